Context: an optimization exercise on an open-source flow, tuned for small area, a short achievable clock period and few clock cycles per item. The choices shown serve that exercise and are no tape-out recipe.
In this exercise RTL edits were held to simulation tests only and were not proved equivalent to the original.
Order is by start time. A run may have started before the one above it ended, and the first run may already hold edits.
The series may have gaps, and a smaller design here may also do less where the tests do not look.

==> design.v <==
module cse_tohsv (
    input  wire [7:0] r,
    input  wire [7:0] g,
    input  wire [7:0] b,
    output wire [7:0] h,
    output wire [7:0] s,
    output wire [7:0] v
);
    wire [7:0] mx = (r >= g) ? ((r >= b) ? r : b) : ((g >= b) ? g : b);
    wire [7:0] mn = (r <= g) ? ((r <= b) ? r : b) : ((g <= b) ? g : b);
    wire [7:0] delta = mx - mn;
    wire [15:0] s_num = delta * 16'd255;
    wire [15:0] s_quo = s_num / {8'd0, mx};
    wire [7:0]  s_val = (mx == 8'd0) ? 8'd0 : s_quo[7:0];
    reg signed [9:0]  diff;
    reg signed [11:0] base;
    always @(*) begin
        if (r == mx) begin
            diff = $signed({2'b00, g}) - $signed({2'b00, b});
            base = 12'sd0;
        end else if (g == mx) begin
            diff = $signed({2'b00, b}) - $signed({2'b00, r});
            base = 12'sd510;
        end else begin
            diff = $signed({2'b00, r}) - $signed({2'b00, g});
            base = 12'sd1020;
        end
    end
    wire signed [17:0] sec_den = (delta == 8'd0) ? 18'sd255 : $signed({10'd0, delta});
    wire signed [17:0] sec_num = diff * 18'sd255;
    wire signed [17:0] sec_quo = sec_num / sec_den;
    wire signed [17:0] x       = sec_quo + base;
    wire signed [17:0] hd_raw = (x * 18'sd60) / 18'sd255;
    wire signed [17:0] hd     = (hd_raw < 0)       ? hd_raw + 18'sd360 :
                                (hd_raw >= 18'sd360) ? hd_raw - 18'sd360 : hd_raw;
    wire [17:0] h_quo = ($unsigned(hd) * 18'd255) / 18'd360;
    assign v = mx;
    assign s = s_val;
    assign h = (s_val == 8'd0) ? 8'd0 : h_quo[7:0];
endmodule
module cse_torgb (
    input  wire [7:0] h,
    input  wire [7:0] s,
    input  wire [7:0] v,
    output reg  [7:0] r,
    output reg  [7:0] g,
    output reg  [7:0] b
);
    wire [16:0] hd   = ({9'd0, h} * 17'd360) / 17'd255;    
    wire [16:0] sec  = hd / 17'd60;                         
    wire [16:0] f    = hd % 17'd60;                         
    wire [2:0]  i    = (sec == 17'd6) ? 3'd0 : sec[2:0];
    wire [23:0] p_num = {16'd0, v} * (24'd255 - {16'd0, s});
    wire [23:0] q_num = {16'd0, v} * (24'd15045 - {16'd0, s} * f[7:0]);
    wire [23:0] t_num = {16'd0, v} * (24'd15045 - {16'd0, s} * (8'd59 - f[7:0]));
    wire [23:0] p_quo = p_num / 24'd255;
    wire [23:0] q_quo = q_num / 24'd15045;
    wire [23:0] t_quo = t_num / 24'd15045;
    wire [7:0]  p = p_quo[7:0];
    wire [7:0]  q = q_quo[7:0];
    wire [7:0]  t = t_quo[7:0];
    always @(*) begin
        if (s == 8'd0) begin
            r = v; g = v; b = v;
        end else begin
            case (i)
                3'd0:    begin r = v; g = t; b = p; end
                3'd1:    begin r = q; g = v; b = p; end
                3'd2:    begin r = p; g = v; b = t; end
                3'd3:    begin r = p; g = q; b = v; end
                3'd4:    begin r = t; g = p; b = v; end
                default: begin r = v; g = p; b = q; end
            endcase
        end
    end
endmodule
module cse_stretch (
    input  wire [7:0] x,
    input  wire [7:0] hi,
    output wire [7:0] y
);
    wire [15:0] num = {8'd0, x} * 16'd255;
    wire [15:0] quo = num / {8'd0, hi};
    assign y = (hi == 8'd0)       ? x :
               (quo > 16'd255)    ? 8'd255 : quo[7:0];
endmodule
module cse_pixel (
    input  wire       clk,
    input  wire       rst,
    input  wire       in_valid,
    output wire       in_ready,
    input  wire [2:0] in_op,
    input  wire [7:0] in_a,
    input  wire [7:0] in_b,
    input  wire [7:0] in_c,
    input  wire [7:0] in_k,
    input  wire [7:0] in_shi,
    input  wire [7:0] in_vhi,
    output reg        out_valid,
    input  wire       out_ready,
    output reg  [7:0] out_a,
    output reg  [7:0] out_b,
    output reg  [7:0] out_c,
    output reg  [7:0] out_k
);
    localparam OP_RGB2HSV    = 3'd0;
    localparam OP_HSV2RGB    = 3'd1;
    localparam OP_SV_STRETCH = 3'd2;
    localparam OP_ENH_FWD    = 3'd3;
    localparam OP_ENH_BWD    = 3'd4;
    wire [7:0] c0 = 8'd255 - in_a;
    wire [7:0] m0 = 8'd255 - in_b;
    wire [7:0] y0 = 8'd255 - in_c;
    wire [7:0] kk = (c0 <= m0) ? ((c0 <= y0) ? c0 : y0) : ((m0 <= y0) ? m0 : y0);
    wire       use_cmy = (in_op == OP_ENH_FWD);
    wire [7:0] hsv_r = use_cmy ? c0 - kk : in_a;
    wire [7:0] hsv_g = use_cmy ? m0 - kk : in_b;
    wire [7:0] hsv_b = use_cmy ? y0 - kk : in_c;
    wire [7:0] hsv_h, hsv_s, hsv_v;
    cse_tohsv u_tohsv (
        .r(hsv_r), .g(hsv_g), .b(hsv_b),
        .h(hsv_h), .s(hsv_s), .v(hsv_v)
    );
    wire [7:0] s_str, v_str;
    cse_stretch u_str_s (.x(in_b), .hi(in_shi), .y(s_str));
    cse_stretch u_str_v (.x(in_c), .hi(in_vhi), .y(v_str));
    reg  [7:0] rgb_s, rgb_v;
    always @(*) begin
        case (in_op)
            OP_SV_STRETCH: begin rgb_s = s_str; rgb_v = v_str; end
            OP_ENH_BWD:    begin rgb_s = in_b;  rgb_v = v_str; end
            default:       begin rgb_s = in_b;  rgb_v = in_c;  end
        endcase
    end
    wire [7:0] rgb_r, rgb_g, rgb_b;
    cse_torgb u_torgb (
        .h(in_a), .s(rgb_s), .v(rgb_v),
        .r(rgb_r), .g(rgb_g), .b(rgb_b)
    );
    wire [8:0] c_sum = {1'b0, rgb_r} + {1'b0, in_k};
    wire [8:0] m_sum = {1'b0, rgb_g} + {1'b0, in_k};
    wire [8:0] y_sum = {1'b0, rgb_b} + {1'b0, in_k};
    wire [7:0] c_cl  = c_sum[8] ? 8'd255 : c_sum[7:0];
    wire [7:0] m_cl  = m_sum[8] ? 8'd255 : m_sum[7:0];
    wire [7:0] y_cl  = y_sum[8] ? 8'd255 : y_sum[7:0];
    reg [7:0] res_a, res_b, res_c, res_k;
    always @(*) begin
        res_k = 8'd0;
        case (in_op)
            OP_RGB2HSV: begin
                res_a = hsv_h; res_b = hsv_s; res_c = hsv_v;
            end
            OP_HSV2RGB, OP_SV_STRETCH: begin
                res_a = rgb_r; res_b = rgb_g; res_c = rgb_b;
            end
            OP_ENH_FWD: begin
                res_a = hsv_h; res_b = hsv_s; res_c = hsv_v; res_k = kk;
            end
            OP_ENH_BWD: begin
                res_a = 8'd255 - c_cl; res_b = 8'd255 - m_cl; res_c = 8'd255 - y_cl;
            end
            default: begin
                res_a = 8'd0; res_b = 8'd0; res_c = 8'd0;
            end
        endcase
    end
    assign in_ready = !out_valid || out_ready;
    always @(posedge clk) begin
        if (rst) begin
            out_valid <= 1'b0;
        end else if (in_ready) begin
            out_valid <= in_valid;
        end
    end
    always @(posedge clk) begin
        if (in_valid && in_ready) begin
            out_a <= res_a;
            out_b <= res_b;
            out_c <= res_c;
            out_k <= res_k;
        end
    end
endmodule
==> run.sh <==
#!/bin/bash
# synth_recipe.tcl (not shown) runs the flow's synth.tcl, then flattens the netlist and writes it again
# the make line also repeats each setting of config.mk as NAME=value (left out here)
make -C /OpenROAD-flow-scripts/flow DESIGN_CONFIG=/design/flow/config.mk WORK_HOME=/design/flow/orfs CLKGATE_MAP_FILE= SYNTH_SCRIPT=/design/flow/synth_recipe.tcl finish
==> config.mk <==
export PLATFORM = sky130hd
export DESIGN_NAME = cse_pixel
export DESIGN_NICKNAME = cse_pixel
export VERILOG_FILES = /design/flow/design.v
export SDC_FILE = /design/flow/constraint.sdc
export NUM_CORES = 4
export LEC_CHECK = 0
export CAP_MARGIN = 20
export CORE_MARGIN = 2
export CORE_UTILIZATION = 40
export SLEW_MARGIN = 20
==> constraint.sdc <==
create_clock -name core_clock -period 95.0 [get_ports {clk}]
set_input_delay 19.0000 -clock core_clock [delete_from_list [all_inputs] [get_ports {clk}]]
set_output_delay 19.0000 -clock core_clock [all_outputs]
set_load 0.01 [all_outputs]
==> qor.yml, run 1 <==
setup_path:
  crit_path_required_time_ps: 95170
  slowest_stage_delay_cp_ps: 640
  critPathLaunchType: "input pin"
  crit_path_top_cell_by_count: "o21a_1"
  cpLargestDelayFamily: "compound AO/OA/AOI/OAI gates"
  crit_path_top_delay_cell: "or4_4"
  critical_path_class: "in -> reg"
  cp.arrival_ps: 92700
  buffers_and_inverters_on_the_worst_path: 46
  critical_path_peak_fanout: 20
  end_kind: "flip-flop"
routing:
  first_iter_violations: 5903
  vias: 76968
  post_drt_via_cell_ratio: 5.89
  ant_nets: 0
  post_detailed_route_drc_marker_count: 0
  drt_first_pass_iters: 9
  wire_per_inst_um: 19.1
  wl_um: 250000
logic_synthesis:
  synth-seq-cells: 33
  ys_dominant_reg_cell: "edfxtp_1"
  synth-edff-count: 32
  synthDominantCellAreaShare_pct: 15.8
  post_synthesis_async_set_or_reset_flop_share_pct: 0
  synth.yosys.warnings: 3
  synth_seq_area_share_pct: 1.32
  synth_most_common_cell: "inv_1"
  synthesis.area_um2: 74300
  postSynthCellCount: 10117
  yosysTopAreaCell: "ha_1"
  synth.top_cells.by_area: "ha_1, fa_1, xnor2_1, inv_1, nand2_1"
  post_synth_num_cell_types: 137
  ys_top_cells_by_count: "inv_1, nand2_1, ha_1"
  post_synth.cell_area_avg_um2: 7.34
clocking:
  tritoncts: "built"
  clk_pin_slew_ps: 70
  ctsHoldBuffers: 0
  max-clock-path-buffers: 2
  tritoncts.num_buffers: 5
  clock_latency_ps: 340
  cts_root_buf: "clkbuf_16"
  clock-sinks: 33
  cts_htree_levels: 2
cells_and_area:
  fin_cells: 13076
  postLayoutCoreUtil_pct: 46.0
  antennaDiodeCount: 0
  final_net_count: 12167
  final_layout_size_suffix_gt1_share_pct: 12.8
  area_growth_syn_to_layout_pct: 14.6
  filler_cell_count: 18561
global_routing:
  maximum_number_of_pins_on_one_net_before_global_route_repair: 47
  grtUsageMet2_pct: 42.8
  globalRoute.busiestLayer: "met2"
  grt_antenna_before_repair: 4
  overflow: 0
  grt_first_pass_wirelength_um: 397000
  groute.usage.overall_pct: 25.1
  global_route.usage.met1_pct: 33.8
  globalRouteMet3Util_pct: 1.59
  vias_in_the_first_global_route: 74583
sta:
  timing_worst_slew_pin_value_ps: 1160
  timing.final.hold_violations: 0
  timing_max_transition_violations_final: 0
  skew_ps: 12.8
  setup_viol: 0
  relative_slew_slack_pct: 22.2
  max_freq_mhz: 10.8
  final.period_utilization_pct: 97.4
  hold_slack_ps: 526
  layout_min_cycle_time_ps: 92530
status:
  run_status: "timing/DRC/antenna clean"
placed_design:
  io_buffers: 88
  placedCellCount: 12869
  detailedPlacementHpwl_um: 204000
  routabilityCongestion: 0.989
flow_run:
  maxCapViolCount: 0
die:
  die_width_um: 435
  dieArea_um2: 189000
  start_util_pct: 40.2
  floorplan.core_area_um2: 185000
  vert_die_dim_um: 435
  fp-row-count: 158
  io-pin-count: 89
hold_path:
  hp-class: "reg -> reg"
[final cells by class]
cell class	instances	area, um2	area share (%)
Timing Repair Buffer	731	5890	6.92
Clock buffer	5	125	0.147
Tap cell	2480	3100	3.65
Sequential cell	33	981	1.15
Inverter	1111	4180	4.91
Multi-Input combinational cell	8713	70800	83.2
Clock inverter	3	46.3	0.0544
[state kept, by name, summed over array words and instances (netlist names)]
register,cells
out_a,8
out_c,8
out_k,8
out_valid,1
out_b,8
[cell families after synthesis]
kind of cell             synth area share (%)
XOR/XNOR                                 8.79
adder cells (fa/ha/maj)                  31.8
AO/OA/AOI/OAI                            26.1
buffers and inverters                    7.09
multiplexers                             3.38
AND/OR/NAND/NOR                          21.6
other                                 0.00505
flip-flops                               1.32
[routing by layer]
metal | part of all wire (%) | vias up
met2 | 47 | 2348
met4 | 3.6 | 2
met5 | 0.0052 | -
met1 | 44 | 37072
li1 | - | 37090
met3 | 5.0 | 456
[placed cells by master, fill, tap and decap left out, types with 33 or more instances in the layout]
cell type,n
a211o_1,44
a211oi_1,76
a21o_1,139
a21oi_1,548
a21oi_2,68
a22oi_1,34
a31oi_1,93
and2_1,110
and3_1,76
buf_4,614
clkdlybuf4s50_1,64
fa_1,577
ha_1,899
inv_1,1073
mux2_2,105
mux2i_1,103
nand2_1,1009
nand2b_1,122
nand3_1,223
nand4_1,95
nor2_1,850
nor2_2,33
nor2b_1,70
nor3_1,410
nor4_1,41
o211ai_1,116
o21a_1,319
o21ai_0,372
o21ai_1,45
o21bai_1,145
o221ai_1,38
o22ai_1,56
o31ai_1,172
or2_2,39
or3_1,69
xnor2_1,532
xor2_1,164
[timing repair]
| item | in CTS | in global routing |
|---|---|---|
| setup buffers | 13 | 179 |
| setup endpoints to repair | 4 | 19 |
| pin swaps | 14 | 273 |
| gates resized for setup | 43 | 496 |
| gates cloned | 0 | 7 |
[worst paths after layout]
kind | start | endpoint | slack, ps | cells after the start
worst min-delay path | out_valid | out_valid | 530 | 2
worst min register to register | out_valid | out_valid | 530 | 2
worst max register to register | out_valid | out_b[3] | 93540 | 3
worst max-delay path | in_b[5] | out_a[1] | 2470 | 404
[worst min-delay path, delay by kind of cell, from the launching register on]
family             cells  cell delay (ps)
DFF                    1              320
and+or+nand+nor        1              100
AOI/OAI and AO/OA      1               70
[metrics by stage]
| stage | worst slack, ps | area (um2) | setup TNS [ps] |
|---|---|---|---|
| final | 2470 | 85100 | 0 |
| after detailed placement | -1830 | 80900 | -5560 |
| after floorplan | 66.6 | 74500 | 0 |
| after global placement | -530 | 80900 | -1020 |
| after CTS | 0.718 | 81400 | 0 |
| after global routing | -1230 | 85100 | -3440 |
Testbench counts, summed over its fixed seeds: cycles 32,008, items 32,000.
Power of run 1 is left out: the tool's default activity adds up to more than one toggle a clock period on the data nets, which glitch-free logic cannot reach.
==> run 2, diff against run 1 <==
==> design.v (replaced) <==
module cse_tohsv (
    input  wire [7:0] a,
    input  wire [7:0] b,
    input  wire [7:0] c,
    input  wire       fwd,
    output wire [7:0] mx,
    output wire [7:0] delta,
    output wire [7:0] hb_s,     
    output wire [7:0] lb_s,
    output wire [7:0] hb_u,     
    output wire [7:0] lb_u,
    output wire [1:0] sel,      
    output wire       neg       
);
    wire [7:0] x_ab, x_ba, x_bc, x_cb, x_ca, x_ac;
    wire       g_ab, g_ba, g_bc, g_cb, g_ca, g_ac;
    cse_rca #(8) u_ab (.a(a), .b(~b), .ci(1'b0), .s(x_ab), .co(g_ab));
    cse_rca #(8) u_ba (.a(b), .b(~a), .ci(1'b0), .s(x_ba), .co(g_ba));
    cse_rca #(8) u_bc (.a(b), .b(~c), .ci(1'b0), .s(x_bc), .co(g_bc));
    cse_rca #(8) u_cb (.a(c), .b(~b), .ci(1'b0), .s(x_cb), .co(g_cb));
    cse_rca #(8) u_ca (.a(c), .b(~a), .ci(1'b0), .s(x_ca), .co(g_ca));
    cse_rca #(8) u_ac (.a(a), .b(~c), .ci(1'b0), .s(x_ac), .co(g_ac));
    wire amax = ~g_ba & ~g_ca;               
    wire bmax = ~amax & ~g_cb;               
    wire amin = ~g_ab & ~g_ac;               
    wire bmin = ~amin & ~g_bc;
    assign mx = amax ? a : bmax ? b : c;
    wire [7:0] mn = amin ? a : bmin ? b : c;
    wire [7:0] dl;
    wire       dc;
    cse_rca #(8) u_dl (.a(mx), .b(~mn), .ci(1'b1), .s(dl), .co(dc));
    assign delta = dl;
    reg [7:0] dm1;
    always @(*) begin
        if (amax)      dm1 = (amin | bmin) ? x_ab : x_ac;    
        else if (bmax) dm1 = amin ? x_ba : x_bc;
        else           dm1 = amin ? x_ca : x_cb;
    end
    wire dnz = (dl != 8'd0);
    assign hb_s = dm1 & {8{dnz}};
    assign lb_s = ~dm1 & {8{dnz}};
    wire sa = fwd ? amin : amax;
    wire sb = fwd ? bmin : bmax;
    assign sel = sa ? 2'd0 : sb ? 2'd1 : 2'd2;
    reg [7:0] am1;         
    reg       gt, lt;
    always @(*) begin
        if (sa)      begin gt = g_bc; lt = g_cb; am1 = g_bc ? x_bc : x_cb; end
        else if (sb) begin gt = g_ca; lt = g_ac; am1 = g_ca ? x_ca : x_ac; end
        else         begin gt = g_ab; lt = g_ba; am1 = g_ab ? x_ab : x_ba; end
    end
    wire anz = gt | lt;
    assign hb_u = am1 & {8{anz}};
    assign lb_u = ~am1 & {8{anz}};
    assign neg  = lt ^ fwd;
endmodule
module cse_hue (
    input  wire [1:0] sel,
    input  wire       neg,
    input  wire [7:0] u,
    output wire [7:0] h
);
    wire signed [5:0] dd = $signed({2'b00, u[3:0]}) - $signed({2'b00, u[7:4]});
    reg [4:0] rho;
    integer k;
    always @(*) begin
        rho = 5'd0;
        for (k = -15; k <= 15; k = k + 1)
            if (dd == k) rho = ((4 * k) % 17 + 17) % 17;
    end
    wire nz = (u != 8'd0);
    wire nr = neg & nz & (sel == 2'd0);
    wire ng = neg & nz & (sel != 2'd0);
    wire [4:0]  adj = ng ? ((rho == 5'd0) ? 5'd0 : 5'd17 - rho) : (5'd0 - rho);
    wire [12:0] w;
    wire        c0;
    cse_rca #(13) u_w (.a({3'b000, u, 2'b00}),
                       .b(ng ? {8'd0, adj} : {{8{adj != 5'd0}}, adj}),
                       .ci(1'b0), .s(w), .co(c0));
    wire [12:0] K = nr ? 13'd6120 : (sel == 2'd0) ? 13'd0 : (sel == 2'd1) ? 13'd2040 : 13'd4080;
    wire        sb = nr | ng;
    wire [12:0] Y;
    wire        c1;
    cse_rca #(13) u_y (.a(K), .b(sb ? ~w : w), .ci(sb), .s(Y), .co(c1));
    wire [9:0] y8 = Y[12:3];
    reg  [7:0] q3;
    reg  [1:0] r3;
    reg  [2:0] t3;
    integer j;
    always @(*) begin
        r3 = 2'd0;
        for (j = 9; j >= 0; j = j - 1) begin
            t3 = {r3, y8[j]};
            if (j < 8) q3[j] = (t3 >= 3'd3);
            r3 = (t3 >= 3'd3) ? t3 - 3'd3 : t3[1:0];
        end
    end
    assign h = (nr & (u < 8'd5)) ? 8'd0 : q3;     
endmodule
module cse_torgb_if (
    input  wire [7:0] h,
    output reg  [2:0] i,
    output wire [5:0] fq
);
    reg [8:0] base;
    always @(*) begin
        if      (h == 8'd255) begin i = 3'd0; base = 9'd510; end
        else if (h >= 8'd213) begin i = 3'd5; base = 9'd425; end
        else if (h >= 8'd170) begin i = 3'd4; base = 9'd340; end
        else if (h >= 8'd128) begin i = 3'd3; base = 9'd255; end
        else if (h >= 8'd85)  begin i = 3'd2; base = 9'd170; end
        else if (h >= 8'd43)  begin i = 3'd1; base = 9'd85;  end
        else                  begin i = 3'd0; base = 9'd0;   end
    end
    wire [8:0] us;
    wire       uc;
    cse_rca #(9) u_u (.a({h, 1'b0}), .b(~base), .ci(1'b1), .s(us), .co(uc));
    wire [6:0] uu = us[6:0];                        
    wire signed [4:0] dd = $signed({1'b0, uu[3:0]}) - $signed({2'b00, uu[6:4]});
    reg [4:0] rho;
    integer k;
    always @(*) begin
        rho = 5'd0;
        for (k = -7; k <= 15; k = k + 1)
            if (dd == k) rho = ((12 * k) % 17 + 17) % 17;
    end
    wire [5:0] y = {uu[3:0], 2'b00} + {uu[2:0], 3'b000} - {1'b0, rho};
    wire [5:0] f = y + {y[0], 5'b00000} + {y[1:0], 4'b0000};
    assign fq = i[0] ? f : 6'd59 - f;
endmodule
module cse_torgb_mul (
    input  wire [7:0]  v,
    input  wire [7:0]  s,
    input  wire [5:0]  fq,
    output wire [7:0]  pc,       
    output wire [13:0] n59
);
    wire [15:0] A;
    cse_mul #(8, 8) u_a (.a(v), .b(s), .p(A));
    wire [7:0] xs;
    wire       xc;
    cse_rca #(8) u_x (.a(A[15:8]), .b(A[7:0]), .ci(1'b0), .s(xs), .co(xc));
    wire ge = xc | (&xs);                           
    wire [7:0] p1, r2;
    wire       c1, c2;
    cse_rca #(8) u_p1 (.a(A[15:8]), .b(8'd0), .ci(ge), .s(p1), .co(c1));
    cse_rca #(8) u_r2 (.a(xs), .b(8'd0), .ci(ge), .s(r2), .co(c2));
    wire [7:0] pcs;
    wire       c3;
    cse_rca #(8) u_pc (.a(p1), .b(8'd0), .ci(r2 != 8'd0), .s(pc), .co(c3));
    wire [13:0] rf;
    cse_mul #(8, 6) u_rf (.a(r2), .b(fq), .p(rf));
    wire [7:0] zs;
    wire       zc;
    cse_rca #(8) u_z (.a({2'b00, rf[13:8]}), .b(rf[7:0]), .ci(1'b0), .s(zs), .co(zc));
    wire [1:0] cadd = {1'b0, (zs != 8'd0) | zc} + {1'b0, zc};
    wire [13:0] pf;
    cse_mul #(8, 6) u_pf (.a(p1), .b(fq), .p(pf));
    wire [13:0] t1;
    wire        c4;
    cse_rca #(14) u_t1 (.a(pf), .b({8'd0, rf[13:8]}), .ci(1'b0), .s(t1), .co(c4));
    wire        c5;
    cse_rca #(14) u_t2 (.a(t1), .b({12'd0, cadd} + 14'd58), .ci(1'b0), .s(n59), .co(c5));
endmodule
module cse_d59 (
    input  wire [5:0] rem,
    input  wire       nb,
    output wire       q,
    output wire [5:0] ro
);
    wire [6:0] t = {rem, nb};
    assign q  = (t >= 7'd59);
    assign ro = q ? t - 7'd59 : t[5:0];
endmodule
module cse_torgb_out (
    input  wire [2:0] i,
    input  wire       sz,        
    input  wire [7:0] v,
    input  wire [7:0] pc,
    input  wire [7:0] xq,        
    output reg  [7:0] r,
    output reg  [7:0] g,
    output reg  [7:0] b
);
    wire [7:0] p, x;
    wire       c1, c2;
    cse_rca #(8) u_p (.a(v), .b(~pc), .ci(1'b1), .s(p), .co(c1));
    cse_rca #(8) u_x (.a(v), .b(~xq), .ci(1'b1), .s(x), .co(c2));
    always @(*) begin
        if (sz) begin
            r = v; g = v; b = v;
        end else begin
            case (i)
                3'd0:    begin r = v; g = x; b = p; end
                3'd1:    begin r = x; g = v; b = p; end
                3'd2:    begin r = p; g = v; b = x; end
                3'd3:    begin r = p; g = x; b = v; end
                3'd4:    begin r = x; g = p; b = v; end
                default: begin r = v; g = p; b = x; end
            endcase
        end
    end
endmodule
module cse_rca #(parameter W = 8) (
    input  wire [W-1:0] a,
    input  wire [W-1:0] b,
    input  wire         ci,
    output reg  [W-1:0] s,
    output reg          co
);
    integer i;
    reg c;
    always @(*) begin
        c = ci;
        for (i = 0; i < W; i = i + 1) begin
            s[i] = a[i] ^ b[i] ^ c;
            c    = (a[i] & b[i]) | (a[i] & c) | (b[i] & c);
        end
        co = c;
    end
endmodule
module cse_mul #(parameter WA = 8, parameter WB = 8) (
    input  wire [WA-1:0]    a,
    input  wire [WB-1:0]    b,
    output wire [WA+WB-1:0] p
);
    localparam W = WA + WB;
    reg [W-1:0] s, c, z, ns, nc, res;
    reg cy;
    integer r, k;
    always @(*) begin
        s = {{WB{1'b0}}, a & {WA{b[0]}}};
        c = {W{1'b0}};
        for (r = 1; r < WB; r = r + 1) begin
            z = {{WB{1'b0}}, a & {WA{b[r]}}} << r;
            for (k = 0; k < W; k = k + 1) begin
                ns[k] = s[k] ^ c[k] ^ z[k];
                nc[k] = (s[k] & c[k]) | (s[k] & z[k]) | (c[k] & z[k]);
            end
            s = ns;
            c = {nc[W-2:0], 1'b0};
        end
        cy = 1'b0;
        for (k = 0; k < W; k = k + 1) begin
            res[k] = s[k] ^ c[k] ^ cy;
            cy     = (s[k] & c[k]) | (s[k] & cy) | (c[k] & cy);
        end
    end
    assign p = res;
endmodule
module cse_stretch (
    input  wire [7:0] x,
    input  wire [7:0] hi,
    output wire [7:0] d,
    output wire [7:0] hb,       
    output wire [7:0] lb        
);
    assign d = (hi == 8'd0) ? 8'd255 : hi;
    wire [7:0] df;
    wire       ge;              
    cse_rca #(8) u_cmp (.a(x), .b(~d), .ci(1'b1), .s(df), .co(ge));
    wire [7:0] n = ge ? d : x;
    wire [7:0] m;
    wire       mc;
    cse_rca #(8) u_dec (.a(n), .b(8'hff), .ci(1'b0), .s(m), .co(mc));
    assign hb = m & {8{mc}};    
    assign lb = ~m & {8{mc}};
endmodule
module cse_dstep (
    input  wire [7:0] rem,
    input  wire       nb,
    input  wire [7:0] d,
    output wire       q,
    output wire [7:0] ro
);
    wire [8:0] r2 = {rem, nb};
    wire [8:0] df;
    wire       co;
    cse_rca #(9) u_sub (.a(r2), .b(~{1'b0, d}), .ci(1'b1), .s(df), .co(co));
    assign q  = co;
    assign ro = co ? df[7:0] : r2[7:0];
endmodule
module cse_pixel (
    input  wire       clk,
    input  wire       rst,
    input  wire       in_valid,
    output wire       in_ready,
    input  wire [2:0] in_op,
    input  wire [7:0] in_a,
    input  wire [7:0] in_b,
    input  wire [7:0] in_c,
    input  wire [7:0] in_k,
    input  wire [7:0] in_shi,
    input  wire [7:0] in_vhi,
    output reg        out_valid,
    input  wire       out_ready,
    output reg  [7:0] out_a,
    output reg  [7:0] out_b,
    output reg  [7:0] out_c,
    output reg  [7:0] out_k
);
    localparam OP_RGB2HSV    = 3'd0;
    localparam OP_HSV2RGB    = 3'd1;
    localparam OP_SV_STRETCH = 3'd2;
    localparam OP_ENH_FWD    = 3'd3;
    localparam OP_ENH_BWD    = 3'd4;
    reg  kv;                     
    wire adv = ~kv;              
    assign in_ready = ~kv;
    reg       v0;
    reg [2:0] op0;
    reg [7:0] a0, b0, c0, k0, shi0, vhi0;
    always @(posedge clk) begin
        if (adv) begin
            op0 <= in_op; a0 <= in_a; b0 <= in_b; c0 <= in_c;
            k0 <= in_k; shi0 <= in_shi; vhi0 <= in_vhi;
        end
    end
    wire fwd1 = (op0 == OP_ENH_FWD);
    wire hsv1 = (op0 == OP_RGB2HSV) | fwd1;
    wire [7:0] mx1, dl1, hbs1, lbs1, hbu1, lbu1;
    wire [1:0] sel1;
    wire       neg1;
    cse_tohsv u_hsv (
        .a(a0), .b(b0), .c(c0), .fwd(fwd1),
        .mx(mx1), .delta(dl1), .hb_s(hbs1), .lb_s(lbs1), .hb_u(hbu1), .lb_u(lbu1),
        .sel(sel1), .neg(neg1)
    );
    wire [7:0] dsa, hsa, lsa, dsb, hsb, lsb;
    cse_stretch u_sa (.x(b0), .hi((op0 == OP_SV_STRETCH) ? shi0 : 8'd0),
                      .d(dsa), .hb(hsa), .lb(lsa));
    cse_stretch u_sb (.x(c0), .hi((op0 == OP_SV_STRETCH || op0 == OP_ENH_BWD) ? vhi0 : 8'd0),
                      .d(dsb), .hb(hsb), .lb(lsb));
    wire [2:0] i1;
    wire [5:0] fq1;
    cse_torgb_if u_if (.h(a0), .i(i1), .fq(fq1));
    wire [7:0] da1 = hsv1 ? mx1  : dsa;
    wire [7:0] ha1 = hsv1 ? hbs1 : hsa;
    wire [7:0] la1 = hsv1 ? lbs1 : lsa;
    wire [7:0] db1 = hsv1 ? dl1  : dsb;
    wire [7:0] hb1 = hsv1 ? hbu1 : hsb;
    wire [7:0] lb1 = hsv1 ? lbu1 : lsb;
    wire [8:0] x1  = hsv1 ? {6'd0, neg1, sel1} : {i1, fq1};
    wire [7:0] ra1a, ra1b, rb1a, rb1b;
    wire       qa17, qa16, qb17, qb16;
    cse_dstep u_a7 (.rem(ha1),  .nb(la1[7]), .d(da1), .q(qa17), .ro(ra1a));
    cse_dstep u_a6 (.rem(ra1a), .nb(la1[6]), .d(da1), .q(qa16), .ro(ra1b));
    cse_dstep u_b7 (.rem(hb1),  .nb(lb1[7]), .d(db1), .q(qb17), .ro(rb1a));
    cse_dstep u_b6 (.rem(rb1a), .nb(lb1[6]), .d(db1), .q(qb16), .ro(rb1b));
    reg       v1;
    reg [2:0] op1;
    reg [7:0] k1, da2, ra2, db2, rb2;
    reg [5:0] la2, lb2;
    reg [1:0] qa2, qb2;
    reg [8:0] x2;
    always @(posedge clk) begin
        if (adv) begin
            op1 <= op0; k1 <= k0; x2 <= x1;
            da2 <= da1; ra2 <= ra1b; la2 <= la1[5:0]; qa2 <= {qa17, qa16};
            db2 <= db1; rb2 <= rb1b; lb2 <= lb1[5:0]; qb2 <= {qb17, qb16};
        end
    end
    wire [7:0] ra [0:4];
    wire [7:0] rb [0:4];
    wire [3:0] qa4, qb4;
    assign ra[0] = ra2;
    assign rb[0] = rb2;
    genvar j;
    generate for (j = 0; j < 4; j = j + 1) begin : g_s2
        cse_dstep u_sa (.rem(ra[j]), .nb(la2[5-j]), .d(da2), .q(qa4[3-j]), .ro(ra[j+1]));
        cse_dstep u_sb (.rem(rb[j]), .nb(lb2[5-j]), .d(db2), .q(qb4[3-j]), .ro(rb[j+1]));
    end endgenerate
    reg       v2;
    reg [2:0] op2;
    reg [7:0] k2, da3, ra3, db3, rb3;
    reg [1:0] la3, lb3;
    reg [5:0] qa3, qb3;
    reg [8:0] x3;
    always @(posedge clk) begin
        if (adv) begin
            op2 <= op1; k2 <= k1; x3 <= x2;
            da3 <= da2; ra3 <= ra[4]; la3 <= la2[1:0]; qa3 <= {qa2, qa4};
            db3 <= db2; rb3 <= rb[4]; lb3 <= lb2[1:0]; qb3 <= {qb2, qb4};
        end
    end
    wire [7:0] ra3a, ra3b, rb3a, rb3b;
    wire       qa31, qa30, qb31, qb30;
    cse_dstep u_a1 (.rem(ra3),  .nb(la3[1]), .d(da3), .q(qa31), .ro(ra3a));
    cse_dstep u_a0 (.rem(ra3a), .nb(la3[0]), .d(da3), .q(qa30), .ro(ra3b));
    cse_dstep u_b1 (.rem(rb3),  .nb(lb3[1]), .d(db3), .q(qb31), .ro(rb3a));
    cse_dstep u_b0 (.rem(rb3a), .nb(lb3[0]), .d(db3), .q(qb30), .ro(rb3b));
    wire [7:0] qa = {qa3, qa31, qa30};
    wire [7:0] qb = {qb3, qb31, qb30};
    wire       dz3 = (db3 == 8'd0);
    wire [7:0] hue3;
    cse_hue u_hue (.sel(x3[1:0]), .neg(x3[2]), .u(qb), .h(hue3));
    wire [31:0] hsv3 = (op2 == OP_ENH_FWD) ?
        {dz3 ? 8'd0 : hue3, dz3 ? 8'd0 : 8'd255, db3, ~da3} :
        {dz3 ? 8'd0 : hue3, dz3 ? 8'd0 : qa, da3, 8'd0};
    wire [7:0]  pc3;
    wire [13:0] n3;
    cse_torgb_mul u_mul (.v(qb), .s(qa), .fq(x3[5:0]), .pc(pc3), .n59(n3));
    reg       v3;
    reg [2:0] op3;
    reg [7:0] k3, v4, pc4;
    reg [13:0] n4;
    reg [2:0] i4;
    reg       sz4;
    reg [31:0] hsv4;
    always @(posedge clk) begin
        if (adv) begin
            op3 <= op2; k3 <= k2; v4 <= qb; pc4 <= pc3; n4 <= n3; i4 <= x3[8:6];
            sz4 <= (qa == 8'd0); hsv4 <= hsv3;
        end
    end
    wire [5:0] r59 [0:8];
    wire [7:0] xq4;
    assign r59[0] = n4[13:8];
    generate for (j = 0; j < 8; j = j + 1) begin : g_59
        cse_d59 u_d (.rem(r59[j]), .nb(n4[7-j]), .q(xq4[7-j]), .ro(r59[j+1]));
    end endgenerate
    reg       v4r;
    reg [2:0] op4;
    reg [7:0] k4, v5, pc5, xq5;
    reg [2:0] i5;
    reg       sz5;
    reg [31:0] hsv5;
    always @(posedge clk) begin
        if (adv) begin
            op4 <= op3; k4 <= k3; v5 <= v4; pc5 <= pc4; xq5 <= xq4; i5 <= i4;
            sz5 <= sz4; hsv5 <= hsv4;
        end
    end
    wire [7:0] rr5, rg5, rb5;
    cse_torgb_out u_out (.i(i5), .sz(sz5), .v(v5), .pc(pc5), .xq(xq5),
                         .r(rr5), .g(rg5), .b(rb5));
    wire [7:0] er, eg, eb;
    wire       cr, cg, cb;
    cse_rca #(8) u_er (.a(~rr5), .b(~k4), .ci(1'b1), .s(er), .co(cr));
    cse_rca #(8) u_eg (.a(~rg5), .b(~k4), .ci(1'b1), .s(eg), .co(cg));
    cse_rca #(8) u_eb (.a(~rb5), .b(~k4), .ci(1'b1), .s(eb), .co(cb));
    reg [31:0] res;
    always @(*) begin
        case (op4)
            OP_RGB2HSV, OP_ENH_FWD:   res = hsv5;
            OP_HSV2RGB, OP_SV_STRETCH: res = {rr5, rg5, rb5, 8'd0};
            OP_ENH_BWD: res = {er & {8{cr}}, eg & {8{cg}}, eb & {8{cb}}, 8'd0};
            default:    res = 32'd0;
        endcase
    end
    reg [31:0] skid;
    always @(posedge clk) begin
        if (rst) begin
            v0 <= 1'b0; v1 <= 1'b0; v2 <= 1'b0; v3 <= 1'b0; v4r <= 1'b0;
            out_valid <= 1'b0; kv <= 1'b0;
        end else begin
            if (adv) begin
                v0 <= in_valid; v1 <= v0; v2 <= v1; v3 <= v2; v4r <= v3;
            end
            if (kv) begin
                if (out_ready) begin
                    out_valid <= 1'b1;
                    kv <= 1'b0;
                end
            end else if (out_ready || !out_valid) begin
                out_valid <= v4r;
            end else if (v4r) begin
                kv <= 1'b1;
            end
        end
    end
    always @(posedge clk) begin
        if (kv) begin
            if (out_ready) {out_a, out_b, out_c, out_k} <= skid;
        end else if (out_ready || !out_valid) begin
            {out_a, out_b, out_c, out_k} <= res;
        end else begin
            skid <= res;
        end
    end
endmodule
==> qor.yml, run 2 <==
global_routing:
  globalRoute.busiestLayer: "met2"
  maximum_number_of_pins_on_one_net_before_global_route_repair: 171
  overflow: 0
  global_route.usage.met1_pct: 23.9
  grtUsageMet2_pct: 29.4
  groute.usage.overall_pct: 17.6
  vias_in_the_first_global_route: 21180
  grt_antenna_before_repair: 0
  globalRouteMet3Util_pct: 2.41
  grt_first_pass_wirelength_um: 115000
sta:
  timing.final.hold_violations: 0
  timing_max_transition_violations_final: 0
  timing_worst_slew_pin_value_ps: 1010
  layout_min_cycle_time_ps: 25270
  hold_slack_ps: 402
  max_freq_mhz: 39.6
  grt_setup_unrepaired: "false"
  final.period_utilization_pct: 26.6
  skew_ps: 30.6
  final.setup.tns_ps: 0
  relative_slew_slack_pct: 32.5
  setup_viol: 0
clocking:
  tritoncts: "built"
  ctsHoldBuffers: 0
  clk_pin_slew_ps: 60
  clock_latency_ps: 600
  cts_htree_levels: 2
  cts_repair_resize_count: 0
  cts_root_buf: "clkbuf_16"
  clock-sinks: 406
  max-clock-path-buffers: 3
  post-cts-setup-buffers: 0
  tritoncts.num_buffers: 46
setup_path:
  crit_path_top_cell_by_count: "fa_1"
  buffers_and_inverters_on_the_worst_path: 19
  slowest_stage_delay_cp_ps: 540
  critical_path_class: "reg -> reg"
  cpLargestDelayFamily: "adder cells"
  critical_path_peak_fanout: 20
  crit_path_top_delay_cell: "fa_1"
  ff2ff_setup_slack_ps: 69730
  end_kind: "flip-flop"
  crit_path_required_time_ps: 95350
  length_in_cells_of_the_worst_reg_to_reg_path: 98
  cp.arrival_ps: 25610
  critPathLaunchType: "flip-flop"
  worst-path-stages: 98
routing:
  ant_nets: 0
  wl_um: 70000
  first_iter_violations: 1327
  post_detailed_route_drc_marker_count: 0
  wire_per_inst_um: 18.3
  vias: 20253
  post_drt_via_cell_ratio: 5.29
  drt_first_pass_iters: 5
logic_synthesis:
  postSynthCellCount: 2673
  synthesis.area_um2: 31500
  synthDominantCellAreaShare_pct: 38.1
  post_synth.cell_area_avg_um2: 11.8
  synth_most_common_cell: "edfxtp_1"
  synth.top_cells.by_area: "edfxtp_1, fa_1, ha_1, inv_1, mux2i_1"
  ys_top_cells_by_count: "edfxtp_1, fa_1, inv_1"
  synth.yosys.warnings: 11
  synth-edff-count: 399
  ys_dominant_reg_cell: "edfxtp_1"
  post_synthesis_async_set_or_reset_flop_share_pct: 0
  synth-seq-cells: 406
  synth_seq_area_share_pct: 38.5
  yosysTopAreaCell: "edfxtp_1"
  post_synth_num_cell_types: 107
die:
  dieArea_um2: 80900
  die_width_um: 284
  vert_die_dim_um: 284
  floorplan.core_area_um2: 77600
  io-pin-count: 89
  start_util_pct: 40.5
  fp-row-count: 102
status:
  run_status: "timing/DRC/antenna clean"
hold_path:
  holdPathStages: 0
  hp-class: "reg -> reg"
cells_and_area:
  mostFrequentLayoutCell: "edfxtp_1"
  final_net_count: 3278
  final_cell_area_um2: 35100
  final_cell_mix: "edfxtp_1, fa_1, inv_1, nand2_1"
  antennaDiodeCount: 0
  final_layout_size_suffix_gt1_share_pct: 8.07
  area_growth_syn_to_layout_pct: 11.5
  largestRegisters: "hsv4 x32, hsv5 x32, skid x32"
placed_design:
  io_buffers: 88
  detailedPlacementHpwl_um: 54500
  placed_area_um2: 33500
  routabilityCongestion: 0.887
flow_run:
  maxCapViolCount: 0
## run 2: cell count changes after synthesis, moves of 144 or more
cell      before  now
nand2_1     1021  195
inv_1       1099  305
ha_1         935  146
nor2_1       893  149
a21oi_1      621  118
xnor2_1      563   61
nor3_1       427   26
edfxtp_1      32  399
o21a_1       322   19
o21ai_0      394  110
fa_1         582  325
nand3_1      230   17
o31ai_1      179    4
o21bai_1     148    4
## run 2: per-layer routing
metal  share of wire (%)  up-vias
li1                    -     9521
met1                  45    10175
met2                  48      438
met3                 3.8      119
met4                 3.1        0
met5                   0        -
## run 2: worst reg2reg max path: cells and delay by family (launching register included)
kind | cells | cell delay, ps
AO/OA/AOI/OAI | 6 | 1190
XOR/XNOR | 3 | 680
adder cells (fa/ha/maj) | 64 | 20090
buffers and inverters | 19 | 1170
flip-flops | 1 | 380
AND/OR/NAND/NOR | 6 | 1490
## run 2: final timing paths
path,from,endpoint
max,la3[1],n4[13]
min,la2[0],la3[0]
max reg2reg,la3[1],n4[13]
min reg2reg,la2[0],la3[0]
## run 2: layout make-up
cell class,instances,area [um2]
inverters,309,1170
clock inverters,22,254
flip-flops and latches,406,12100
multi-input cells,1873,17800
repair buffers,116,1100
well taps,1040,1300
clock buffers,61,1270
fillers,7147,42500
## run 2: per-stage QoR
stage	utilization [%]	worst slack, ps	std cells
after floorplan	-	65990	2673
after global placement	43.2	70140	3744
after detailed placement	43.2	69750	3744
after CTS	45.2	69710	3827
after global routing	45.2	68380	3827
final	45.2	69730	3827
## run 2: kinds of logic (layout without fill, tap and decap cells)
logic type | count (synthesis) | after routing | synth area share (%)
AOI/OAI and AO/OA | 463 | 463 | 10.0
xor gates and xnor gates | 92 | 92 | 2.59
adders and majority gates | 499 | 499 | 27.4
buffers and inverters | 394 | 508 | 4.76
DFF | 406 | 406 | 38.5
muxes | 191 | 191 | 6.66
and+or+nand+nor | 628 | 628 | 10.0
Testbench counts for the RTL of run 2, summed over its fixed seeds: cycles 32,048, items 32,000.
Power of run 2 is left out for the same reason.
==> run 3, diff against run 2 <==
--- a/design.v
+++ b/design.v
@@ -135,6 +135,7 @@
     output wire [7:0]  pc,       
-    output wire [13:0] n59
+    output wire [13:0] pf,       
+    output wire [6:0]  w         
 );
     wire [15:0] A;
-    cse_mul #(8, 8) u_a (.a(v), .b(s), .p(A));
+    cse_mul #(8, 8) u_a (.a(v), .b(s), .c(16'd0), .p(A));
     wire [7:0] xs;
@@ -151,3 +152,3 @@
     wire [13:0] rf;
-    cse_mul #(8, 6) u_rf (.a(r2), .b(fq), .p(rf));
+    cse_mul #(8, 6) u_rf (.a(r2), .b(fq), .c(14'd0), .p(rf));
     wire [7:0] zs;
@@ -155,10 +156,7 @@
     cse_rca #(8) u_z (.a({2'b00, rf[13:8]}), .b(rf[7:0]), .ci(1'b0), .s(zs), .co(zc));
-    wire [1:0] cadd = {1'b0, (zs != 8'd0) | zc} + {1'b0, zc};
-    wire [13:0] pf;
-    cse_mul #(8, 6) u_pf (.a(p1), .b(fq), .p(pf));
-    wire [13:0] t1;
-    wire        c4;
-    cse_rca #(14) u_t1 (.a(pf), .b({8'd0, rf[13:8]}), .ci(1'b0), .s(t1), .co(c4));
-    wire        c5;
-    cse_rca #(14) u_t2 (.a(t1), .b({12'd0, cadd} + 14'd58), .ci(1'b0), .s(n59), .co(c5));
+    wire [6:0] w1;
+    wire       wc;
+    cse_rca #(7) u_w (.a({1'b0, rf[13:8]}), .b(7'd58), .ci(zc), .s(w1), .co(wc));
+    assign w = w1 + {6'd0, (zs != 8'd0) | zc};
+    cse_mul #(8, 6) u_pf (.a(p1), .b(fq), .c(14'd0), .p(pf));
 endmodule
@@ -176,3 +174,2 @@
     input  wire [2:0] i,
-    input  wire       sz,        
     input  wire [7:0] v,
@@ -189,14 +186,10 @@
     always @(*) begin
-        if (sz) begin
-            r = v; g = v; b = v;
-        end else begin
-            case (i)
-                3'd0:    begin r = v; g = x; b = p; end
-                3'd1:    begin r = x; g = v; b = p; end
-                3'd2:    begin r = p; g = v; b = x; end
-                3'd3:    begin r = p; g = x; b = v; end
-                3'd4:    begin r = x; g = p; b = v; end
-                default: begin r = v; g = p; b = x; end
-            endcase
-        end
+        case (i)
+            3'd0:    begin r = v; g = x; b = p; end
+            3'd1:    begin r = x; g = v; b = p; end
+            3'd2:    begin r = p; g = v; b = x; end
+            3'd3:    begin r = p; g = x; b = v; end
+            3'd4:    begin r = x; g = p; b = v; end
+            default: begin r = v; g = p; b = x; end
+        endcase
     end
@@ -224,2 +217,3 @@
     input  wire [WB-1:0]    b,
+    input  wire [WA+WB-1:0] c,
     output wire [WA+WB-1:0] p
@@ -227,3 +221,3 @@
     localparam W = WA + WB;
-    reg [W-1:0] s, c, z, ns, nc, res;
+    reg [W-1:0] s, cc, z, ns, nc, res;
     reg cy;
@@ -231,12 +225,12 @@
     always @(*) begin
-        s = {{WB{1'b0}}, a & {WA{b[0]}}};
-        c = {W{1'b0}};
-        for (r = 1; r < WB; r = r + 1) begin
+        s  = c;
+        cc = {W{1'b0}};
+        for (r = 0; r < WB; r = r + 1) begin
             z = {{WB{1'b0}}, a & {WA{b[r]}}} << r;
             for (k = 0; k < W; k = k + 1) begin
-                ns[k] = s[k] ^ c[k] ^ z[k];
-                nc[k] = (s[k] & c[k]) | (s[k] & z[k]) | (c[k] & z[k]);
+                ns[k] = s[k] ^ cc[k] ^ z[k];
+                nc[k] = (s[k] & cc[k]) | (s[k] & z[k]) | (cc[k] & z[k]);
             end
-            s = ns;
-            c = {nc[W-2:0], 1'b0};
+            s  = ns;
+            cc = {nc[W-2:0], 1'b0};
         end
@@ -244,4 +238,4 @@
         for (k = 0; k < W; k = k + 1) begin
-            res[k] = s[k] ^ c[k] ^ cy;
-            cy     = (s[k] & c[k]) | (s[k] & cy) | (c[k] & cy);
+            res[k] = s[k] ^ cc[k] ^ cy;
+            cy     = (s[k] & cc[k]) | (s[k] & cy) | (cc[k] & cy);
         end
@@ -307,4 +301,5 @@
     reg  kv;                     
+    reg  rdy;                    
     wire adv = ~kv;              
-    assign in_ready = ~kv;
+    assign in_ready = rdy;
     reg       v0;
@@ -343,8 +338,10 @@
     wire [8:0] x1  = hsv1 ? {6'd0, neg1, sel1} : {i1, fq1};
-    wire [7:0] ra1a, ra1b, rb1a, rb1b;
-    wire       qa17, qa16, qb17, qb16;
+    wire [7:0] ra1a, ra1b, ra1c, rb1a, rb1b, rb1c;
+    wire       qa17, qa16, qa15, qb17, qb16, qb15;
     cse_dstep u_a7 (.rem(ha1),  .nb(la1[7]), .d(da1), .q(qa17), .ro(ra1a));
     cse_dstep u_a6 (.rem(ra1a), .nb(la1[6]), .d(da1), .q(qa16), .ro(ra1b));
+    cse_dstep u_a5 (.rem(ra1b), .nb(la1[5]), .d(da1), .q(qa15), .ro(ra1c));
     cse_dstep u_b7 (.rem(hb1),  .nb(lb1[7]), .d(db1), .q(qb17), .ro(rb1a));
     cse_dstep u_b6 (.rem(rb1a), .nb(lb1[6]), .d(db1), .q(qb16), .ro(rb1b));
+    cse_dstep u_b5 (.rem(rb1b), .nb(lb1[5]), .d(db1), .q(qb15), .ro(rb1c));
     reg       v1;
@@ -352,4 +349,4 @@
     reg [7:0] k1, da2, ra2, db2, rb2;
-    reg [5:0] la2, lb2;
-    reg [1:0] qa2, qb2;
+    reg [4:0] la2, lb2;
+    reg [2:0] qa2, qb2;
     reg [8:0] x2;
@@ -358,9 +355,9 @@
             op1 <= op0; k1 <= k0; x2 <= x1;
-            da2 <= da1; ra2 <= ra1b; la2 <= la1[5:0]; qa2 <= {qa17, qa16};
-            db2 <= db1; rb2 <= rb1b; lb2 <= lb1[5:0]; qb2 <= {qb17, qb16};
+            da2 <= da1; ra2 <= ra1c; la2 <= la1[4:0]; qa2 <= {qa17, qa16, qa15};
+            db2 <= db1; rb2 <= rb1c; lb2 <= lb1[4:0]; qb2 <= {qb17, qb16, qb15};
         end
     end
-    wire [7:0] ra [0:4];
-    wire [7:0] rb [0:4];
-    wire [3:0] qa4, qb4;
+    wire [7:0] ra [0:5];
+    wire [7:0] rb [0:5];
+    wire [4:0] qa5, qb5;
     assign ra[0] = ra2;
@@ -368,5 +365,5 @@
     genvar j;
-    generate for (j = 0; j < 4; j = j + 1) begin : g_s2
-        cse_dstep u_sa (.rem(ra[j]), .nb(la2[5-j]), .d(da2), .q(qa4[3-j]), .ro(ra[j+1]));
-        cse_dstep u_sb (.rem(rb[j]), .nb(lb2[5-j]), .d(db2), .q(qb4[3-j]), .ro(rb[j+1]));
+    generate for (j = 0; j < 5; j = j + 1) begin : g_s2
+        cse_dstep u_sa (.rem(ra[j]), .nb(la2[4-j]), .d(da2), .q(qa5[4-j]), .ro(ra[j+1]));
+        cse_dstep u_sb (.rem(rb[j]), .nb(lb2[4-j]), .d(db2), .q(qb5[4-j]), .ro(rb[j+1]));
     end endgenerate
@@ -374,5 +371,3 @@
     reg [2:0] op2;
-    reg [7:0] k2, da3, ra3, db3, rb3;
-    reg [1:0] la3, lb3;
-    reg [5:0] qa3, qb3;
+    reg [7:0] k2, da3, db3, qa, qb;
     reg [8:0] x3;
@@ -381,36 +376,42 @@
             op2 <= op1; k2 <= k1; x3 <= x2;
-            da3 <= da2; ra3 <= ra[4]; la3 <= la2[1:0]; qa3 <= {qa2, qa4};
-            db3 <= db2; rb3 <= rb[4]; lb3 <= lb2[1:0]; qb3 <= {qb2, qb4};
+            da3 <= da2; qa <= {qa2, qa5};
+            db3 <= db2; qb <= {qb2, qb5};
         end
     end
-    wire [7:0] ra3a, ra3b, rb3a, rb3b;
-    wire       qa31, qa30, qb31, qb30;
-    cse_dstep u_a1 (.rem(ra3),  .nb(la3[1]), .d(da3), .q(qa31), .ro(ra3a));
-    cse_dstep u_a0 (.rem(ra3a), .nb(la3[0]), .d(da3), .q(qa30), .ro(ra3b));
-    cse_dstep u_b1 (.rem(rb3),  .nb(lb3[1]), .d(db3), .q(qb31), .ro(rb3a));
-    cse_dstep u_b0 (.rem(rb3a), .nb(lb3[0]), .d(db3), .q(qb30), .ro(rb3b));
-    wire [7:0] qa = {qa3, qa31, qa30};
-    wire [7:0] qb = {qb3, qb31, qb30};
-    wire       dz3 = (db3 == 8'd0);
+    wire       dz3  = (db3 == 8'd0);
+    wire       fw3  = (op2 == OP_ENH_FWD);
+    wire       hsv3 = (op2 == OP_RGB2HSV) | fw3;
     wire [7:0] hue3;
     cse_hue u_hue (.sel(x3[1:0]), .neg(x3[2]), .u(qb), .h(hue3));
-    wire [31:0] hsv3 = (op2 == OP_ENH_FWD) ?
-        {dz3 ? 8'd0 : hue3, dz3 ? 8'd0 : 8'd255, db3, ~da3} :
-        {dz3 ? 8'd0 : hue3, dz3 ? 8'd0 : qa, da3, 8'd0};
     wire [7:0]  pc3;
-    wire [13:0] n3;
-    cse_torgb_mul u_mul (.v(qb), .s(qa), .fq(x3[5:0]), .pc(pc3), .n59(n3));
+    wire [13:0] pf3;
+    wire [6:0]  w3;
+    cse_torgb_mul u_mul (.v(qb), .s(qa), .fq(x3[5:0]), .pc(pc3), .pf(pf3), .w(w3));
     reg       v3;
     reg [2:0] op3;
-    reg [7:0] k3, v4, pc4;
-    reg [13:0] n4;
-    reg [2:0] i4;
-    reg       sz4;
-    reg [31:0] hsv4;
+    reg [7:0] fv4, fp4, fk4;
+    reg [13:0] fn4;
+    reg [6:0] fw4;
+    reg [2:0] fi4;
     always @(posedge clk) begin
         if (adv) begin
-            op3 <= op2; k3 <= k2; v4 <= qb; pc4 <= pc3; n4 <= n3; i4 <= x3[8:6];
-            sz4 <= (qa == 8'd0); hsv4 <= hsv3;
+            op3 <= op2;
+            fi4 <= x3[8:6];
+            fw4 <= w3;
+            if (hsv3) begin
+                fv4 <= dz3 ? 8'd0 : hue3;
+                fp4 <= dz3 ? 8'd0 : fw3 ? 8'd255 : qa;
+                fn4 <= {6'd0, fw3 ? db3 : da3};
+                fk4 <= fw3 ? ~da3 : 8'd0;
+            end else begin
+                fv4 <= qb;
+                fp4 <= pc3;
+                fn4 <= pf3;
+                fk4 <= k2;
+            end
         end
     end
+    wire [13:0] n4;
+    wire        nc4;
+    cse_rca #(14) u_n (.a(fn4), .b({7'd0, fw4}), .ci(1'b0), .s(n4), .co(nc4));
     wire [5:0] r59 [0:8];
@@ -421,16 +422,9 @@
     end endgenerate
-    reg       v4r;
-    reg [2:0] op4;
-    reg [7:0] k4, v5, pc5, xq5;
-    reg [2:0] i5;
-    reg       sz5;
-    reg [31:0] hsv5;
-    always @(posedge clk) begin
-        if (adv) begin
-            op4 <= op3; k4 <= k3; v5 <= v4; pc5 <= pc4; xq5 <= xq4; i5 <= i4;
-            sz5 <= sz4; hsv5 <= hsv4;
-        end
-    end
+    wire [2:0] op4 = op3;
+    wire [7:0] fv5 = fv4, fp5 = fp4, fk5 = fk4;
+    wire [2:0] fi5 = fi4;
+    wire [7:0] fx5 = fn4[7:0];
+    wire       v4r = v3;
     wire [7:0] rr5, rg5, rb5;
-    cse_torgb_out u_out (.i(i5), .sz(sz5), .v(v5), .pc(pc5), .xq(xq5),
+    cse_torgb_out u_out (.i(fi5), .v(fv5), .pc(fp5), .xq(xq4),
                          .r(rr5), .g(rg5), .b(rb5));
@@ -438,5 +432,5 @@
     wire       cr, cg, cb;
-    cse_rca #(8) u_er (.a(~rr5), .b(~k4), .ci(1'b1), .s(er), .co(cr));
-    cse_rca #(8) u_eg (.a(~rg5), .b(~k4), .ci(1'b1), .s(eg), .co(cg));
-    cse_rca #(8) u_eb (.a(~rb5), .b(~k4), .ci(1'b1), .s(eb), .co(cb));
+    cse_rca #(8) u_er (.a(~rr5), .b(~fk5), .ci(1'b1), .s(er), .co(cr));
+    cse_rca #(8) u_eg (.a(~rg5), .b(~fk5), .ci(1'b1), .s(eg), .co(cg));
+    cse_rca #(8) u_eb (.a(~rb5), .b(~fk5), .ci(1'b1), .s(eb), .co(cb));
     reg [31:0] res;
@@ -444,3 +438,3 @@
         case (op4)
-            OP_RGB2HSV, OP_ENH_FWD:   res = hsv5;
+            OP_RGB2HSV, OP_ENH_FWD:    res = {fv5, fp5, fx5, fk5};
             OP_HSV2RGB, OP_SV_STRETCH: res = {rr5, rg5, rb5, 8'd0};
@@ -453,7 +447,7 @@
         if (rst) begin
-            v0 <= 1'b0; v1 <= 1'b0; v2 <= 1'b0; v3 <= 1'b0; v4r <= 1'b0;
-            out_valid <= 1'b0; kv <= 1'b0;
+            v0 <= 1'b0; v1 <= 1'b0; v2 <= 1'b0; v3 <= 1'b0;
+            out_valid <= 1'b0; kv <= 1'b0; rdy <= 1'b1;
         end else begin
             if (adv) begin
-                v0 <= in_valid; v1 <= v0; v2 <= v1; v3 <= v2; v4r <= v3;
+                v0 <= in_valid; v1 <= v0; v2 <= v1; v3 <= v2;
             end
@@ -463,2 +457,3 @@
                     kv <= 1'b0;
+                    rdy <= 1'b1;
                 end
@@ -468,2 +463,3 @@
                 kv <= 1'b1;
+                rdy <= 1'b0;
             end
==> qor.yml, run 3 <==
status:
  run_status: "timing/DRC/antenna clean"
logic_synthesis:
  ys_dominant_reg_cell: "edfxtp_1"
  synth.yosys.warnings: 12
  ys_top_cells_by_count: "fa_1, inv_1, edfxtp_1"
  synth-edff-count: 286
  synth_most_common_cell: "fa_1"
  postSynthCellCount: 2615
  post_synthesis_async_set_or_reset_flop_share_pct: 0
  synthDominantCellAreaShare_pct: 30.4
  post_synth_num_cell_types: 101
  post_synth.cell_area_avg_um2: 10.8
  synth-seq-cells: 293
  synthesis.area_um2: 28300
  synth.top_cells.by_area: "edfxtp_1, fa_1, ha_1, inv_1, mux2i_1"
  yosysTopAreaCell: "edfxtp_1"
  synth_seq_area_share_pct: 30.9
die:
  vert_die_dim_um: 270
  fp-row-count: 97
  dieArea_um2: 72800
  floorplan.core_area_um2: 70000
  die_width_um: 270
  io-pin-count: 89
  start_util_pct: 40.4
cells_and_area:
  area_growth_syn_to_layout_pct: 10.1
  final_cell_mix: "fa_1, inv_1, edfxtp_1, nand2_1, ha_1"
  seqCellArea_um2: 8730
  antennaDiodeCount: 0
  final_net_count: 3188
  filler_cell_count: 6566
  largestRegisters: "skid x32, fn4 x14"
  registers.top_by_ff_count: "skid"
  final_layout_size_suffix_gt1_share_pct: 7.24
  area_of_the_multi_input_gates_um2: 17900
  largest_register_ff_count: 32
  mostFrequentLayoutCell: "fa_1"
clocking:
  tritoncts.num_buffers: 31
  cts_repair_resize_count: 0
  cts_root_buf: "clkbuf_16"
  max-clock-path-buffers: 3
  ctsHoldBuffers: 0
  cts_htree_levels: 1
  clock-sinks: 293
  tritoncts: "built"
  post-cts-setup-buffers: 0
  clock_latency_ps: 580
  clk_pin_slew_ps: 70
routing:
  wl_um: 65100
  vias: 19478
  post_detailed_route_drc_marker_count: 0
  drt_first_pass_iters: 8
  first_iter_violations: 1202
  post_drt_via_cell_ratio: 5.38
  wire_per_inst_um: 18.0
  ant_nets: 0
global_routing:
  groute.usage.overall_pct: 18.2
  maximum_number_of_pins_on_one_net_before_global_route_repair: 118
  grt_first_pass_wirelength_um: 108000
  grt_antenna_before_repair: 0
  overflow: 0
  vias_in_the_first_global_route: 20096
sta:
  max_freq_mhz: 48.7
  final.period_utilization_pct: 21.6
  timing_max_transition_violations_final: 0
  skew_ps: 16.7
  layout_min_cycle_time_ps: 20550
  timing_worst_slew_pin_value_ps: 1020
  timing.final.hold_violations: 0
  setup_viol: 0
  relative_slew_slack_pct: 32.2
  final.setup.tns_ps: 0
  grt_setup_unrepaired: "false"
setup_path:
  crit_path_required_time_ps: 76000
  crit_path_top_delay_cell: "clkdlybuf4s50_1"
  worstSetupStartpoint: "out_valid"
  cpLargestDelayFamily: "buffers and inverters"
  critPathLaunchType: "flip-flop"
  setup.worst_path.end: "out_valid"
  worstReg2RegStart: "qb[7]"
  buffers_and_inverters_on_the_worst_path: 1
  slowest_stage_delay_cp_ps: 570
  ff2ff_setup_slack_ps: 76660
  path_cells: "clkdlybuf4s50_1"
  end_kind: "primary output"
  critical_path_peak_fanout: 4
  worst-path-stages: 1
  critical_path_class: "reg -> out"
  length_in_cells_of_the_worst_reg_to_reg_path: 65
  worst_r2r_endpoint: "fw4[6]"
  cp.arrival_ps: 1550
placed_design:
  detailedPlacementHpwl_um: 52700
  routabilityCongestion: 0.926
  io_buffers: 88
flow_run:
  maxCapViolCount: 0
hold_path:
  hp-class: "reg -> reg"
[run 3: stage by stage]
stage	hold WS [ps]	util, %	cells	cell area, um2	worst slack, ps
2_1_floorplan	400	-	2615	28300	74070
3_3_place_gp	406	43.0	3562	30100	74460
3_5_place_dp	405	43.0	3562	30100	74390
4_1_cts	420	44.5	3620	31100	74410
5_1_grt	421	44.5	3620	31100	74380
6_report	415	44.5	3620	31100	74450
[run 3: metal layers]
layer | part of all wire [%] | vias to the layer above | global-route usage [%] | wire length, um
met5 | 0 | - | 0 | 0
met4 | 3.3 | 0 | 5.44 | 2150
met3 | 3.3 | 103 | 1.79 | 2180
met2 | 51 | 423 | 32.9 | 33400
met1 | 42 | 9811 | 22.9 | 27400
li1 | - | 9141 | - | -
[run 3: cell type report]
cell class / instances / share of cell area, %
inverters: 329 / 3.99
repair buffers: 113 / 3.43
clock buffers: 37 / 2.56
multi-input cells: 1887 / 57.5
clock inverters: 21 / 0.727
well taps: 940 / 3.78
flip-flops and latches: 293 / 28.0
[run 3: how the worst min path moves through the flow]
| stage | from | cells after the start | slack (ps) | endpoint |
|---|---|---|---|---|
| final | op1[2] | 0 | 420 | op2[2] |
| after detailed placement | qa2[0] | 0 | 410 | qa[5] |
| after global routing | op1[2] | 0 | 420 | op2[2] |
| after floorplan | x3[6] | 0 | 400 | fi4[0] |
| after global placement | x3[6] | 0 | 410 | fi4[0] |
| after CTS | qa2[0] | 0 | 420 | qa[5] |
[run 3: cell families after synthesis]
family          share of synthesized area, %
flops                                   30.9
fa+ha+maj                               31.0
simple gates                            10.9
compound gates                          11.8
mux                                     7.21
buf+inv                                 5.87
xor+xnor                                2.32
Testbench counts for the RTL of run 3, summed over its fixed seeds: cycles 32,040, items 32,000.
Power of run 3 is left out for the same reason.
==> run 4, diff against run 3 <==
--- a/config.mk
+++ b/config.mk
@@ -7,2 +7,3 @@
 export LEC_CHECK = 0
+export ABC_AREA = 1
 export CAP_MARGIN = 20
@@ -10,2 +11,4 @@
 export CORE_UTILIZATION = 40
+export CTS_BUF_LIST = sky130_fd_sc_hd__clkbuf_4 sky130_fd_sc_hd__clkbuf_8
+export CTS_CLUSTER_SIZE = 20
 export SLEW_MARGIN = 20
==> qor.yml, run 4 <==
sta:
  timing_worst_slew_pin_value_ps: 1030
  timing_max_transition_violations_final: 0
  timing.final.hold_violations: 0
  relative_slew_slack_pct: 30.5
  setup_viol: 0
  final.period_utilization_pct: 21.6
  grt_setup_unrepaired: "false"
  max_freq_mhz: 48.7
  layout_min_cycle_time_ps: 20520
  layout_setup_ws_ps: 74480
  final.setup.tns_ps: 0
  skew_ps: 44.7
cells_and_area:
  fin_cells: 4126
  filler_cell_count: 6846
  final_layout_size_suffix_gt1_share_pct: 5.93
  mostFrequentLayoutCell: "nand2_1"
  antennaDiodeCount: 0
  area_growth_syn_to_layout_pct: 10.6
  final_net_count: 3683
  registers.top_by_ff_count: "skid"
  largest_register_ff_count: 32
  largestRegisters: "skid x32, fn4 x14"
  final_cell_mix: "nand2_1, inv_1, fa_1, edfxtp_1, nor2_1"
global_routing:
  overflow: 0
  vias_in_the_first_global_route: 20531
  grt_antenna_before_repair: 0
  grt_first_pass_wirelength_um: 111000
  groute.usage.overall_pct: 19.4
  maximum_number_of_pins_on_one_net_before_global_route_repair: 136
setup_path:
  cp.arrival_ps: 1520
  cpLargestDelayFamily: "buffers and inverters"
  critical_path_class: "reg -> out"
  end_kind: "primary output"
  path_cells: "clkdlybuf4s50_1"
  critPathLaunchType: "flip-flop"
  critical_path_peak_fanout: 3
  buffers_and_inverters_on_the_worst_path: 1
  crit_path_required_time_ps: 76000
  slowest_stage_delay_cp_ps: 550
  crit_path_top_delay_cell: "clkdlybuf4s50_1"
clocking:
  tritoncts.num_buffers: 52
  tritoncts: "built"
  clock_latency_ps: 640
  post-cts-setup-buffers: 0
  ctsHoldBuffers: 0
  clock-sinks: 293
  max-clock-path-buffers: 3
  cts_htree_levels: 2
  clk_pin_slew_ps: 60
  cts_repair_resize_count: 0
  cts_root_buf: "clkbuf_8"
logic_synthesis:
  post_synth.cell_area_avg_um2: 9.15
  synth.yosys.warnings: 12
  post_synth_num_cell_types: 66
  synthesis.area_um2: 28100
  synth-seq-cells: 293
  ys_dominant_reg_cell: "edfxtp_1"
  synth.top_cells.by_area: "edfxtp_1, fa_1, nand2_1, inv_1, ha_1"
  synth-edff-count: 286
  synthDominantCellAreaShare_pct: 30.6
  post_synthesis_async_set_or_reset_flop_share_pct: 0
  synth_most_common_cell: "nand2_1"
  synth_seq_area_share_pct: 31.1
  yosysTopAreaCell: "edfxtp_1"
  ys_top_cells_by_count: "nand2_1, inv_1, fa_1"
  postSynthCellCount: 3068
die:
  io-pin-count: 89
  start_util_pct: 40.2
  dieArea_um2: 72300
  vert_die_dim_um: 269
  die_width_um: 269
  fp-row-count: 97
  floorplan.core_area_um2: 69800
routing:
  vias: 20571
  post_detailed_route_drc_marker_count: 0
  ant_nets: 0
  drt_first_pass_iters: 5
  wire_per_inst_um: 16.2
  post_drt_via_cell_ratio: 4.99
  wl_um: 66800
  first_iter_violations: 1269
hold_path:
  hp-class: "reg -> reg"
flow_run:
  maxCapViolCount: 0
placed_design:
  detailedPlacementHpwl_um: 53200
  routabilityCongestion: 0.922
  placedCellCount: 4036
  detailedPlace.worstSlack_ps: 74580
  io_buffers: 88
status:
  run_status: "timing/DRC/antenna clean"
## run 4: cell count changes in the layout (fill, tap and decap cells not counted), sizes merged, moves of 66 or more
| cell | delta |
|---|---|
| nand2 | +469 |
| nand3 | +84 |
| inv | +255 |
| mux2i | -66 |
| nor2 | +90 |
| and2 | -99 |
## run 4: metrics by stage
step | hold WS [ps] | util, % | instance area [um2]
floorplan | 400 | - | 28100
global placement | 402 | 43.0 | 30000
detailed placement | 405 | 43.0 | 30000
CTS | 417 | 44.5 | 31000
global route | 424 | 44.5 | 31000
finish | 416 | 44.5 | 31000
## run 4: kinds of logic (layout without fill, tap and decap cells)
family	Yosys count	in the layout	synth area share [%]
adder cells (fa/ha/maj)	488	488	30.7
AO/OA/AOI/OAI	435	435	9.27
AND/OR/NAND/NOR	1062	1062	15.8
flip-flops	293	293	31.1
buffers and inverters	673	791	9.06
multiplexers	54	54	1.93
XOR/XNOR	63	63	2.13
## run 4: layer usage
layer	global-route usage, %	wire length (um)
met1	25.5	29300
met2	33.5	32400
met3	2.13	2810
met4	6.29	2200
met5	0	0
## run 4: final cells by class
class / instances / area, um2 / share of cell area, %
clock buffers: 65 / 820 / 2.64
clock inverters: 25 / 215 / 0.694
inverters: 591 / 2230 / 7.17
multi-input cells: 2102 / 16800 / 54.2
flip-flops and latches: 293 / 8730 / 28.1
well taps: 940 / 1180 / 3.79
repair buffers: 110 / 1050 / 3.37
## run 4: final timing paths
| path | end | startpoint | cells past startpoint | slack [ps] |
|---|---|---|---|---|
| setup reg to reg | ra2[1] | b0[0] | 65 | 76400 |
| hold reg to reg | k2[7] | k1[7] | 0 | 420 |
| hold / removal | k2[7] | k1[7] | 0 | 420 |
| setup / recovery | out_valid | out_valid | 1 | 74480 |
Power of run 4 is left out for the same reason.
==> run 5, diff against run 4 <==
--- a/design.v
+++ b/design.v
@@ -306,7 +306,7 @@
     reg [2:0] op0;
-    reg [7:0] a0, b0, c0, k0, shi0, vhi0;
+    reg [7:0] a0, b0, c0, ks0, vhi0;
     always @(posedge clk) begin
         if (adv) begin
-            op0 <= in_op; a0 <= in_a; b0 <= in_b; c0 <= in_c;
-            k0 <= in_k; shi0 <= in_shi; vhi0 <= in_vhi;
+            op0 <= in_op; a0 <= in_a; b0 <= in_b; c0 <= in_c; vhi0 <= in_vhi;
+            ks0 <= (in_op == OP_ENH_BWD) ? in_k : in_shi;
         end
@@ -324,3 +324,3 @@
     wire [7:0] dsa, hsa, lsa, dsb, hsb, lsb;
-    cse_stretch u_sa (.x(b0), .hi((op0 == OP_SV_STRETCH) ? shi0 : 8'd0),
+    cse_stretch u_sa (.x(b0), .hi((op0 == OP_SV_STRETCH) ? ks0 : 8'd0),
                       .d(dsa), .hb(hsa), .lb(lsa));
@@ -346,5 +346,6 @@
     cse_dstep u_b5 (.rem(rb1b), .nb(lb1[5]), .d(db1), .q(qb15), .ro(rb1c));
+    wire pass1 = (op0 == OP_HSV2RGB) | (op0 == OP_ENH_BWD);
     reg       v1;
     reg [2:0] op1;
-    reg [7:0] k1, da2, ra2, db2, rb2;
+    reg [7:0] da2, ra2, db2, rb2;
     reg [4:0] la2, lb2;
@@ -354,4 +355,4 @@
         if (adv) begin
-            op1 <= op0; k1 <= k0; x2 <= x1;
-            da2 <= da1; ra2 <= ra1c; la2 <= la1[4:0]; qa2 <= {qa17, qa16, qa15};
+            op1 <= op0; x2 <= x1;
+            da2 <= pass1 ? ks0 : da1; ra2 <= ra1c; la2 <= la1[4:0]; qa2 <= {qa17, qa16, qa15};
             db2 <= db1; rb2 <= rb1c; lb2 <= lb1[4:0]; qb2 <= {qb17, qb16, qb15};
@@ -362,2 +363,4 @@
     wire [4:0] qa5, qb5;
+    wire       pass2 = (op1 == OP_HSV2RGB) | (op1 == OP_ENH_BWD);
+    wire [7:0] dae2  = da2 | {8{pass2}};
     assign ra[0] = ra2;
@@ -366,3 +369,3 @@
     generate for (j = 0; j < 5; j = j + 1) begin : g_s2
-        cse_dstep u_sa (.rem(ra[j]), .nb(la2[4-j]), .d(da2), .q(qa5[4-j]), .ro(ra[j+1]));
+        cse_dstep u_sa (.rem(ra[j]), .nb(la2[4-j]), .d(dae2), .q(qa5[4-j]), .ro(ra[j+1]));
         cse_dstep u_sb (.rem(rb[j]), .nb(lb2[4-j]), .d(db2), .q(qb5[4-j]), .ro(rb[j+1]));
@@ -371,3 +374,3 @@
     reg [2:0] op2;
-    reg [7:0] k2, da3, db3, qa, qb;
+    reg [7:0] da3, db3, qa, qb;
     reg [8:0] x3;
@@ -375,3 +378,3 @@
         if (adv) begin
-            op2 <= op1; k2 <= k1; x3 <= x2;
+            op2 <= op1; x3 <= x2;
             da3 <= da2; qa <= {qa2, qa5};
@@ -409,3 +412,3 @@
                 fn4 <= pf3;
-                fk4 <= k2;
+                fk4 <= da3;          
             end
--- a/config.mk
+++ b/config.mk
@@ -11,4 +11,4 @@
 export CORE_UTILIZATION = 40
-export CTS_BUF_LIST = sky130_fd_sc_hd__clkbuf_4 sky130_fd_sc_hd__clkbuf_8
-export CTS_CLUSTER_SIZE = 20
+export CTS_CLUSTER_DIAMETER = 150
+export CTS_CLUSTER_SIZE = 30
 export SLEW_MARGIN = 20
==> qor.yml, run 5 <==
sta:
  timing.final.hold_violations: 0
  relative_slew_slack_pct: 31.2
  skew_ps: 15.4
  layout_min_cycle_time_ps: 20490
  timing_worst_slew_pin_value_ps: 1030
  final.setup.tns_ps: 0
  max_freq_mhz: 48.8
  timing_max_transition_violations_final: 0
  setup_viol: 0
  final.period_utilization_pct: 21.6
  grt_setup_unrepaired: "false"
placed_design:
  routabilityCongestion: 0.960
  io_buffers: 88
  detailedPlacementHpwl_um: 52900
setup_path:
  crit_path_top_delay_cell: "clkdlybuf4s50_1"
  end_kind: "primary output"
  critPathLaunchType: "flip-flop"
  critical_path_peak_fanout: 3
  critical_path_class: "reg -> out"
  cp.arrival_ps: 1490
  crit_path_required_time_ps: 76000
  slowest_stage_delay_cp_ps: 560
  cpLargestDelayFamily: "buffers and inverters"
  buffers_and_inverters_on_the_worst_path: 1
  path_cells: "clkdlybuf4s50_1"
logic_synthesis:
  yosysTopAreaCell: "edfxtp_1"
  synth_seq_area_share_pct: 29.1
  synthesis.area_um2: 27600
  synth-edff-count: 262
  postSynthCellCount: 3084
  post_synthesis_async_set_or_reset_flop_share_pct: 0
  synth_most_common_cell: "nand2_1"
  ys_dominant_reg_cell: "edfxtp_1"
  synth.top_cells.by_area: "edfxtp_1, fa_1, nand2_1, inv_1, ha_1"
  ys_top_cells_by_count: "nand2_1, inv_1, fa_1"
  synth-seq-cells: 269
  post_synth_num_cell_types: 63
  post_synth.cell_area_avg_um2: 8.93
  synthDominantCellAreaShare_pct: 28.6
  synth.yosys.warnings: 12
global_routing:
  grt_antenna_before_repair: 0
  maximum_number_of_pins_on_one_net_before_global_route_repair: 88
  vias_in_the_first_global_route: 20275
  groute.usage.overall_pct: 18.9
  overflow: 0
  grt_first_pass_wirelength_um: 107000
die:
  vert_die_dim_um: 266
  fp-row-count: 96
  die_width_um: 266
  io-pin-count: 89
  dieArea_um2: 71000
  start_util_pct: 40.3
  floorplan.core_area_um2: 68300
clocking:
  ctsHoldBuffers: 0
  cts_htree_levels: 1
  clock_latency_ps: 520
  clk_pin_slew_ps: 120
  clock-sinks: 269
  tritoncts: "built"
  cts_repair_resize_count: 0
  tritoncts.num_buffers: 13
  cts_root_buf: "clkbuf_16"
  post-cts-setup-buffers: 0
  max-clock-path-buffers: 3
cells_and_area:
  postLayoutCoreUtil_pct: 43.6
  area_of_the_multi_input_gates_um2: 17000
  final_layout_size_suffix_gt1_share_pct: 4.34
  registers.top_by_ff_count: "skid"
  seqCellArea_um2: 8010
  mostFrequentLayoutCell: "nand2_1"
  final_cell_mix: "nand2_1, inv_1, fa_1, edfxtp_1, nor2_1"
  largestRegisters: "skid x32, fn4 x14"
  largest_register_ff_count: 32
  final_net_count: 3662
  filler_cell_count: 6647
  area_growth_syn_to_layout_pct: 8.09
routing:
  vias: 20197
  post_drt_via_cell_ratio: 5.03
  ant_nets: 0
  drt_first_pass_iters: 6
  wl_um: 64500
  wire_per_inst_um: 16.1
  first_iter_violations: 1601
  post_detailed_route_drc_marker_count: 0
status:
  run_status: "timing/DRC/antenna clean"
hold_path:
  hp-class: "reg -> reg"
flow_run:
  maxCapViolCount: 0
==> run 5: changes by cell type in the layout (fill, tap and decap cells not counted), sizes merged, moves of 7 or more <==
cell    previous run  this run
a21oi             99        82
mux2i             52        43
nand2            677       701
xor2              42        49
inv              586       603
nand3             97       104
mux2               2        10
edfxtp           286       262
clkbuf            65        16
o21ai            184       201
clkinv            23         8
==> run 5: cell type report <==
cell class              count  area share, %
multi-input cells        2133           57.1
clock inverters             3          0.139
repair buffers            104           3.36
diodes                      1        0.00840
inverters                 608           7.69
clock buffers              16           1.13
flip-flops and latches    269           26.9
well taps                 882           3.71
==> run 5: stage by stage <==
| stage | cell area, um2 | instances | setup WS [ps] | hold slack (ps) |
|---|---|---|---|---|
| after global routing | 29800 | 4015 | 74430 | 440 |
| after CTS | 29800 | 4015 | 74470 | 432 |
| after floorplan | 27600 | 3084 | 74030 | 400 |
| after detailed placement | 29400 | 3996 | 74500 | 405 |
| final | 29800 | 4016 | 74510 | 431 |
| after global placement | 29400 | 3996 | 74500 | 400 |
==> run 5: cell families (layout without fill, tap and decap cells) <==
family | after synthesis | count (layout) | synth area share [%]
buffers and inverters | 682 | 731 | 9.30
flip-flops | 269 | 269 | 29.1
other | 0 | 1 | 0
AO/OA/AOI/OAI | 434 | 434 | 9.37
XOR/XNOR | 64 | 64 | 2.32
multiplexers | 53 | 53 | 1.97
adder cells (fa/ha/maj) | 490 | 490 | 31.3
AND/OR/NAND/NOR | 1092 | 1092 | 16.6
==> run 5: per-layer routing <==
layer	up-vias	track usage, %	part of all wire [%]
met5	-	0	0
met1	9732	25.0	44
met2	423	33.0	49
met3	94	1.64	3.2
met4	0	5.57	3.3
li1	9948	-	-
==> run 5: worst paths after layout <==
kind,start,to,slack (ps),depth (start not counted)
max,out_valid,out_valid,74510,1
max reg2reg,b0[0],ra2[0],76280,62
min,x2[8],x3[8],430,0
min reg2reg,x2[8],x3[8],430,0
Testbench counts for the RTL of run 5, summed over its fixed seeds: cycles 32,040, items 32,000.
Power of run 5 is left out for the same reason.
==> run 6, diff against run 5 <==
==> flow/run.sh (new file) <==
#!/bin/bash
# The standard layout, except that the buffers put on the input and
# output ports are buf_2 cells (the flow's default picks a delay buffer).
# Runs in the work folder; the make output goes to standard.log, and ORFS
# keeps each step's log under orfs/logs.
set -euo pipefail
echo 'export BUFFER_PORTS_ARGS = -buffer_cell sky130_fd_sc_hd__buf_2' >> config.mk
bash standard.sh > standard.log 2>&1
==> standard.sh (new file) <==
#!/bin/bash
# synth_recipe.tcl (not shown) runs the flow's synth.tcl, then flattens the netlist and writes it again
# the make line also repeats each setting of config.mk as NAME=value (left out here)
make -C /OpenROAD-flow-scripts/flow DESIGN_CONFIG=/design/flow/config.mk WORK_HOME=/design/flow/orfs CLKGATE_MAP_FILE= SYNTH_SCRIPT=/design/flow/synth_recipe.tcl "${@:-finish}"
--- a/config.mk
+++ b/config.mk
@@ -14 +14,2 @@
 export SLEW_MARGIN = 20
+export BUFFER_PORTS_ARGS = -buffer_cell sky130_fd_sc_hd__buf_2
removed: run.sh
==> qor.yml, run 6 <==
status:
  run_status: "timing/DRC/antenna clean"
sta:
  final.period_utilization_pct: 21.1
  timing_worst_slew_pin_value_ps: 1030
  setup_viol: 0
  skew_ps: 20.5
  timing_max_transition_violations_final: 0
  relative_slew_slack_pct: 30.8
  grt_setup_unrepaired: "false"
  final.setup.tns_ps: 0
  layout_min_cycle_time_ps: 20070
  timing.final.hold_violations: 0
  max_freq_mhz: 49.8
global_routing:
  grt_antenna_before_repair: 0
  grt_first_pass_wirelength_um: 106000
  maximum_number_of_pins_on_one_net_before_global_route_repair: 95
  groute.usage.overall_pct: 18.7
  vias_in_the_first_global_route: 20018
  overflow: 0
routing:
  first_iter_violations: 1421
  met2_length_um: 30700
  post_drt_via_cell_ratio: 5.03
  ant_nets: 0
  post_detailed_route_drc_marker_count: 0
  vias: 20214
  wl_met1_um: 28100
  drt_first_pass_iters: 6
  wire_per_inst_um: 16.0
  routed_met3_length_um: 2870
  wl_um: 64300
  top_layer_used: "met4"
logic_synthesis:
  yosysTopAreaCell: "edfxtp_1"
  post_synth.cell_area_avg_um2: 8.93
  synth-edff-count: 262
  post_synth_num_cell_types: 63
  ys_top_cells_by_count: "nand2_1, inv_1, fa_1"
  synthDominantCellAreaShare_pct: 28.6
  synth-seq-cells: 269
  synth_seq_area_share_pct: 29.1
  post_synthesis_async_set_or_reset_flop_share_pct: 0
  postSynthCellCount: 3084
  synthesis.area_um2: 27600
  synth.top_cells.by_area: "edfxtp_1, fa_1, nand2_1, inv_1, ha_1"
  synth.yosys.warnings: 12
  synth_most_common_cell: "nand2_1"
  ys_dominant_reg_cell: "edfxtp_1"
cells_and_area:
  final_cell_mix: "nand2_1, inv_1, fa_1, edfxtp_1, nor2_1"
  area_growth_syn_to_layout_pct: 6.53
  mostFrequentLayoutCell: "nand2_1"
  final_net_count: 3662
  registers.top_by_ff_count: "skid"
  largest_register_ff_count: 32
  antennaDiodeCount: 0
  filler_cell_count: 6703
  final_layout_size_suffix_gt1_share_pct: 7.18
  largestRegisters: "skid x32, fn4 x14"
die:
  floorplan.core_area_um2: 68300
  io-pin-count: 89
  vert_die_dim_um: 266
  die_width_um: 266
  dieArea_um2: 71000
  fp-row-count: 96
  start_util_pct: 40.3
placed_design:
  routabilityCongestion: 0.981
  detailedPlacementHpwl_um: 52600
  io_buffers: 88
setup_path:
  critical_path_peak_fanout: 3
  slowest_stage_delay_cp_ps: 400
  crit_path_top_delay_cell: "dfxtp_1"
  critPathLaunchType: "flip-flop"
  cpLargestDelayFamily: "flip-flops"
  cp.arrival_ps: 1070
  buffers_and_inverters_on_the_worst_path: 1
  path_cells: "buf_2"
  crit_path_required_time_ps: 76000
  critical_path_class: "reg -> out"
  end_kind: "primary output"
clocking:
  post-cts-setup-buffers: 0
  max-clock-path-buffers: 3
  tritoncts.num_buffers: 13
  ctsHoldBuffers: 0
  clock-sinks: 269
  clk_pin_slew_ps: 110
  tritoncts: "built"
  clock_latency_ps: 520
  cts_repair_resize_count: 0
  cts_root_buf: "clkbuf_16"
  cts_htree_levels: 1
hold_path:
  hp-class: "reg -> reg"
flow_run:
  maxCapViolCount: 0
-- run 6: cell counts after synthesis --
Identical to the previous run, type by type.
-- run 6: metrics by stage --
step	setup slack [ps]	util [%]	instances	hold WS, ps	instance area, um2
finish	74930	42.9	4016	428	29400
global route	74870	42.9	4016	448	29400
CTS	74900	42.9	4016	430	29300
detailed placement	74830	42.4	3996	405	29000
global placement	74830	42.4	3996	401	29000
floorplan	74030	-	3084	400	27600
-- run 6: cell type report --
class | instances | area, um2 | area share [%]
clock buffers | 18 | 344 | 1.17
clock inverters | 2 | 41.3 | 0.141
inverters | 608 | 2290 | 7.80
multi-input cells | 2133 | 17000 | 57.9
flip-flops and latches | 269 | 8010 | 27.3
well taps | 882 | 1100 | 3.76
repair buffers | 104 | 561 | 1.91
-- run 6: path summary, 6_finish.rpt --
check / start / endpoint / slack (ps) / cells past startpoint
setup / recovery: out_valid / out_valid / 74930 / 1
hold / removal: qb2[2] / qb[7] / 430 / 0
setup reg to reg: b0[0] / ra2[3] / 76260 / 62
hold reg to reg: qb2[2] / qb[7] / 430 / 0
-- run 6: kinds of logic after synthesis --
kind of cell | after synthesis | share of synthesized area [%]
AOI/OAI and AO/OA | 434 | 9.37
xor gates and xnor gates | 64 | 2.32
adders and majority gates | 490 | 31.3
buffers and inverters | 682 | 9.30
DFF | 269 | 29.1
muxes | 53 | 1.97
and+or+nand+nor | 1092 | 16.6
-- run 6: worst reg2reg max path, delay by kind of cell, from the launching register on --
kind,cells,cell delay (ps)
AO/OA/AOI/OAI,6,1300
AND/OR/NAND/NOR,7,1350
adder cells (fa/ha/maj),35,12870
flip-flops,1,580
buffers and inverters,12,1840
multiplexers,2,560
-- run 6: metal layers --
layer / up-vias / GRT usage, %
li1: 9946 / -
met3: 117 / 1.70
met2: 500 / 32.1
met4: 0 / 6.67
met5: - / 0
met1: 9651 / 24.7
Power of run 6 is left out for the same reason.
==> run 7, diff against run 6 <==
--- a/design.v
+++ b/design.v
@@ -14,27 +14,29 @@
 );
-    wire [7:0] x_ab, x_ba, x_bc, x_cb, x_ca, x_ac;
-    wire       g_ab, g_ba, g_bc, g_cb, g_ca, g_ac;
+    wire [7:0] x_ab, x_bc, x_ca, i_ab, i_bc, i_ca;
+    wire       g_ab, g_bc, g_ca, e_ab, e_bc, e_ca;
     cse_rca #(8) u_ab (.a(a), .b(~b), .ci(1'b0), .s(x_ab), .co(g_ab));
-    cse_rca #(8) u_ba (.a(b), .b(~a), .ci(1'b0), .s(x_ba), .co(g_ba));
     cse_rca #(8) u_bc (.a(b), .b(~c), .ci(1'b0), .s(x_bc), .co(g_bc));
-    cse_rca #(8) u_cb (.a(c), .b(~b), .ci(1'b0), .s(x_cb), .co(g_cb));
     cse_rca #(8) u_ca (.a(c), .b(~a), .ci(1'b0), .s(x_ca), .co(g_ca));
-    cse_rca #(8) u_ac (.a(a), .b(~c), .ci(1'b0), .s(x_ac), .co(g_ac));
-    wire amax = ~g_ba & ~g_ca;               
-    wire bmax = ~amax & ~g_cb;               
-    wire amin = ~g_ab & ~g_ac;               
+    cse_rca #(8) u_iab (.a(x_ab), .b(8'd0), .ci(1'b1), .s(i_ab), .co(e_ab));    
+    cse_rca #(8) u_ibc (.a(x_bc), .b(8'd0), .ci(1'b1), .s(i_bc), .co(e_bc));
+    cse_rca #(8) u_ica (.a(x_ca), .b(8'd0), .ci(1'b1), .s(i_ca), .co(e_ca));
+    wire l_ab = ~g_ab & ~e_ab;              
+    wire l_bc = ~g_bc & ~e_bc;
+    wire l_ca = ~g_ca & ~e_ca;
+    wire [7:0] m_ab = g_ab ? x_ab : ~i_ab;  
+    wire [7:0] m_bc = g_bc ? x_bc : ~i_bc;
+    wire [7:0] m_ca = g_ca ? x_ca : ~i_ca;
+    wire amax = ~l_ab & ~g_ca;               
+    wire bmax = ~amax & ~l_bc;               
+    wire amin = ~g_ab & ~l_ca;               
     wire bmin = ~amin & ~g_bc;
     assign mx = amax ? a : bmax ? b : c;
-    wire [7:0] mn = amin ? a : bmin ? b : c;
+    wire cmid = (amax & bmin) | (bmax & amin);
+    wire amid = ~amax & ~amin;
+    wire [7:0] dm1 = cmid ? m_ab : amid ? m_bc : m_ca;
     wire [7:0] dl;
     wire       dc;
-    cse_rca #(8) u_dl (.a(mx), .b(~mn), .ci(1'b1), .s(dl), .co(dc));
+    cse_rca #(8) u_dl (.a(dm1), .b(8'd0), .ci(1'b1), .s(dl), .co(dc));
     assign delta = dl;
-    reg [7:0] dm1;
-    always @(*) begin
-        if (amax)      dm1 = (amin | bmin) ? x_ab : x_ac;    
-        else if (bmax) dm1 = amin ? x_ba : x_bc;
-        else           dm1 = amin ? x_ca : x_cb;
-    end
-    wire dnz = (dl != 8'd0);
+    wire dnz = ~dc;                          
     assign hb_s = dm1 & {8{dnz}};
@@ -44,10 +46,5 @@
     assign sel = sa ? 2'd0 : sb ? 2'd1 : 2'd2;
-    reg [7:0] am1;         
-    reg       gt, lt;
-    always @(*) begin
-        if (sa)      begin gt = g_bc; lt = g_cb; am1 = g_bc ? x_bc : x_cb; end
-        else if (sb) begin gt = g_ca; lt = g_ac; am1 = g_ca ? x_ca : x_ac; end
-        else         begin gt = g_ab; lt = g_ba; am1 = g_ab ? x_ab : x_ba; end
-    end
-    wire anz = gt | lt;
+    wire [7:0] am1 = sa ? m_bc : sb ? m_ca : m_ab;    
+    wire       lt  = sa ? l_bc : sb ? l_ca : l_ab;
+    wire       anz = sa ? ~e_bc : sb ? ~e_ca : ~e_ab;
     assign hb_u = am1 & {8{anz}};
@@ -62,3 +59,5 @@
 );
-    wire signed [5:0] dd = $signed({2'b00, u[3:0]}) - $signed({2'b00, u[7:4]});
+    wire [4:0] dd;
+    wire       ddc;
+    cse_rca #(5) u_dd (.a({1'b0, u[3:0]}), .b(~{1'b0, u[7:4]}), .ci(1'b1), .s(dd), .co(ddc));
     reg [4:0] rho;
@@ -68,22 +67,7 @@
         for (k = -15; k <= 15; k = k + 1)
-            if (dd == k) rho = ((4 * k) % 17 + 17) % 17;
+            if (dd == k[4:0]) rho = ((4 * k) % 17 + 17) % 17;
     end
-    wire nz = (u != 8'd0);
-    wire nr = neg & nz & (sel == 2'd0);
-    wire ng = neg & nz & (sel != 2'd0);
-    wire [4:0]  adj = ng ? ((rho == 5'd0) ? 5'd0 : 5'd17 - rho) : (5'd0 - rho);
-    wire [12:0] w;
-    wire        c0;
-    cse_rca #(13) u_w (.a({3'b000, u, 2'b00}),
-                       .b(ng ? {8'd0, adj} : {{8{adj != 5'd0}}, adj}),
-                       .ci(1'b0), .s(w), .co(c0));
-    wire [12:0] K = nr ? 13'd6120 : (sel == 2'd0) ? 13'd0 : (sel == 2'd1) ? 13'd2040 : 13'd4080;
-    wire        sb = nr | ng;
-    wire [12:0] Y;
-    wire        c1;
-    cse_rca #(13) u_y (.a(K), .b(sb ? ~w : w), .ci(sb), .s(Y), .co(c1));
-    wire [9:0] y8 = Y[12:3];
-    reg  [7:0] q3;
-    reg  [1:0] r3;
-    reg  [2:0] t3;
+    reg [5:0] a;
+    reg [1:0] r3;
+    reg [2:0] t3;
     integer j;
@@ -91,9 +75,38 @@
         r3 = 2'd0;
-        for (j = 9; j >= 0; j = j - 1) begin
-            t3 = {r3, y8[j]};
-            if (j < 8) q3[j] = (t3 >= 3'd3);
-            r3 = (t3 >= 3'd3) ? t3 - 3'd3 : t3[1:0];
+        for (j = 6; j >= 0; j = j - 1) begin
+            t3 = {r3, u[j+1]};
+            if (j < 6) a[j] = t3[2] | (t3[1] & t3[0]);
+            r3 = (t3[2] | (t3[1] & t3[0])) ? t3 - 3'd3 : t3[1:0];
         end
     end
-    assign h = (nr & (u < 8'd5)) ? 8'd0 : q3;     
+    wire [4:0] b  = {r3, u[0], 2'b00};
+    wire       nz = (u != 8'd0);
+    wire       nr = neg & nz & (sel == 2'd0);
+    wire       ng = neg & nz & (sel != 2'd0);
+    wire [4:0] x1, x2;
+    wire       b_gt_r, r_gt_b;
+    cse_rca #(5) u_c1 (.a(b), .b(~rho), .ci(1'b0), .s(x1), .co(b_gt_r));
+    cse_rca #(5) u_c2 (.a(rho), .b(~b), .ci(1'b0), .s(x2), .co(r_gt_b));
+    wire [5:0] x3;
+    wire       c3;                      
+    cse_rca #(6) u_c3 (.a({1'b0, b}), .b(~({1'b0, rho} + 6'd8)), .ci(1'b1), .s(x3), .co(c3));
+    wire rz = (rho == 5'd0);
+    reg [1:0] dp;
+    reg       dm;
+    always @(*) begin
+        dm = 1'b0;
+        dp = 2'd0;
+        if (ng)      dp = rz ? {1'b0, b != 5'd0} : {c3, ~c3};
+        else if (nr) dp = {1'b0, b_gt_r};
+        else         dm = r_gt_b;
+    end
+    wire [5:0] g;
+    wire       gc;
+    cse_rca #(6) u_g (.a(a), .b(dm ? 6'h3f : {4'd0, dp}), .ci(1'b0), .s(g), .co(gc));
+    wire [7:0] hb = nr ? 8'd255 : (sel == 2'd0) ? 8'd0 : (sel == 2'd1) ? 8'd85 : 8'd170;
+    wire       sb = nr | ng;
+    wire [7:0] hh;
+    wire       hc;
+    cse_rca #(8) u_h (.a(hb), .b(sb ? ~{2'b00, g} : {2'b00, g}), .ci(sb), .s(hh), .co(hc));
+    assign h = (nr & (u < 8'd5)) ? 8'd0 : hh;       
 endmodule
==> run.sh (new file) <==
#!/bin/bash
# synth_recipe.tcl (not shown) runs the flow's synth.tcl, then flattens the netlist and writes it again
# the make line also repeats each setting of config.mk as NAME=value (left out here)
make -C /OpenROAD-flow-scripts/flow DESIGN_CONFIG=/design/flow/config.mk WORK_HOME=/design/flow/orfs CLKGATE_MAP_FILE= SYNTH_SCRIPT=/design/flow/synth_recipe.tcl finish
--- a/config.mk
+++ b/config.mk
@@ -12,4 +12,3 @@
 export CTS_CLUSTER_DIAMETER = 150
-export CTS_CLUSTER_SIZE = 30
+export CTS_CLUSTER_SIZE = 24
 export SLEW_MARGIN = 20
-export BUFFER_PORTS_ARGS = -buffer_cell sky130_fd_sc_hd__buf_2
removed: flow/run.sh
removed: standard.sh
==> qor.yml, run 7 <==
placed_design:
  routabilityCongestion: 0.961
  detailedPlacementHpwl_um: 50900
  detailedPlace.worstSlack_ps: 74350
  io_buffers: 88
global_routing:
  vias_in_the_first_global_route: 19493
  grt_antenna_before_repair: 0
  maximum_number_of_pins_on_one_net_before_global_route_repair: 100
  grt_first_pass_wirelength_um: 103000
  overflow: 0
  groute.usage.overall_pct: 18.8
setup_path:
  slowest_stage_delay_cp_ps: 580
  cp.arrival_ps: 1480
  critical_path_class: "reg -> out"
  critPathLaunchType: "flip-flop"
  crit_path_required_time_ps: 76000
  path_cells: "clkdlybuf4s50_1"
  end_kind: "primary output"
  cpLargestDelayFamily: "buffers and inverters"
  buffers_and_inverters_on_the_worst_path: 1
  critical_path_peak_fanout: 3
  crit_path_top_delay_cell: "clkdlybuf4s50_1"
logic_synthesis:
  post_synth.cell_area_avg_um2: 8.87
  synthesis.area_um2: 26600
  ys_top_cells_by_count: "nand2_1, inv_1, fa_1"
  synth-seq-cells: 269
  synth_most_common_cell: "nand2_1"
  synth-edff-count: 262
  post_synthesis_async_set_or_reset_flop_share_pct: 0
  synth_seq_area_share_pct: 30.1
  postSynthCellCount: 2999
  synth.yosys.warnings: 12
  synth.top_cells.by_area: "edfxtp_1, fa_1, nand2_1, inv_1, ha_1"
  post_synth_num_cell_types: 61
  yosysTopAreaCell: "edfxtp_1"
  ys_dominant_reg_cell: "edfxtp_1"
  synthDominantCellAreaShare_pct: 29.6
clocking:
  cts_repair_resize_count: 0
  clk_pin_slew_ps: 110
  cts_root_buf: "clkbuf_16"
  tritoncts: "built"
  clock_latency_ps: 530
  clock-sinks: 269
  post-cts-setup-buffers: 0
  tritoncts.num_buffers: 15
  ctsHoldBuffers: 0
  max-clock-path-buffers: 3
  cts_htree_levels: 1
cells_and_area:
  mostFrequentLayoutCell: "nand2_1"
  final_net_count: 3566
  antennaDiodeCount: 0
  postLayoutCoreUtil_pct: 43.8
  filler_cell_count: 6541
  area_growth_syn_to_layout_pct: 8.49
  final_cell_mix: "nand2_1, inv_1, fa_1, edfxtp_1, o21ai_0"
  final_layout_size_suffix_gt1_share_pct: 3.73
  largestRegisters: "skid x32, fn4 x14"
  largest_register_ff_count: 32
  registers.top_by_ff_count: "skid"
die:
  io-pin-count: 89
  dieArea_um2: 68600
  start_util_pct: 40.4
  die_width_um: 262
  floorplan.core_area_um2: 65900
  fp-row-count: 94
  vert_die_dim_um: 262
sta:
  setup_viol: 0
  timing_worst_slew_pin_value_ps: 1060
  relative_slew_slack_pct: 29.0
  grt_setup_unrepaired: "false"
  timing_max_transition_violations_final: 0
  layout_setup_ws_ps: 74520
  final.setup.tns_ps: 0
  skew_ps: 34.7
  hold_slack_ps: 426
  timing.final.hold_violations: 0
  final.period_utilization_pct: 21.6
  layout_min_cycle_time_ps: 20480
  max_freq_mhz: 48.8
flow_run:
  maxCapViolCount: 0
status:
  run_status: "timing/DRC/antenna clean"
routing:
  wl_um: 62600
  ant_nets: 0
  wire_per_inst_um: 16.0
  post_drt_via_cell_ratio: 5.00
  drt_first_pass_iters: 9
  first_iter_violations: 1329
  post_detailed_route_drc_marker_count: 0
  vias: 19601
hold_path:
  hp-class: "reg -> reg"
run 7: layout make-up:
type                    count  area, um2  share of cell area (%)
inverters                 600       2260                    7.83
repair buffers            105       1010                    3.49
flip-flops and latches    269       8010                    27.7
multi-input cells        2057      16100                    55.7
clock inverters             3       31.3                   0.108
well taps                 864       1080                    3.75
clock buffers              20        394                    1.37
run 7: worst reg2reg max path: cells and delay by family, from the launching register on:
family	cells	cell delay, ps
AOI/OAI and AO/OA	9	2260
adders and majority gates	37	11640
buffers and inverters	15	1900
DFF	1	450
and+or+nand+nor	9	1930
run 7: worst paths after layout:
check,startpoint,to,slack (ps),cells past startpoint
setup / recovery,out_valid,out_valid,74520,1
hold / removal,x2[0],x3[0],430,0
setup reg to reg,c0[0],ra2[2],76550,70
hold reg to reg,x2[0],x3[0],430,0
run 7: layer usage:
layer | global-route usage, % | wire length (um) | vias to the layer above
li1 | - | - | 9704
met1 | 24.8 | 27800 | 9448
met2 | 33.9 | 31400 | 373
met3 | 1.44 | 2020 | 76
met4 | 3.94 | 1360 | 0
met5 | 0 | 0 | -
run 7: kinds of logic (layout without fill, tap and decap cells):
kind of cell             count (synthesis)  after routing  synth area share [%]
multiplexers                            42             42                  1.62
AO/OA/AOI/OAI                          434            434                  9.60
XOR/XNOR                                59             59                  2.17
flip-flops                             269            269                  30.1
adder cells (fa/ha/maj)                470            470                  30.6
buffers and inverters                  673            728                  9.49
AND/OR/NAND/NOR                       1052           1052                  16.4
run 7: per-stage QoR:
stage | cells | area, um2
after floorplan | 2999 | 26600
after global placement | 3895 | 28400
after detailed placement | 3895 | 28400
after CTS | 3918 | 28900
after global routing | 3918 | 28900
final | 3918 | 28900
Testbench counts for the RTL of run 7, summed over its fixed seeds: cycles 32,040, items 32,000.
Power of run 7 is left out for the same reason.
==> run 8, diff against run 7 <==
==> flow/run.sh (new file) <==
#!/bin/bash
# The standard layout, except that the buffers put on the input and
# output ports are buf_2 cells (the flow's default picks a delay buffer).
# Runs in the work folder; the make output goes to standard.log, and ORFS
# keeps each step's log under orfs/logs.
set -euo pipefail
echo 'export BUFFER_PORTS_ARGS = -buffer_cell sky130_fd_sc_hd__buf_2' >> config.mk
bash standard.sh > standard.log 2>&1
==> standard.sh (new file) <==
#!/bin/bash
# synth_recipe.tcl (not shown) runs the flow's synth.tcl, then flattens the netlist and writes it again
# the make line also repeats each setting of config.mk as NAME=value (left out here)
make -C /OpenROAD-flow-scripts/flow DESIGN_CONFIG=/design/flow/config.mk WORK_HOME=/design/flow/orfs CLKGATE_MAP_FILE= SYNTH_SCRIPT=/design/flow/synth_recipe.tcl "${@:-finish}"
--- a/config.mk
+++ b/config.mk
@@ -14 +14,2 @@
 export SLEW_MARGIN = 20
+export BUFFER_PORTS_ARGS = -buffer_cell sky130_fd_sc_hd__buf_2
removed: run.sh
==> qor.yml, run 8 <==
setup_path:
  path_cells: "buf_2"
  buffers_and_inverters_on_the_worst_path: 1
  crit_path_top_delay_cell: "edfxtp_1"
  crit_path_required_time_ps: 76000
  cpLargestDelayFamily: "flip-flops"
  critical_path_class: "reg -> out"
  slowest_stage_delay_cp_ps: 380
  critPathLaunchType: "flip-flop"
  end_kind: "primary output"
  cp.arrival_ps: 1070
  critical_path_peak_fanout: 1
routing:
  first_iter_violations: 1330
  wire_per_inst_um: 16.0
  vias: 19674
  post_drt_via_cell_ratio: 5.02
  post_detailed_route_drc_marker_count: 0
  ant_nets: 0
  wl_um: 62500
  drt_first_pass_iters: 5
cells_and_area:
  final_net_count: 3568
  area_growth_syn_to_layout_pct: 6.92
  final_cell_mix: "nand2_1, inv_1, fa_1, edfxtp_1, o21ai_0"
  largestRegisters: "skid x32, fn4 x14"
  antennaDiodeCount: 0
  final_layout_size_suffix_gt1_share_pct: 6.68
  mostFrequentLayoutCell: "nand2_1"
  largest_register_ff_count: 32
  registers.top_by_ff_count: "skid"
die:
  die_width_um: 262
  dieArea_um2: 68600
  fp-row-count: 94
  floorplan.core_area_um2: 65900
  vert_die_dim_um: 262
  io-pin-count: 89
  start_util_pct: 40.4
global_routing:
  groute.usage.overall_pct: 19.0
  overflow: 0
  grt_antenna_before_repair: 0
  maximum_number_of_pins_on_one_net_before_global_route_repair: 89
  vias_in_the_first_global_route: 19425
  grt_first_pass_wirelength_um: 103000
logic_synthesis:
  synthDominantCellAreaShare_pct: 29.6
  ys_dominant_reg_cell: "edfxtp_1"
  synth-seq-cells: 269
  post_synth.cell_area_avg_um2: 8.87
  synth-edff-count: 262
  postSynthCellCount: 2999
  synth_most_common_cell: "nand2_1"
  synth.yosys.warnings: 12
  post_synthesis_async_set_or_reset_flop_share_pct: 0
  synthesis.area_um2: 26600
  yosysTopAreaCell: "edfxtp_1"
  synth.top_cells.by_area: "edfxtp_1, fa_1, nand2_1, inv_1, ha_1"
  post_synth_num_cell_types: 61
  ys_top_cells_by_count: "nand2_1, inv_1, fa_1"
  synth_seq_area_share_pct: 30.1
sta:
  relative_slew_slack_pct: 36.0
  hold_slack_ps: 414
  setup_viol: 0
  timing_max_transition_violations_final: 0
  timing.final.hold_violations: 0
  max_freq_mhz: 49.8
  final.setup.tns_ps: 0
  timing_worst_slew_pin_value_ps: 961
  skew_ps: 63.6
  final.period_utilization_pct: 21.1
  layout_min_cycle_time_ps: 20070
  grt_setup_unrepaired: "false"
clocking:
  cts_htree_levels: 1
  post-cts-setup-buffers: 0
  clock_latency_ps: 550
  clk_pin_slew_ps: 120
  cts_repair_resize_count: 0
  clock-sinks: 269
  tritoncts: "built"
  cts_root_buf: "clkbuf_16"
  max-clock-path-buffers: 3
  ctsHoldBuffers: 0
  tritoncts.num_buffers: 15
placed_design:
  routabilityCongestion: 0.949
  detailedPlacementHpwl_um: 50900
  io_buffers: 88
hold_path:
  hp-class: "reg -> reg"
status:
  run_status: "timing/DRC/antenna clean"
flow_run:
  maxCapViolCount: 0
## run 8: cell counts after synthesis
No cell type changed its count.
## run 8: metal layers
metal  track usage (%)  wire, um  up-vias
met1              25.0     27400     9406
met5                 0         0        -
met3              1.88      2560       98
met4              5.49      2000        0
met2              33.2     30600      460
li1                  -         -     9710
## run 8: cell type report
cell class / instances / area (um2)
clock buffers: 21 / 398
flip-flops and latches: 269 / 8010
well taps: 864 / 1080
clock inverters: 2 / 28.8
inverters: 600 / 2260
repair buffers: 107 / 583
multi-input cells: 2057 / 16100
fillers: 6620 / 37400
## run 8: worst paths after layout
kind                 start        to  slack, ps  cells past startpoint
hold / removal      qa2[2]     qa[7]        410                      0
setup / recovery  out_b[4]  out_b[4]      74930                      1
setup reg to reg     c0[0]    ra2[3]      76820                     73
hold reg to reg     qa2[2]     qa[7]        410                      0
## run 8: kinds of logic (layout without fill, tap and decap cells)
group,Yosys count,in the layout,share of synthesized area [%]
buffers and inverters,673,730,9.49
muxes,42,42,1.62
adders and majority gates,470,470,30.6
DFF,269,269,30.1
xor gates and xnor gates,59,59,2.17
and+or+nand+nor,1052,1052,16.4
AOI/OAI and AO/OA,434,434,9.60
## run 8: through the flow
step	instances	area, um2	util [%]	setup slack (ps)
3_3_place_gp	3897	28000	42.5	74780
5_1_grt	3920	28400	43.2	74870
6_report	3920	28400	43.2	74930
4_1_cts	3920	28400	43.2	74900
2_1_floorplan	2999	26600	-	74030
3_5_place_dp	3897	28000	42.5	74760
Power of run 8 is left out for the same reason.

what the ideal ports hide:
The results above use ideal ports. As a check the final layouts listed here were re-extracted and re-timed, cells and wires unchanged.
Step 1: set_driving_cell puts a clkbuf_16 on clk and a buf_2 on each other input, an assumption about the parent block.
Step 2 also shifts input and output timing later by t, the mid clock arrival at the registers, as if the neighbouring blocks saw the same clock.
Slacks: ideal ports / drivers / drivers and shift; pairs: ideal ports / drivers.
| run | shift t [ns] | setup WS [ns] | hold slack, ns | worst slew at a driven data input, ns | cell pins on the clock port's net |
|---|---|---|---|---|---|
| run 1 | 0.395 | 2.467 / 2.508 / 2.113 | 0.526 / 0.526 / 0.526 | 0.10 | 1 |
| run 2 | 0.645 | 69.733 / 69.733 / 69.733 | 0.402 / 0.402 / 0.402 | 0.04 | 1 |
| run 3 | 0.627 | 74.452 / 74.397 / 74.389 | 0.415 / 0.415 / 0.415 | 0.04 | 1 |
| run 4 | 0.676 | 74.480 / 74.424 / 74.543 | 0.416 / 0.416 / 0.416 | 0.04 | 1 |
| run 5 | 0.564 | 74.513 / 74.458 / 74.504 | 0.431 / 0.431 / 0.431 | 0.03 | 1 |
| run 6 | 0.568 | 74.930 / 74.870 / 74.851 | 0.428 / 0.428 / 0.428 | 0.03 | 1 |
| run 7 | 0.574 | 74.516 / 74.459 / 74.418 | 0.426 / 0.426 / 0.426 | 0.04 | 1 |
| run 8 | 0.578 | 74.934 / 74.875 / 74.797 | 0.414 / 0.414 / 0.414 | 0.03 | 1 |
After both steps setup and hold are still met in every run listed. For run 1, which loses most, drivers alone change the setup slack by +0.041 ns; drivers and shift together by -0.354 ns.
